This design comes from an exercise in tuning for small area on the open sky130 flow, not from production work.
At most, simulation tests tie the RTL to the original design; equivalence was not proved.
Runs are listed by start time; runs that overlapped did not see each other's results, and the first one shown may already differ from the original design.
The series may have gaps, and a smaller design here may also do less where the tests do not look.
Only the layout flow was run in run 3; the RTL was not checked for function there.
In runs 7 to 12 the design's own scripts or RTL, not TritonCTS, make the clock network.
The flow treats the clock pin as an ideal source. Dropping or thinning the clock tree relies on that and would not hold on a real chip.
Power figures rest on the tool's default switching activity, not on a simulated workload.

==> design/flow/config.mk <==
export PLATFORM = sky130hd
export DESIGN_NAME = isp_flash_programmer
export DESIGN_NICKNAME = isp_flash_programmer
export VERILOG_FILES = /design/flow/design.v
export SDC_FILE = /design/flow/constraint.sdc
export NUM_CORES = 4
export LEC_CHECK = 0
export CAP_MARGIN = 20
export CORE_MARGIN = 2
export CORE_UTILIZATION = 40
export SLEW_MARGIN = 20
==> design/flow/run.sh <==
#!/bin/bash
# synth_recipe.tcl (not shown) runs the flow's synth.tcl, then flattens the netlist and writes it again
# the make line also repeats each setting of config.mk as NAME=value (left out here)
make -C /OpenROAD-flow-scripts/flow DESIGN_CONFIG=/design/flow/config.mk WORK_HOME=/design/flow/orfs CLKGATE_MAP_FILE= SYNTH_SCRIPT=/design/flow/synth_recipe.tcl finish
==> design/flow/constraint.sdc <==
create_clock -name core_clock -period 5.0 [get_ports {clk}]
set_input_delay 1.0000 -clock core_clock [delete_from_list [all_inputs] [get_ports {clk}]]
set_output_delay 1.0000 -clock core_clock [all_outputs]
set_load 0.01 [all_outputs]
==> design/flow/design.v <==
module isp_result_encoder (
    input  wire       c_inv,
    input  wire       c_tmo,
    input  wire       c_flt,
    output reg  [1:0] result
);
    localparam [1:0] R_SUCCESS = 2'd0,
                     R_TIMEOUT = 2'd1,
                     R_HWFAULT = 2'd2,
                     R_INVALID = 2'd3;
    always @(*) begin
        if (c_inv)
            result = R_INVALID;
        else if (c_tmo)
            result = R_TIMEOUT;
        else if (c_flt)
            result = R_HWFAULT;
        else
            result = R_SUCCESS;
    end
endmodule
module isp_flash_programmer (
    input  wire        clk,
    input  wire        rst,           
    input  wire        req_valid,
    output wire        req_ready,
    input  wire [2:0]  req_op,
    input  wire [31:0] req_addr,
    input  wire [31:0] req_arg,
    output wire        rsp_valid,
    input  wire        rsp_ready,
    output wire [1:0]  rsp_result,
    output wire [31:0] rsp_rdata,
    output wire [1:0]  rsp_verdict,
    output wire        busy,
    output reg         bus_en,
    output reg         bus_we,
    output reg  [2:0]  bus_reg,
    output reg  [31:0] bus_wdata,
    input  wire [31:0] bus_rdata
);
    localparam integer    CNT_W                = 3;
    localparam [CNT_W-1:0] N_MAX               = 3'd4;
    localparam [31:0]     BUSY_MASK            = 32'h0000_0001;
    localparam [31:0]     FAIL_MASK            = 32'h0000_0040;
    localparam [31:0]     GO_VALUE             = 32'h0000_0001;
    localparam [31:0]     C_PAGE_ERASE         = 32'h0000_0022;
    localparam [31:0]     C_PAGE_ERASE_SPECIAL = 32'h0000_0022;
    localparam [31:0]     C_READ               = 32'h0000_0000;
    localparam [31:0]     C_PROGRAM            = 32'h0000_0021;
    localparam [31:0]     C_RUN_CKSUM          = 32'h0000_002D;
    localparam [31:0]     C_READ_CKSUM         = 32'h0000_000D;
    localparam [31:0]     C_RUN_ALL1           = 32'h0000_0028;
    localparam [31:0]     C_READ_ALL1          = 32'h0000_0008;
    localparam [31:0]     SPECIAL_ERASE_ADDR   = 32'h0020_0000;
    localparam [31:0]     ERASE_UNLOCK_KEY     = 32'h0055_AA03;
    localparam [31:0]     ALL1_YES             = 32'hA11F_FFFF;
    localparam [31:0]     ALL1_NO              = 32'hA110_0000;
    localparam [31:0]     SENTINEL             = 32'hFFFF_FFFF;
    localparam [2:0] OP_ERASE   = 3'd0,
                     OP_READ    = 3'd1,
                     OP_PROGRAM = 3'd2,
                     OP_CKSUM   = 3'd3,
                     OP_VERIFY  = 3'd4;
    localparam [2:0] REG_CMD     = 3'd0,
                     REG_ADDR    = 3'd1,
                     REG_DATA    = 3'd2,
                     REG_TRIG    = 3'd3,
                     REG_STATUS  = 3'd4,
                     REG_FAILCTL = 3'd5;
    localparam [1:0] V_NONE       = 2'd0,
                     V_ALLONES    = 2'd1,
                     V_NOTALLONES = 2'd2;
    localparam [3:0] S_IDLE  = 4'd0,
                     S_CHECK = 4'd1,
                     S_WCMD  = 4'd2,
                     S_WADDR = 4'd3,
                     S_WDATA = 4'd4,
                     S_TRIG  = 4'd5,
                     S_POLL  = 4'd6,
                     S_RFAIL = 4'd7,
                     S_CFAIL = 4'd8,
                     S_RDATA = 4'd9,
                     S_RESP  = 4'd10;
    reg [3:0]       st;
    reg [2:0]       op;
    reg [31:0]      addr;
    reg [31:0]      arg;
    reg             phase;
    reg [CNT_W-1:0] cnt;
    reg [31:0]      fv;
    reg [31:0]      rdata;
    reg [1:0]       verdict;
    reg             c_inv;
    reg             c_tmo;
    reg             c_flt;
    wire is_special = (addr == SPECIAL_ERASE_ADDR);
    wire page_addr  = (addr[8:0] == 9'd0);
    wire word_addr  = (addr[1:0] == 2'd0);
    wire page_arg   = (arg[8:0] == 9'd0);
    reg arg_ok;
    always @(*) begin
        case (op)
            OP_ERASE:   arg_ok = page_addr;
            OP_READ:    arg_ok = word_addr;
            OP_PROGRAM: arg_ok = word_addr;
            OP_CKSUM:   arg_ok = page_addr & page_arg;
            OP_VERIFY:  arg_ok = page_addr & page_arg;
            default:    arg_ok = 1'b0;
        endcase
    end
    reg [31:0] sub_code;
    always @(*) begin
        case (op)
            OP_ERASE:   sub_code = is_special ? C_PAGE_ERASE_SPECIAL : C_PAGE_ERASE;
            OP_READ:    sub_code = C_READ;
            OP_PROGRAM: sub_code = C_PROGRAM;
            OP_CKSUM:   sub_code = phase ? C_READ_CKSUM : C_RUN_CKSUM;
            OP_VERIFY:  sub_code = phase ? C_READ_ALL1 : C_RUN_ALL1;
            default:    sub_code = 32'd0;
        endcase
    end
    reg has_data;
    always @(*) begin
        case (op)
            OP_ERASE:   has_data = is_special;
            OP_PROGRAM: has_data = 1'b1;
            OP_CKSUM:   has_data = ~phase;
            OP_VERIFY:  has_data = ~phase;
            default:    has_data = 1'b0;
        endcase
    end
    wire [31:0] data_val = (op == OP_ERASE) ? ERASE_UNLOCK_KEY : arg;
    wire verify_read = (op == OP_VERIFY) && phase;
    wire rd_busy     = (bus_rdata & BUSY_MASK) != 32'd0;
    wire rd_fail     = (bus_rdata & FAIL_MASK) != 32'd0;
    wire rd_yes      = (bus_rdata == ALL1_YES);
    wire rd_no       = (bus_rdata == ALL1_NO);
    wire cnt_last    = (cnt == {{(CNT_W-1){1'b0}}, 1'b1});
    always @(posedge clk) begin
        if (rst) begin
            st <= S_IDLE;
        end else begin
            case (st)
                S_IDLE: begin
                    if (req_valid) begin
                        op      <= req_op;
                        addr    <= req_addr;
                        arg     <= req_arg;
                        phase   <= 1'b0;
                        c_inv   <= 1'b0;
                        c_tmo   <= 1'b0;
                        c_flt   <= 1'b0;
                        rdata   <= SENTINEL;
                        verdict <= V_NONE;
                        st      <= S_CHECK;
                    end
                end
                S_CHECK: begin
                    if (arg_ok) begin
                        st <= S_WCMD;
                    end else begin
                        c_inv <= 1'b1;
                        st    <= S_RESP;
                    end
                end
                S_WCMD:  st <= S_WADDR;
                S_WADDR: st <= has_data ? S_WDATA : S_TRIG;
                S_WDATA: st <= S_TRIG;
                S_TRIG: begin
                    if (!verify_read)
                        cnt <= N_MAX;
                    st <= S_POLL;
                end
                S_POLL: begin
                    if (!rd_busy) begin
                        case (op)
                            OP_ERASE, OP_PROGRAM: st <= S_RFAIL;
                            OP_READ:              st <= S_RDATA;
                            OP_CKSUM: begin
                                if (phase) begin
                                    st <= S_RDATA;
                                end else begin
                                    phase <= 1'b1;
                                    st    <= S_WCMD;
                                end
                            end
                            default: begin  
                                if (phase) begin
                                    st <= S_RDATA;
                                end else begin
                                    phase <= 1'b1;
                                    cnt   <= N_MAX;
                                    st    <= S_WCMD;
                                end
                            end
                        endcase
                    end else if (cnt_last) begin
                        if (verify_read)
                            c_flt <= 1'b1;
                        else
                            c_tmo <= 1'b1;
                        st <= S_RESP;
                    end else begin
                        cnt <= cnt - 1'b1;
                    end
                end
                S_RFAIL: begin
                    if (rd_fail) begin
                        fv <= bus_rdata;
                        st <= S_CFAIL;
                    end else begin
                        st <= S_RESP;
                    end
                end
                S_CFAIL: begin
                    c_flt <= 1'b1;
                    st    <= S_RESP;
                end
                S_RDATA: begin
                    if (op == OP_VERIFY) begin
                        if (rd_yes) begin
                            verdict <= V_ALLONES;
                            st      <= S_RESP;
                        end else if (rd_no) begin
                            verdict <= V_NOTALLONES;
                            st      <= S_RESP;
                        end else if (cnt_last) begin
                            c_flt <= 1'b1;
                            st    <= S_RESP;
                        end else begin
                            cnt <= cnt - 1'b1;
                            st  <= S_WCMD;
                        end
                    end else begin
                        rdata <= bus_rdata;
                        st    <= S_RESP;
                    end
                end
                S_RESP: begin
                    if (rsp_ready)
                        st <= S_IDLE;
                end
                default: st <= S_IDLE;
            endcase
        end
    end
    always @(*) begin
        bus_en    = 1'b0;
        bus_we    = 1'b0;
        bus_reg   = REG_CMD;
        bus_wdata = 32'd0;
        case (st)
            S_WCMD:  begin bus_en = 1'b1; bus_we = 1'b1; bus_reg = REG_CMD;     bus_wdata = sub_code; end
            S_WADDR: begin bus_en = 1'b1; bus_we = 1'b1; bus_reg = REG_ADDR;    bus_wdata = addr;     end
            S_WDATA: begin bus_en = 1'b1; bus_we = 1'b1; bus_reg = REG_DATA;    bus_wdata = data_val; end
            S_TRIG:  begin bus_en = 1'b1; bus_we = 1'b1; bus_reg = REG_TRIG;    bus_wdata = GO_VALUE; end
            S_POLL:  begin bus_en = 1'b1;                bus_reg = REG_STATUS;                        end
            S_RFAIL: begin bus_en = 1'b1;                bus_reg = REG_FAILCTL;                       end
            S_CFAIL: begin bus_en = 1'b1; bus_we = 1'b1; bus_reg = REG_FAILCTL; bus_wdata = fv;       end
            S_RDATA: begin bus_en = 1'b1;                bus_reg = REG_DATA;                          end
            default: ;
        endcase
        if (rst)
            bus_en = 1'b0;
    end
    assign req_ready   = (st == S_IDLE);
    assign rsp_valid   = (st == S_RESP);
    assign busy        = (st != S_IDLE);
    assign rsp_rdata   = rdata;
    assign rsp_verdict = verdict;
    isp_result_encoder u_enc (
        .c_inv  (c_inv),
        .c_tmo  (c_tmo),
        .c_flt  (c_flt),
        .result (rsp_result)
    );
endmodule
==> results of run 1 <==
## through the flow
stage	utilization, %	setup WS, ns	power [mW]	std cells
floorplan	-	0.203	2.20	446
global placement	53.4	1.39	2.70	792
detailed placement	53.4	1.29	2.72	792
CTS	57.5	0.836	4.02	824
global route	57.7	0.625	4.19	825
finish	57.7	0.786	4.01	825
## worst max path at each step
stage,endpoint,slack [ns],cells past startpoint
detailed placement,bus_wdata[3],1.29,5
global placement,bus_wdata[3],1.39,5
floorplan,fv[0],0.20,2
finish,bus_wdata[3],0.79,5
CTS,bus_wdata[3],0.84,5
global route,bus_wdata[3],0.63,5
## worst max-delay path, stage by stage (launching register included)
cell	delay, ns
dfxtp_1	0.70
or2b_2	0.42
nor2_4	0.67
a222oi_1	0.26
o41ai_1	0.13
clkdlybuf4s50_1	0.61
## registers in the layout (all words and copies together) (netlist names)
signal	flops
cnt	3
fv	31
op	3
c_inv	1
c_flt	1
verdict	2
rdata	32
c_tmo	1
arg	32
addr	32
st	4
phase	1
## layout make-up
| cell class | count | area, sq um |
|---|---|---|
| Inverter | 27 | 101 |
| Clock inverter | 15 | 183 |
| Tap cell | 188 | 235 |
| Sequential cell | 143 | 4250 |
| Clock buffer | 17 | 425 |
| Timing Repair Buffer | 184 | 1850 |
| Multi-Input combinational cell | 251 | 1660 |
| Fill cell | 1235 | 6390 |
## cells in the final DEF (no fill, tap or decap), types with 12 or more instances in the layout
cell type	synthesis	routed
edfxtp_1	139	139
nand2b_1	37	37
clkbuf_16	0	17
a21oi_1	18	17
o21ai_0	19	19
inv_1	24	24
nor4_1	13	12
a222oi_1	22	22
nand2_1	22	22
nor2_1	24	23
clkdlybuf4s50_1	0	178
## power by group through the flow
stage	logic, mW	registers [mW]	clock network, mW
after floorplan	0.606	1.60	0
after CTS	1.07	1.64	1.31
after global routing	1.16	1.66	1.37
final	1.08	1.64	1.30
after global placement	1.05	1.65	0
after detailed placement	1.06	1.66	0
## logic make-up (layout without fill, tap and decap cells)
| kind of cell | count (synthesis) | in the layout | share of synthesized area (%) |
|---|---|---|---|
| buffers and inverters | 52 | 243 | 4.04 |
| adder cells (fa/ha/maj) | 2 | 2 | 0.408 |
| AO/OA/AOI/OAI | 92 | 92 | 11.1 |
| XOR/XNOR | 2 | 2 | 0.286 |
| flip-flops | 143 | 143 | 69.4 |
| AND/OR/NAND/NOR | 155 | 155 | 14.7 |
## layer usage
layer,share of wire (%),wire [um],vias to the layer above,GRT usage (%)
met4,1.5,256,0,6.85
met2,52,8930,213,37.5
met3,8.1,1380,22,6.97
li1,-,-,2088,-
met1,38,6500,2205,24.5
met5,0,0,-,0
==> flow_metrics.py, run 1 <==
metrics = {
    "cts": {
        "cts_root_buf": "clkbuf_16",
        "cts_buffers": 17,
        "clk_latency_ns": 0.42,
        "post_cts_buffers": 0,
        "htreeDepth": 4,
        "clock-sinks": 143,
        "cts.path.max_buffers": 2,
        "ctsResizeCount": 0,
        "cts_tree": "done",
        "cts_hold_buf": 0,
        "clkTransAtPathRegs_ns": 0.06,
    },
    "detailed_routing": {
        "first_pass_iters": 8,
        "drt_iter0_drc": 593,
        "postRouteAntennaNets": 0,
        "routed_wl_um": 17100,
        "drc_errors": 0,
        "routed_via_density": 5.49,
        "num_vias": 4528,
        "wl_per_cell_um": 20.7,
    },
    "placed_design": {
        "port_buffers": 178,
        "dpl_cell_area_sq_um": 8070,
        "hpwl_um": 12300,
        "place_congestion": 0.950,
    },
    "power": {
        "ir_drop_uv": 257,
        "power.share.sequential_pct": 40.8,
        "internal_power_mw": 2.81,
        "sw_frac_of_total_pct": 29.9,
        "switching_power_mw": 1.20,
        "p_leak_nw": 2.90,
        "power.density_nw_per_um2": 461,
        "comb_power_share_pct": 26.9,
        "clock_power_share_pct": 32.3,
    },
    "sta": {
        "timing.hold.ws_ns": 0.675,
        "slew_headroom_pct": 40.7,
        "fmax_mhz": 237,
        "worstMarginPinSlew_ns": 0.889,
        "fin_skew_ns": 0.00785,
        "hold_viol": 0,
        "finalSetupViolCount": 0,
        "rsz0062_at_grt": "false",
        "finalSetupTns_ns": 0,
        "layout_min_cycle_time_ns": 4.21,
        "slew_violations": 0,
        "finalCritPeriodShare_pct": 84.3,
    },
    "critical_path": {
        "arrival_ns": 3.21,
        "cp-startpoint": "st[1]",
        "cp.required_ns": 4.00,
        "worst-path-max-fanout": 33,
        "setup.worst_path.class": "flop to output pin",
        "r2r_setup_slack_ns": 2.34,
        "r2r-start": "st[3]",
        "startpoint_type": "flop",
        "crit_path_end_kind": "output pin",
        "r2r_end": "addr[14]",
        "r2r_cells": 5,
    },
    "final_layout": {
        "drive_gt1_share_pct": 9.58,
        "diodes": 0,
        "synthToLayoutAreaGrowth_pct": 42.0,
        "finalInstanceArea_sq_um": 8700,
        "final_net_count": 729,
    },
    "die": {
        "dieHeight_um": 128,
        "die_area_sq_um": 16300,
        "core_sq_um": 15100,
        "io_pins": 179,
        "std_cell_rows": 45,
        "die_w_um": 128,
        "initial_core_util_pct": 40.6,
    },
    "job": {
        "drv_cap": 0,
    },
    "global_route": {
        "grt_pass1_vias": 4639,
        "grt_start_max_net_pins": 68,
        "antenna_found_initial": 0,
        "track_usage_pct": 21.2,
        "grt_overflow_total": 0,
        "grt_pass1_wl_um": 25800,
    },
    "hold_path": {
        "hold_class": "flop to flop",
        "whs_path_depth": 2,
        "holdPathEnd": "cnt[0]",
        "holdCritStartpoint": "cnt[0]",
    },
    "yosys": {
        "netlist_instances": 446,
        "yosys_warnings": 2,
        "ys_async_sr_fraction_pct": 0,
        "synth_area_sq_um": 6130,
        "synth.top_cells.by_count": "139 x edfxtp_1, 37 x nand2b_1, 24 x inv_1, 24 x nor2_1",
        "ys_seq_elements": 143,
        "synthDistinctLibCells": 59,
        "netlist.area_leader.share_pct": 68.1,
        "synth.most_common_cell": "edfxtp_1",
        "synth.area.top_cells": "edfxtp_1 68%, nand2b_1 3.8%, a222oi_1 3.6%",
        "ys.flop_type": "edfxtp_1",
        "synth_edf_count": 139,
        "synth_fp_nets": 551,
        "synth_top_area_cell": "edfxtp_1",
        "ys_seq_area_share_pct": 69.4,
        "synth_area_per_cell_sq_um": 13.7,
    },
    "status": {
        "status": "timing/DRC/antenna clean",
    },
}
==> run 2: changes to the inputs <==
==> design/flow/design.v (replaced) <==
module isp_result_encoder (
    input  wire       c_inv,
    input  wire       c_tmo,
    input  wire       c_flt,
    output reg  [1:0] result
);
    localparam [1:0] R_SUCCESS = 2'd0,
                     R_TIMEOUT = 2'd1,
                     R_HWFAULT = 2'd2,
                     R_INVALID = 2'd3;
    always @(*) begin
        if (c_inv)
            result = R_INVALID;
        else if (c_tmo)
            result = R_TIMEOUT;
        else if (c_flt)
            result = R_HWFAULT;
        else
            result = R_SUCCESS;
    end
endmodule
module isp_flash_programmer (
    input  wire        clk,
    input  wire        rst,           
    input  wire        req_valid,
    output wire        req_ready,
    input  wire [2:0]  req_op,
    input  wire [31:0] req_addr,
    input  wire [31:0] req_arg,
    output wire        rsp_valid,
    input  wire        rsp_ready,
    output wire [1:0]  rsp_result,
    output wire [31:0] rsp_rdata,
    output wire [1:0]  rsp_verdict,
    output wire        busy,
    output wire        bus_en,
    output wire        bus_we,
    output wire [2:0]  bus_reg,
    output wire [31:0] bus_wdata,
    input  wire [31:0] bus_rdata
);
    localparam [31:0] SPECIAL_ERASE_ADDR = 32'h0020_0000;
    localparam [31:0] ERASE_UNLOCK_KEY   = 32'h0055_AA03;
    localparam [31:0] ALL1_YES           = 32'hA11F_FFFF;
    localparam [31:0] ALL1_NO            = 32'hA110_0000;
    localparam [3:0] S_CMD   = 4'b0000,
                     S_ADDR  = 4'b0001,
                     S_WDATA = 4'b0010,
                     S_TRIG  = 4'b0011,
                     S_POLL  = 4'b0100,
                     S_RFAIL = 4'b0101,
                     S_IDLE  = 4'b0110,
                     S_RESP  = 4'b0111,
                     S_RDATA = 4'b1010,
                     S_WFAIL = 4'b1101;
    reg [3:0]  st;
    reg [1:0]  kind;
    reg        sub;
    reg [1:0]  cnt;
    reg [1:0]  res;
    reg [1:0]  ver;
    reg [31:2] addr;
    reg [31:0] data;
    wire s_idle  = (st == S_IDLE);
    wire s_cmd   = (st == S_CMD);
    wire s_addr  = (st == S_ADDR);
    wire s_wdata = (st == S_WDATA);
    wire s_trig  = (st == S_TRIG);
    wire s_poll  = (st == S_POLL);
    wire s_rfail = (st == S_RFAIL);
    wire s_wfail = (st == S_WFAIL);
    wire s_rdata = (st == S_RDATA);
    wire s_resp  = (st == S_RESP);
    wire q_page = (req_addr[8:0] == 9'd0);
    wire q_word = (req_addr[1:0] == 2'd0);
    wire q_parg = (req_arg[8:0] == 9'd0);
    reg  q_ok;
    always @(*) begin
        case (req_op)
            3'd0:    q_ok = q_page;
            3'd1:    q_ok = q_word;
            3'd2:    q_ok = q_word;
            3'd3:    q_ok = q_page & q_parg;
            3'd4:    q_ok = q_page & q_parg;
            default: q_ok = 1'b0;
        endcase
    end
    wire q_erase = (req_op == 3'd0);
    wire is_special = ({addr, 2'b00} == SPECIAL_ERASE_ADDR);
    wire has_data   = (kind == 2'd0) ? (sub | is_special) : (kind == 2'd3);
    wire rd_busy = bus_rdata[0];
    wire rd_fail = bus_rdata[6];
    wire hi_ok   = (bus_rdata[31:20] == ALL1_YES[31:20]);
    wire rd_yes  = hi_ok & (&bus_rdata[19:0]);
    wire rd_no   = hi_ok & ~(|bus_rdata[19:0]);
    wire last    = (cnt == 2'd0);
    always @(posedge clk) begin
        if (rst) begin
            st <= S_IDLE;
        end else begin
            case (st)
                S_IDLE: if (req_valid) begin
                    case (req_op)
                        3'd0: begin kind <= 2'd0; sub <= 1'b0; end
                        3'd1: begin kind <= 2'd1; sub <= 1'b0; end
                        3'd2: begin kind <= 2'd0; sub <= 1'b1; end
                        3'd3: begin kind <= 2'd3; sub <= 1'b0; end
                        default: begin kind <= 2'd3; sub <= 1'b1; end
                    endcase
                    res <= 2'd3;
                    ver <= 2'd0;
                    st  <= q_ok ? S_CMD : S_RESP;
                end
                S_CMD:   st <= S_ADDR;
                S_ADDR:  st <= has_data ? S_WDATA : S_TRIG;
                S_WDATA: st <= S_TRIG;
                S_TRIG: begin
                    if (kind != 2'd2) cnt <= 2'd3;
                    st <= S_POLL;
                end
                S_POLL: begin
                    if (!rd_busy) begin
                        case (kind)
                            2'd0: st <= S_RFAIL;
                            2'd3: begin
                                kind <= sub ? 2'd2 : 2'd1;
                                sub  <= 1'b1;
                                cnt  <= 2'd3;
                                st   <= S_CMD;
                            end
                            default: st <= S_RDATA;
                        endcase
                    end else if (last) begin
                        res <= (kind == 2'd2) ? 2'd2 : 2'd1;
                        st  <= S_RESP;
                    end else begin
                        cnt <= cnt - 2'd1;
                    end
                end
                S_RFAIL: begin
                    res <= 2'd0;
                    st  <= rd_fail ? S_WFAIL : S_RESP;
                end
                S_WFAIL: begin
                    res <= 2'd2;
                    st  <= S_RESP;
                end
                S_RDATA: begin
                    res <= 2'd0;
                    if (kind == 2'd2) begin
                        if (rd_yes) begin
                            ver <= 2'd1;
                            st  <= S_RESP;
                        end else if (rd_no) begin
                            ver <= 2'd2;
                            st  <= S_RESP;
                        end else if (last) begin
                            res <= 2'd2;
                            st  <= S_RESP;
                        end else begin
                            cnt <= cnt - 2'd1;
                            st  <= S_CMD;
                        end
                    end else begin
                        st <= S_RESP;
                    end
                end
                S_RESP: if (rsp_ready) st <= S_IDLE;
                default: st <= S_IDLE;
            endcase
        end
    end
    always @(posedge clk)
        if (s_idle) addr <= req_addr[31:2];
    wire d_hold = s_cmd | s_addr | s_wdata | s_trig | s_resp;
    wire d_arg  = s_idle & ~q_erase;
    wire d_cap  = s_rfail | s_rdata;
    wire d_ones = s_poll | s_wfail | (s_rfail & ~rd_fail) | (s_rdata & (kind == 2'd2)) |
                  (s_idle & ~q_ok);
    wire d_key  = s_idle & q_erase;
    always @(posedge clk)
        data <= ({32{d_hold}} & data) | ({32{d_arg}} & req_arg) | ({32{d_cap}} & bus_rdata) |
                {32{d_ones}} | ({32{d_key}} & ERASE_UNLOCK_KEY);
    reg [5:0] code;
    always @(*) begin
        case ({kind, sub})
            3'b000: code = 6'h22;
            3'b001: code = 6'h21;
            3'b010: code = 6'h00;
            3'b011: code = 6'h0D;
            3'b100: code = 6'h08;
            3'b101: code = 6'h08;
            3'b110: code = 6'h2D;
            default: code = 6'h28;
        endcase
    end
    assign bus_en    = ~rst & ~(st[2] & st[1]);
    assign bus_we    = ~(st[3] ^ st[2]);
    assign bus_reg   = st[2:0];
    assign bus_wdata = ({32{s_addr}} & {addr, 2'b00}) | ({32{s_wdata | s_wfail}} & data) |
                       ({32{s_cmd}} & {26'd0, code}) | {31'd0, s_trig};
    assign req_ready   = s_idle;
    assign busy        = ~s_idle;
    assign rsp_valid   = s_resp;
    assign rsp_result  = res;
    assign rsp_verdict = ver;
    assign rsp_rdata   = data;
endmodule
==> run 2 against run 1 <==
Final area is 32% lower. Fmax is 4.0% higher. Combinational power is 19% higher. Worst hold slack worse by 0.14 ns. Via count is 12% lower. Clock power is 63% lower. Worst setup slack better by 0.16 ns. Register-to-register slack worse by 0.04 ns. Largest cell class unchanged. Largest power group is now combinational cells.
==> flow_metrics.py, run 2 <==
metrics = {
    "status": {
        "status": "timing/DRC/antenna clean",
    },
    "sta": {
        "slew_headroom_pct": 51.8,
        "finalCritPeriodShare_pct": 81.0,
        "slew_violations": 0,
        "finalSetupViolCount": 0,
        "worstMarginPinSlew_ns": 0.722,
        "fmax_mhz": 247,
        "setup_ws_ns": 0.948,
        "finalSetupTns_ns": 0,
        "hold_viol": 0,
        "timing.hold.ws_ns": 0.531,
        "rsz0062_at_grt": "false",
        "fin_skew_ns": 0.0110,
        "layout_min_cycle_time_ns": 4.05,
    },
    "detailed_routing": {
        "first_pass_iters": 9,
        "routed_via_density": 5.85,
        "drt_iter0_drc": 369,
        "wl_per_cell_um": 20.8,
        "num_vias": 3976,
        "postRouteAntennaNets": 0,
        "routed_wl_um": 14100,
        "drc_errors": 0,
    },
    "critical_path": {
        "r2r-start": "st[3]",
        "arrival_ns": 3.05,
        "setup.worst_path.class": "flop to output pin",
        "worst-path-max-fanout": 17,
        "r2r_setup_slack_ns": 2.30,
        "r2r_cells": 7,
        "r2r_end": "ver[0]",
        "crit_path_end_kind": "output pin",
        "cp.required_ns": 4.00,
        "startpoint_type": "flop",
    },
    "placed_design": {
        "hpwl_um": 10600,
        "post-place-ws_ns": 1.35,
        "port_buffers": 178,
        "place_inst": 664,
        "place_congestion": 0.900,
    },
    "global_route": {
        "antenna_found_initial": 0,
        "grt_pass1_vias": 3932,
        "grt_start_max_net_pins": 33,
        "track_usage_pct": 27.4,
        "grt_pass1_wl_um": 21100,
        "grt_overflow_total": 0,
    },
    "yosys": {
        "ys_seq_area_share_pct": 49.8,
        "synthDistinctLibCells": 51,
        "ys_seq_elements": 75,
        "ys.flop_type": "edfxtp_1",
        "synth_area_per_cell_sq_um": 10.1,
        "synth.top_cells.by_count": "49 x nand2_1, 39 x edfxtp_1, 36 x dfxtp_1",
        "synth.area.top_cells": "edfxtp_1 31%, dfxtp_1 19%, a222oi_1 8.4%",
        "netlist_instances": 378,
        "synth_area_sq_um": 3800,
        "synth_top_area_cell": "edfxtp_1",
        "synth_edf_count": 39,
        "netlist.area_leader.share_pct": 30.8,
        "synth_fp_nets": 488,
        "synth.most_common_cell": "nand2_1",
        "yosys_warnings": 1,
        "ys_async_sr_fraction_pct": 0,
    },
    "final_layout": {
        "final_net_count": 656,
        "final_cell_mix": "178 x clkdlybuf4s50_1, 49 x nand2_1, 39 x edfxtp_1, 36 x dfxtp_1, 32 x a222oi_1",
        "largest_registers": "data x32, addr x30, st x4",
        "regMostFlops": "data",
        "layout_commonest_cell": "clkdlybuf4s50_1",
        "diodes": 0,
        "largest_reg_flops": 32,
        "synthToLayoutAreaGrowth_pct": 55.1,
        "stdcell_count": 680,
        "drive_gt1_share_pct": 5.99,
    },
    "hold_path": {
        "hold_class": "flop to flop",
        "holdCritStartpoint": "data[30]",
        "holdPathEnd": "data[30]",
        "whs_path_depth": 2,
    },
    "cts": {
        "clk_latency_ns": 0.35,
        "cts_buffers": 9,
        "cts_tree": "done",
        "cts_hold_buf": 0,
        "clock-sinks": 75,
        "clkTransAtPathRegs_ns": 0.08,
        "post_cts_buffers": 0,
        "ctsResizeCount": 0,
        "cts.path.max_buffers": 2,
        "cts_root_buf": "clkbuf_8",
        "htreeDepth": 3,
    },
    "die": {
        "core_sq_um": 9240,
        "dieHeight_um": 101,
        "io_pins": 179,
        "std_cell_rows": 35,
        "die_w_um": 101,
        "initial_core_util_pct": 41.1,
        "die_area_sq_um": 10300,
    },
    "power": {
        "power.density_nw_per_um2": 494,
        "p_leak_nw": 2.11,
        "ir_drop_uv": 193,
    },
    "job": {
        "drv_cap": 0,
    },
}
[run 2: changes by cell type after synthesis, sizes merged, moves of 5 or more]
cell    previous run  this run
buf               20         9
dfxtp              4        36
a22oi             10         3
a222oi            22        32
ha                 2         7
nand2b            37         3
a22o               0        29
edfxtp           139        39
nand2             22        49
o21ai             23        12
clkbuf             5        21
inv               27        14
[run 2: per-layer routing]
layer | track usage (%) | share of wire (%)
met1 | 34.2 | 40
met2 | 45.0 | 48
met3 | 7.52 | 9.7
met4 | 10.9 | 2.9
met5 | 0 | 0
[run 2: final cells by class]
cell class              instances  area (sq um)
multi-input cells             259          1740
flip-flops and latches         75          1890
clock inverters                 6          72.6
fillers                       788          3350
clock buffers                  10           128
well taps                     129           161
repair buffers                187          1850
inverters                      14          52.6
[run 2: worst max path at each step]
stage	slack, ns	endpoint	start
6_report	0.95	bus_wdata[18]	st[2]
5_1_grt	0.79	bus_wdata[31]	st[3]
4_1_cts	0.95	bus_wdata[18]	st[2]
3_5_place_dp	1.35	bus_wdata[19]	st[2]
3_3_place_gp	1.45	bus_wdata[18]	st[2]
2_1_floorplan	2.19	bus_wdata[21]	st[2]
[run 2: cell families (layout without fill, tap and decap cells)]
family	after synthesis	count (layout)	share of synthesized area, %
compound gates	121	121	26.0
xor+xnor	3	3	0.692
fa+ha+maj	7	7	2.30
buf+inv	44	217	4.74
flops	75	75	49.8
simple gates	128	128	16.5
[run 2: worst max-delay path, stage by stage (launching register included)]
cell and delay, ns:
dfxtp_1 0.37, inv_1 0.11, ha_1 0.40, nand2_1 0.18
o21ai_2 0.60, buf_4 0.34, a22o_1 0.18, clkdlybuf4s50_1 0.53
[run 2: power by group]
part / switching, mW / internal, mW
clock network: 0.249 / 0.236
registers: 0.192 / 0.940
logic: 0.665 / 0.628
total: 1.11 / 1.80
[run 2: per-stage QoR]
step	area [sq um]	util (%)	power, mW
global route	5890	63.8	3.07
finish	5890	63.8	2.91
global placement	5690	61.6	2.41
detailed placement	5690	61.6	2.42
floorplan	3800	-	1.76
CTS	5890	63.8	2.91
==> run 3: changes to the inputs <==
==> design/flow/design.v (replaced) <==
module isp_result_encoder (
    input  wire       c_inv,
    input  wire       c_tmo,
    input  wire       c_flt,
    output reg  [1:0] result
);
    localparam [1:0] R_SUCCESS = 2'd0,
                     R_TIMEOUT = 2'd1,
                     R_HWFAULT = 2'd2,
                     R_INVALID = 2'd3;
    always @(*) begin
        if (c_inv)
            result = R_INVALID;
        else if (c_tmo)
            result = R_TIMEOUT;
        else if (c_flt)
            result = R_HWFAULT;
        else
            result = R_SUCCESS;
    end
endmodule
module isp_flash_programmer (
    input  wire        clk,
    input  wire        rst,           
    input  wire        req_valid,
    output wire        req_ready,
    input  wire [2:0]  req_op,
    input  wire [31:0] req_addr,
    input  wire [31:0] req_arg,
    output wire        rsp_valid,
    input  wire        rsp_ready,
    output wire [1:0]  rsp_result,
    output wire [31:0] rsp_rdata,
    output wire [1:0]  rsp_verdict,
    output wire        busy,
    output wire        bus_en,
    output wire        bus_we,
    output wire [2:0]  bus_reg,
    output wire [31:0] bus_wdata,
    input  wire [31:0] bus_rdata
);
    localparam [31:0] SPECIAL_ERASE_ADDR = 32'h0020_0000;
    localparam [31:0] ERASE_UNLOCK_KEY   = 32'h0055_AA03;
    localparam [31:0] ALL1_YES           = 32'hA11F_FFFF;
    localparam [31:0] ALL1_NO            = 32'hA110_0000;
    localparam [3:0] S_CMD   = 4'b0000,
                     S_ADDR  = 4'b0001,
                     S_WDATA = 4'b0010,
                     S_TRIG  = 4'b0011,
                     S_POLL  = 4'b0100,
                     S_RFAIL = 4'b0101,
                     S_IDLE  = 4'b0110,
                     S_RESP  = 4'b0111,
                     S_RDATA = 4'b1010,
                     S_WFAIL = 4'b1101;
    localparam [2:0] C_ERASE  = 3'b000,    
                     C_ERASES = 3'b001,    
                     C_READ   = 3'b010,    
                     C_PROG   = 3'b011,    
                     C_CKRES  = 3'b100,    
                     C_CKRUN  = 3'b101,    
                     C_A1RES  = 3'b110,    
                     C_A1RUN  = 3'b111;    
    reg [3:0]  st;
    reg [2:0]  cls;
    reg [1:0]  cnt;
    reg [31:2] addr;
    reg [31:0] data;
    wire s_idle  = (st == S_IDLE);
    wire s_cmd   = (st == S_CMD);
    wire s_addr  = (st == S_ADDR);
    wire s_wdata = (st == S_WDATA);
    wire s_trig  = (st == S_TRIG);
    wire s_poll  = (st == S_POLL);
    wire s_rfail = (st == S_RFAIL);
    wire s_wfail = (st == S_WFAIL);
    wire s_rdata = (st == S_RDATA);
    wire s_resp  = (st == S_RESP);
    wire q_page = (req_addr[8:0] == 9'd0);
    wire q_word = (req_addr[1:0] == 2'd0);
    wire q_parg = (req_arg[8:0] == 9'd0);
    wire q_spec = (req_addr[31:9] == SPECIAL_ERASE_ADDR[31:9]);
    reg  q_ok;
    reg  [2:0] q_cls;
    always @(*) begin
        case (req_op)
            3'd0:    begin q_ok = q_page;          q_cls = q_spec ? C_ERASES : C_ERASE; end
            3'd1:    begin q_ok = q_word;          q_cls = C_READ;  end
            3'd2:    begin q_ok = q_word;          q_cls = C_PROG;  end
            3'd3:    begin q_ok = q_page & q_parg; q_cls = C_CKRUN; end
            3'd4:    begin q_ok = q_page & q_parg; q_cls = C_A1RUN; end
            default: begin q_ok = 1'b0;            q_cls = C_A1RUN; end
        endcase
    end
    wire q_erase = (req_op == 3'd0);
    wire a1res   = (cls == C_A1RES);
    wire rd_busy = bus_rdata[0];
    wire rd_fail = bus_rdata[6];
    wire hi_ok   = (bus_rdata[31:20] == ALL1_YES[31:20]);
    wire rd_yes  = hi_ok & (&bus_rdata[19:0]);
    wire rd_no   = hi_ok & ~(|bus_rdata[19:0]);
    wire last    = (cnt == 2'b01);
    always @(posedge clk) begin
        if (rst) begin
            st <= S_IDLE;
        end else begin
            case (st)
                S_IDLE: if (req_valid) begin
                    cls <= q_cls;
                    cnt <= 2'b11;
                    st  <= q_ok ? S_CMD : S_RESP;
                end
                S_CMD:   st <= S_ADDR;
                S_ADDR:  st <= cls[0] ? S_WDATA : S_TRIG;
                S_WDATA: st <= S_TRIG;
                S_TRIG: begin
                    if (!a1res) cnt <= 2'b00;
                    st <= S_POLL;
                end
                S_POLL: begin
                    if (!rd_busy) begin
                        if (!cls[2]) begin
                            st <= cls[1] & ~cls[0] ? S_RDATA : S_RFAIL;
                        end else if (cls[0]) begin
                            cls[0] <= 1'b0;
                            cnt    <= 2'b00;
                            st     <= S_CMD;
                        end else begin
                            st <= S_RDATA;
                        end
                    end else if (last) begin
                        if (a1res) cnt <= 2'b10;
                        st <= S_RESP;
                    end else begin
                        cnt <= cnt - 2'd1;
                    end
                end
                S_RFAIL: begin
                    cnt <= 2'b00;
                    st  <= rd_fail ? S_WFAIL : S_RESP;
                end
                S_WFAIL: begin
                    cnt <= 2'b10;
                    st  <= S_RESP;
                end
                S_RDATA: begin
                    if (a1res) begin
                        if (rd_yes | rd_no) begin
                            cls[0] <= rd_yes;
                            cnt    <= 2'b00;
                            st     <= S_RESP;
                        end else if (last) begin
                            cnt <= 2'b10;
                            st  <= S_RESP;
                        end else begin
                            cnt <= cnt - 2'd1;
                            st  <= S_CMD;
                        end
                    end else begin
                        cnt <= 2'b00;
                        st  <= S_RESP;
                    end
                end
                S_RESP: if (rsp_ready) st <= S_IDLE;
                default: st <= S_IDLE;
            endcase
        end
    end
    always @(posedge clk)
        if (s_idle) addr <= req_addr[31:2];
    wire d_hold = s_cmd | s_addr | s_wdata | s_trig | s_resp;
    wire d_arg  = s_idle & ~q_erase;
    wire d_key  = s_idle & q_erase;
    wire d_cap  = s_rfail | s_rdata;
    wire d_ones = s_poll | s_wfail | (s_rfail & ~rd_fail) | (s_rdata & a1res) |
                  (s_idle & ~q_ok);
    always @(posedge clk)
        data <= ({32{d_hold}} & data) | ({32{d_arg}} & req_arg) | ({32{d_cap}} & bus_rdata) |
                {32{d_ones}} | ({32{d_key}} & ERASE_UNLOCK_KEY);
    wire [5:0] code;
    assign code[5] = cls[2] ? cls[0] : ~(cls[1] & ~cls[0]);
    assign code[4] = 1'b0;
    assign code[3] = cls[2];
    assign code[2] = cls[2] & ~cls[1];
    assign code[1] = ~cls[2] & ~cls[1];
    assign code[0] = cls[2] ? ~cls[1] : (cls[1] & cls[0]);
    assign bus_en    = ~rst & ~(st[2] & st[1]);
    assign bus_we    = ~(st[3] ^ st[2]);
    assign bus_reg   = st[2:0];
    assign bus_wdata = ({32{s_addr}} & {addr, 2'b00}) | ({32{s_wdata | s_wfail}} & data) |
                       ({32{s_cmd}} & {26'd0, code}) | {31'd0, s_trig};
    assign req_ready   = s_idle;
    assign busy        = ~s_idle;
    assign rsp_valid   = s_resp;
    assign rsp_result  = cnt;
    assign rsp_rdata   = data;
    assign rsp_verdict = (cls[2] & cls[1] & (cnt == 2'b00)) ? {~cls[0], cls[0]} : 2'b00;
endmodule
==> design/flow/flow/run.sh (new file) <==
#!/bin/bash
# Standard ORFS layout, with the port buffers made of the smallest buffer cell.
set -euo pipefail
export BUFFER_PORTS_ARGS="-buffer_cell sky130_fd_sc_hd__buf_1"
bash standard.sh > flow_make.log 2>&1
==> design/flow/standard.sh (new file) <==
#!/bin/bash
# synth_recipe.tcl (not shown) runs the flow's synth.tcl, then flattens the netlist and writes it again
# the make line also repeats each setting of config.mk as NAME=value (left out here)
make -C /OpenROAD-flow-scripts/flow DESIGN_CONFIG=/design/flow/config.mk WORK_HOME=/design/flow/orfs CLKGATE_MAP_FILE= SYNTH_SCRIPT=/design/flow/synth_recipe.tcl "${@:-finish}"
--- a/design/flow/config.mk
+++ b/design/flow/config.mk
@@ -8,4 +8,5 @@
 export CAP_MARGIN = 20
 export CORE_MARGIN = 2
-export CORE_UTILIZATION = 40
+export CORE_UTILIZATION = 70
+export CTS_BUF_LIST = sky130_fd_sc_hd__clkbuf_8
 export SLEW_MARGIN = 20
removed: design/flow/run.sh
==> run 3 against run 2 <==
Sequential power fell by 5%. Largest power group unchanged. Via count up 4.9%. Worst hold slack gained 0.012 ns. Register-to-register slack worse by 0.03 ns. Clock skew grew 0.0026 ns. Area after synthesis shrank 3.8%. Critical path depth stayed put. Routed wire length shrank 9.3%. Sequential share of layout area up 7.2 points. Still clean on timing, DRC and antenna. Clock power rose by 7.4%. Highest routed layer unchanged. Critical endpoint unchanged. Worst setup slack improved by 0.23 ns. Power grew 2.4%.
==> flow_metrics.py, run 3 <==
metrics = {
    "sta": {
        "layout_min_cycle_time_ns": 3.82,
        "setup_ws_ns": 1.18,
        "finalSetupTns_ns": 0,
        "fmax_mhz": 262,
        "slew_headroom_pct": 27.9,
        "hold_viol": 0,
        "worstMarginPinSlew_ns": 1.08,
        "timing.hold.ws_ns": 0.542,
        "rsz0062_at_grt": "false",
        "fin_skew_ns": 0.0136,
        "slew_violations": 0,
        "finalCritPeriodShare_pct": 76.3,
        "finalSetupViolCount": 0,
    },
    "yosys": {
        "synth_comb_area_leader": "compound AO/OA/AOI/OAI gates",
        "yosys_warnings": 1,
        "netlist.area_leader.share_pct": 28.8,
        "synth_mux_area_share_pct": 0.856,
        "synth.area.top_cells": "edfxtp_1 29%, dfxtp_1 20%, a222oi_1 8.8%",
        "synth.top_cells.by_count": "55 x nand2_1, 36 x dfxtp_1, 35 x edfxtp_1",
        "synth-simple-area-share_pct": 19.1,
        "synth_area_per_cell_sq_um": 10.1,
        "synth.most_common_cell": "nand2_1",
        "synth_compound_area_share_pct": 24.4,
        "ys_seq_area_share_pct": 48.5,
        "synthXorXnorAreaFrac_pct": 0.240,
        "ys.flop_type": "dfxtp_1",
        "netlist_instances": 362,
        "ys_seq_elements": 71,
        "synthAdderAreaFrac_pct": 1.71,
        "synth_edf_count": 35,
        "synth_top_area_cell": "edfxtp_1",
        "synth_fp_nets": 470,
        "synthDistinctLibCells": 56,
        "synth_area_sq_um": 3650,
        "ys_async_sr_fraction_pct": 0,
    },
    "final_layout": {
        "largest_reg_flops": 32,
        "final_cell_mix": "178 x buf_1, 55 x nand2_1, 36 x dfxtp_1, 35 x edfxtp_1, 32 x a222oi_1",
        "finalInstanceArea_sq_um": 4510,
        "drive_gt1_share_pct": 6.23,
        "final_net_count": 633,
        "layout_commonest_cell": "buf_1",
        "regMostFlops": "data",
        "largest_registers": "data x32, addr x30, st x4",
        "diodes": 0,
        "synthToLayoutAreaGrowth_pct": 23.4,
        "fill_cells": 251,
    },
    "die": {
        "core_sq_um": 5070,
        "die_w_um": 76.3,
        "initial_core_util_pct": 72.0,
        "die_area_sq_um": 5810,
        "dieHeight_um": 76.3,
        "io_pins": 179,
        "std_cell_rows": 26,
    },
    "global_route": {
        "use_met3_pct": 12.7,
        "grt.busiest_layer": "met2",
        "grt_use_met1_pct": 48.9,
        "grt_pass1_wl_um": 19800,
        "antenna_found_initial": 0,
        "grt_start_max_net_pins": 34,
        "track_usage_pct": 43.3,
        "grt_overflow_total": 0,
        "grt_pass1_vias": 4010,
        "use_met2_pct": 71.5,
    },
    "critical_path": {
        "r2r_end": "data[27]",
        "max_stage_delay_ns": 0.59,
        "startpoint_type": "flop",
        "cp.required_ns": 4.00,
        "crit_path_end_kind": "output pin",
        "r2r_setup_slack_ns": 2.27,
        "slowest_stage": "o21ai_2",
        "crit_chain": "inv_1, ha_1, nand2_1, o21ai_2, buf_4, a22o_1, buf_1",
        "worst-path-max-fanout": 19,
        "setup.worst_path.class": "flop to output pin",
        "r2r-start": "st[2]",
        "r2r_cells": 5,
        "arrival_ns": 2.82,
    },
    "cts": {
        "cts_tree": "done",
        "cts_buffers": 9,
        "clk_latency_ns": 0.37,
        "cts_hold_buf": 0,
        "clock-sinks": 71,
        "cts_root_buf": "clkbuf_8",
        "post_cts_buffers": 0,
        "ctsResizeCount": 0,
        "cts.path.max_buffers": 2,
        "clkTransAtPathRegs_ns": 0.08,
        "htreeDepth": 3,
    },
    "detailed_routing": {
        "routed_wl_um": 12800,
        "drc_errors": 0,
        "routed_via_density": 6.95,
        "postRouteAntennaNets": 0,
        "first_pass_iters": 10,
        "drt_iter0_drc": 794,
        "num_vias": 4172,
        "wl_per_cell_um": 21.3,
    },
    "placed_design": {
        "port_buffers": 178,
        "place_congestion": 0.947,
        "dpl_cell_area_sq_um": 4280,
        "hpwl_um": 8310,
        "post-place-ws_ns": 1.67,
    },
    "job": {
        "drv_cap": 0,
    },
    "status": {
        "status": "timing/DRC/antenna clean",
    },
    "hold_path": {
        "hold_class": "flop to flop",
        "holdCritStartpoint": "data[4]",
        "whs_path_depth": 2,
        "holdPathEnd": "data[4]",
    },
    "power": {
        "p_leak_nw": 1.58,
        "power.density_nw_per_um2": 660,
        "ir_drop_uv": 415,
    },
}
run 3: changes by cell type in the layout (fill, tap and decap cells not counted), sizes merged, moves of 3 or more:
cell / previous run / this run
a21oi: 18 / 10
nand2: 49 / 55
clkdlybuf4s50: 178 / 0
nand2b: 3 / 6
nor2b: 1 / 4
nor3: 12 / 5
edfxtp: 39 / 35
inv: 16 / 8
buf: 9 / 182
run 3: how the worst max path moves through the flow:
stage,from,endpoint,depth (start not counted)
after floorplan,st[2],req_ready,5
after global placement,st[0],bus_wdata[19],3
after detailed placement,st[0],bus_wdata[19],3
after CTS,st[0],bus_wdata[18],3
after global routing,st[2],bus_wdata[28],7
final,st[2],bus_wdata[18],7
run 3: metal layers:
| metal | up-vias | routed length, um |
|---|---|---|
| li1 | 1761 | - |
| met1 | 1859 | 4170 |
| met2 | 447 | 6000 |
| met3 | 105 | 1760 |
| met4 | 0 | 876 |
| met5 | - | 0 |
run 3: final cells by class:
type	instances	area [sq um]	share of cell area [%]
flip-flops and latches	71	1770	39.3
well taps	70	87.6	1.94
clock inverters	6	85.1	1.89
repair buffers	182	698	15.5
inverters	7	26.3	0.583
clock buffers	10	138	3.05
multi-input cells	254	1700	37.8
run 3: cell families after synthesis:
group	Yosys count
adders and majority gates	5
muxes	3
xor gates and xnor gates	1
and+or+nand+nor	136
AOI/OAI and AO/OA	109
DFF	71
buffers and inverters	37
run 3: metrics by stage:
stage | util [%] | power, mW | instances
global route | 88.9 | 3.10 | 600
finish | 88.9 | 2.98 | 600
floorplan | - | 1.97 | 362
global placement | 84.4 | 2.32 | 584
CTS | 88.8 | 2.91 | 600
detailed placement | 84.4 | 2.36 | 584
run 3: power breakdown:
part | internal [mW] | total (mW) | switching [mW]
sequential | 0.898 | 1.07 | 0.176
combinational | 0.494 | 1.38 | 0.888
clock | 0.293 | 0.521 | 0.229
total | 1.68 | 2.98 | 1.29
run 3: critical path, delay by kind of cell, from the launching register on:
| kind | cells | cell delay, ns |
|---|---|---|
| simple gates | 1 | 0.18 |
| fa+ha+maj | 1 | 0.40 |
| buf+inv | 3 | 0.70 |
| flops | 1 | 0.37 |
| compound gates | 2 | 0.79 |
==> run 4: changes to the inputs <==
--- a/design/flow/design.v
+++ b/design/flow/design.v
@@ -44,14 +44,14 @@
     localparam [31:0] ALL1_YES           = 32'hA11F_FFFF;
     localparam [31:0] ALL1_NO            = 32'hA110_0000;
-    localparam [3:0] S_CMD   = 4'b0000,
-                     S_ADDR  = 4'b0001,
-                     S_WDATA = 4'b0010,
-                     S_TRIG  = 4'b0011,
+    localparam [3:0] S_CMD   = 4'b1000,
+                     S_ADDR  = 4'b1001,
+                     S_WDATA = 4'b1010,
+                     S_TRIG  = 4'b1011,
                      S_POLL  = 4'b0100,
                      S_RFAIL = 4'b0101,
+                     S_WFAIL = 4'b1101,
+                     S_RDATA = 4'b0010,
                      S_IDLE  = 4'b0110,
-                     S_RESP  = 4'b0111,
-                     S_RDATA = 4'b1010,
-                     S_WFAIL = 4'b1101;
+                     S_RESP  = 4'b0111;
     localparam [2:0] C_ERASE  = 3'b000,    
                      C_ERASES = 3'b001,    
@@ -115,5 +115,5 @@
                 S_WDATA: st <= S_TRIG;
                 S_TRIG: begin
-                    if (!a1res) cnt <= 2'b00;
+                    if (!a1res) cnt <= 2'b11;
                     st <= S_POLL;
                 end
@@ -124,5 +124,5 @@
                         end else if (cls[0]) begin
                             cls[0] <= 1'b0;
-                            cnt    <= 2'b00;
+                            cnt    <= 2'b11;
                             st     <= S_CMD;
                         end else begin
@@ -133,5 +133,5 @@
                         st <= S_RESP;
                     end else begin
-                        cnt <= cnt - 2'd1;
+                        cnt <= {cnt[0], ~cnt[1]};
                     end
                 end
@@ -154,5 +154,5 @@
                             st  <= S_RESP;
                         end else begin
-                            cnt <= cnt - 2'd1;
+                            cnt <= {cnt[0], ~cnt[1]};
                             st  <= S_CMD;
                         end
@@ -186,5 +186,5 @@
     assign code[0] = cls[2] ? ~cls[1] : (cls[1] & cls[0]);
     assign bus_en    = ~rst & ~(st[2] & st[1]);
-    assign bus_we    = ~(st[3] ^ st[2]);
+    assign bus_we    = st[3];
     assign bus_reg   = st[2:0];
     assign bus_wdata = ({32{s_addr}} & {addr, 2'b00}) | ({32{s_wdata | s_wfail}} & data) |
--- a/design/flow/config.mk
+++ b/design/flow/config.mk
@@ -8,5 +8,5 @@
 export CAP_MARGIN = 20
 export CORE_MARGIN = 2
-export CORE_UTILIZATION = 70
+export CORE_UTILIZATION = 50
 export CTS_BUF_LIST = sky130_fd_sc_hd__clkbuf_8
 export SLEW_MARGIN = 20
==> run 4 against run 3 <==
Global-route usage is 13 points lower. Worst hold slack worse by 0.028 ns. Worst setup slack better by 0.18 ns. Fmax is 5.0% higher. Via count is 9.4% lower. Clock skew is 0.00090 ns higher. Synthesized cell count is 0.28% lower. Utilization is 24 points lower. Flip-flop and latch count stayed put. Sequential power is 5% higher. Largest cell class unchanged.
==> flow_metrics.py, run 4 <==
metrics = {
    "sta": {
        "setup_ws_ns": 1.36,
        "slew_violations": 0,
        "finalSetupViolCount": 0,
        "finalSetupTns_ns": 0,
        "hold_viol": 0,
        "fmax_mhz": 275,
        "worstMarginPinSlew_ns": 1.02,
        "layout_min_cycle_time_ns": 3.64,
        "fin_skew_ns": 0.0145,
        "finalCritPeriodShare_pct": 72.7,
        "slew_headroom_pct": 31.6,
        "rsz0062_at_grt": "false",
    },
    "placed_design": {
        "port_buffers": 178,
        "place_congestion": 0.939,
        "post-place-ws_ns": 1.56,
        "hpwl_um": 8440,
    },
    "die": {
        "initial_core_util_pct": 51.7,
        "io_pins": 179,
        "die_area_sq_um": 7750,
        "std_cell_rows": 30,
        "dieHeight_um": 88.0,
        "die_w_um": 88.0,
        "core_sq_um": 6830,
    },
    "cts": {
        "cts.path.max_buffers": 2,
        "cts_root_buf": "clkbuf_8",
        "ctsResizeCount": 0,
        "cts_tree": "done",
        "htreeDepth": 3,
        "cts_hold_buf": 0,
        "clkTransAtPathRegs_ns": 0.09,
        "clk_latency_ns": 0.35,
        "post_cts_buffers": 0,
        "cts_buffers": 9,
        "clock-sinks": 71,
    },
    "final_layout": {
        "diodes": 0,
        "largest_reg_flops": 32,
        "drive_gt1_share_pct": 6.17,
        "final_util_pct": 65.2,
        "largest_registers": "data x32, addr x30, st x4",
        "multi_input_area_sq_um": 1630,
        "synthToLayoutAreaGrowth_pct": 26.1,
        "regMostFlops": "data",
        "final_net_count": 633,
        "area.sequential_sq_um": 1770,
        "final_cell_mix": "178 x buf_1, 52 x nand2_1, 36 x dfxtp_1, 35 x edfxtp_1, 29 x a22o_1",
        "fill_cells": 631,
        "layout_commonest_cell": "buf_1",
    },
    "yosys": {
        "ys_async_sr_fraction_pct": 0,
        "synth_edf_count": 35,
        "ys.flop_type": "dfxtp_1",
        "netlist_instances": 361,
        "synth_area_per_cell_sq_um": 9.78,
        "ys_seq_elements": 71,
        "synth_fp_nets": 464,
        "synth_top_area_cell": "edfxtp_1",
        "ys_seq_area_share_pct": 50.2,
        "yosys_warnings": 1,
        "synthDistinctLibCells": 48,
        "synth.top_cells.by_count": "53 x nand2_1, 36 x dfxtp_1, 35 x edfxtp_1",
        "synth.most_common_cell": "nand2_1",
        "synth.area.top_cells": "edfxtp_1 30%, dfxtp_1 20%, a22o_1 7.2%",
        "netlist.area_leader.share_pct": 29.8,
        "synth_area_sq_um": 3530,
    },
    "detailed_routing": {
        "drt_iter0_drc": 355,
        "first_pass_iters": 9,
        "drc_errors": 0,
        "routed_via_density": 5.99,
        "postRouteAntennaNets": 0,
        "wl_per_cell_um": 18.5,
        "num_vias": 3781,
        "routed_wl_um": 11600,
    },
    "global_route": {
        "grt_overflow_total": 0,
        "track_usage_pct": 30.3,
        "antenna_found_initial": 0,
        "grt_pass1_wl_um": 17600,
        "grt_start_max_net_pins": 43,
        "grt_pass1_vias": 3460,
    },
    "critical_path": {
        "worst-path-max-fanout": 18,
        "crit_path_end_kind": "output pin",
        "arrival_ns": 2.64,
        "setup.worst_path.class": "flop to output pin",
        "startpoint_type": "flop",
        "cp.required_ns": 4.00,
    },
    "status": {
        "status": "timing/DRC/antenna clean",
    },
    "power": {
        "power_mw": 2.73,
        "power.density_nw_per_um2": 613,
        "ir_drop_uv": 289,
        "p_leak_nw": 1.47,
    },
    "hold_path": {
        "hold_class": "flop to flop",
    },
    "job": {
        "drv_cap": 0,
    },
}
==> run 4: cell count changes after synthesis, sizes merged, moves of 3 or more <==
| cell | change |
|---|---|
| nand4 | +10 |
| a222oi | -9 |
| nor3 | +7 |
| o21ai | +7 |
| ha | -5 |
| clkbuf | -4 |
| nand3 | +3 |
| nor4 | +3 |
==> run 4: kinds of logic (layout without fill, tap and decap cells) <==
group,Yosys count,in the layout,share of synthesized area (%)
AND/OR/NAND/NOR,148,148,21.3
XOR/XNOR,2,2,0.496
flip-flops,71,71,50.2
AO/OA/AOI/OAI,108,108,23.8
buffers and inverters,32,206,4.22
==> run 4: critical path, stage by stage (launching register included) <==
cell	delay (ns)
dfxtp_1	0.67
nand2_1	0.21
nor3_2	0.72
buf_4	0.37
a22o_1	0.16
buf_1	0.15
==> run 4: cell type report <==
| cell class | instances | area share [%] |
|---|---|---|
| multi-input combinational | 258 | 36.7 |
| sequential | 71 | 39.8 |
| timing repair buffer | 183 | 16.0 |
| clock inverter | 7 | 1.46 |
| inverter | 7 | 0.590 |
| clock buffer | 9 | 2.78 |
| tap | 96 | 2.70 |
==> run 4: per-stage QoR <==
step	hold WS, ns	cell area, sq um	std cells
6_report	0.515	4450	631
5_1_grt	0.536	4450	631
4_1_cts	0.519	4430	630
3_5_place_dp	0.500	4240	614
3_3_place_gp	0.496	4240	614
2_1_floorplan	0.519	3530	361
==> run 4: path summary, 6_finish.rpt <==
| kind | from | end | slack (ns) | cells after the start |
|---|---|---|---|---|
| setup / recovery | st[3] | bus_wdata[18] | 1.36 | 5 |
| hold / removal | data[16] | data[16] | 0.51 | 2 |
| setup reg to reg | st[1] | data[21] | 2.55 | 4 |
| hold reg to reg | data[16] | data[16] | 0.51 | 2 |
==> run 4: power breakdown <==
group	internal, mW	switching (mW)	leakage (nW)
sequential	0.937	0.184	0.643
clock	0.189	0.252	0.0856
combinational	0.395	0.772	0.739
==> run 4: routing by layer <==
| layer | wire length (um) | track usage (%) | share of wire (%) | vias up |
|---|---|---|---|---|
| li1 | - | - | - | 1775 |
| met1 | 4830 | 41.3 | 41 | 1748 |
| met2 | 5350 | 46.8 | 46 | 237 |
| met3 | 1210 | 8.11 | 10 | 21 |
| met4 | 266 | 10.9 | 2.3 | 0 |
| met5 | 0 | 0 | 0 | - |
==> run 5: changes to the inputs <==
==> design/flow/flow/run.sh (replaced) <==
#!/bin/bash
# Standard ORFS layout with three changes: the port buffers are the smallest
# buffer cell, the clock tree uses clkbuf_4 leaves under a clkbuf_8 root, and
# non-critical gates are downsized after global routing (power recovery).
set -euo pipefail
export BUFFER_PORTS_ARGS="-buffer_cell sky130_fd_sc_hd__buf_1"
export CTS_ARGS="-sink_clustering_enable -repair_clock_nets -root_buf sky130_fd_sc_hd__clkbuf_8 -buf_list sky130_fd_sc_hd__clkbuf_4"
export RECOVER_POWER=100
bash standard.sh > flow_make.log 2>&1
--- a/design/flow/config.mk
+++ b/design/flow/config.mk
@@ -9,4 +9,3 @@
 export CORE_MARGIN = 2
 export CORE_UTILIZATION = 50
-export CTS_BUF_LIST = sky130_fd_sc_hd__clkbuf_8
 export SLEW_MARGIN = 20
==> run 5 against run 4 <==
Clock skew increased by 0.00075 ns. Worst hold slack about the same. Largest cell class unchanged. Fmax decreased by 9.6%. Largest power group unchanged. Register-to-register slack got worse by 1.1 ns. Highest routed layer unchanged. Area after synthesis unchanged. Sequential share of layout area increased by 0.33 points. Sequential power about the same. Still clean on timing, DRC and antenna.
==> flow_metrics.py, run 5 <==
metrics = {
    "yosys": {
        "synth_fp_nets": 464,
        "synth_top_area_cell": "edfxtp_1",
        "netlist_instances": 361,
        "ys_seq_elements": 71,
        "ys.flop_type": "dfxtp_1",
        "synth.most_common_cell": "nand2_1",
        "netlist.area_leader.share_pct": 29.8,
        "synth_area_per_cell_sq_um": 9.78,
        "synthDistinctLibCells": 48,
        "synth_edf_count": 35,
        "synth.top_cells.by_count": "53 x nand2_1, 36 x dfxtp_1, 35 x edfxtp_1",
        "synth.area.top_cells": "edfxtp_1 30%, dfxtp_1 20%, a22o_1 7.2%",
        "ys_async_sr_fraction_pct": 0,
        "yosys_warnings": 1,
        "synth_area_sq_um": 3530,
        "ys_seq_area_share_pct": 50.2,
    },
    "sta": {
        "finalSetupViolCount": 0,
        "slew_headroom_pct": 7.95,
        "layout_min_cycle_time_ns": 4.02,
        "fin_skew_ns": 0.0152,
        "rsz0062_at_grt": "false",
        "finalSetupTns_ns": 0,
        "slew_violations": 0,
        "hold_viol": 0,
        "fmax_mhz": 249,
        "worstMarginPinSlew_ns": 1.37,
        "finalCritPeriodShare_pct": 80.4,
    },
    "hold_path": {
        "whs_path_depth": 2,
        "hold_class": "flop to flop",
    },
    "critical_path": {
        "arrival_ns": 3.02,
        "cp.required_ns": 4.00,
        "r2r_cells": 7,
        "worst-path-max-fanout": 18,
        "setup.worst_path.class": "flop to output pin",
        "startpoint_type": "flop",
        "crit_path_end_kind": "output pin",
    },
    "power": {
        "p_leak_nw": 1.45,
        "ir_drop_uv": 291,
        "comb_power_share_pct": 42.0,
        "internal_power_mw": 1.50,
        "sw_frac_of_total_pct": 44.3,
        "clock_power_share_pct": 16.4,
        "power.share.sequential_pct": 41.6,
        "power_mw": 2.69,
        "switching_power_mw": 1.19,
        "power.density_nw_per_um2": 610,
    },
    "global_route": {
        "grt_overflow_total": 0,
        "grt_pass1_vias": 3460,
        "grt_start_max_net_pins": 43,
        "track_usage_pct": 30.3,
        "antenna_found_initial": 0,
        "grt_pass1_wl_um": 17600,
    },
    "cts": {
        "post_cts_buffers": 0,
        "cts.path.max_buffers": 2,
        "cts_buffers": 9,
        "clkTransAtPathRegs_ns": 0.09,
        "cts_hold_buf": 0,
        "cts_tree": "done",
        "clock-sinks": 71,
        "clk_latency_ns": 0.35,
        "htreeDepth": 3,
        "ctsResizeCount": 0,
        "cts_root_buf": "clkbuf_8",
    },
    "detailed_routing": {
        "num_vias": 3767,
        "routed_via_density": 5.97,
        "first_pass_iters": 6,
        "drt_iter0_drc": 374,
        "routed_wl_um": 11600,
        "drc_errors": 0,
        "postRouteAntennaNets": 0,
        "wl_per_cell_um": 18.4,
    },
    "final_layout": {
        "regMostFlops": "data",
        "diodes": 0,
        "synthToLayoutAreaGrowth_pct": 25.1,
        "final_cell_mix": "176 x buf_1, 52 x nand2_1, 36 x dfxtp_1, 35 x edfxtp_1, 29 x a22o_1",
        "layout_commonest_cell": "buf_1",
        "drive_gt1_share_pct": 5.23,
        "final_net_count": 633,
        "largest_reg_flops": 32,
        "largest_registers": "data x32, addr x30, st x4",
    },
    "job": {
        "drv_cap": 0,
    },
    "placed_design": {
        "place_congestion": 0.939,
        "hpwl_um": 8440,
        "port_buffers": 178,
    },
    "die": {
        "die_w_um": 88.0,
        "dieHeight_um": 88.0,
        "initial_core_util_pct": 51.7,
        "core_sq_um": 6830,
        "io_pins": 179,
        "die_area_sq_um": 7750,
        "std_cell_rows": 30,
    },
    "status": {
        "status": "timing/DRC/antenna clean",
    },
}
## run 5: cell count changes in the layout (fill, tap and decap cells not counted)
cell	before	now
a21boi_0	2	3
a21boi_2	1	0
a221oi_1	0	1
a221oi_2	1	0
and2_0	0	1
and2_1	1	0
buf_1	178	176
buf_4	4	3
buf_8	1	0
clkbuf_1	0	4
nor3_1	9	10
nor3_4	1	0
## run 5: worst paths after layout
| kind | from | endpoint | slack, ns |
|---|---|---|---|
| min | data[16] | data[16] | 0.51 |
| min reg2reg | data[16] | data[16] | 0.51 |
| max reg2reg | st[1] | data[22] | 1.42 |
| max | st[3] | bus_wdata[18] | 0.98 |
## run 5: kinds of logic (layout without fill, tap and decap cells)
logic type,after synthesis,in the layout,share of synthesized area (%)
AOI/OAI and AO/OA,108,108,23.8
xor gates and xnor gates,2,2,0.496
buffers and inverters,32,206,4.22
DFF,71,71,50.2
and+or+nand+nor,148,148,21.3
## run 5: metrics by stage
stage               util [%]  hold slack, ns  instances  area (sq um)  setup slack, ns
finish                  64.7           0.515        631          4420            0.978
global route            64.7           0.536        631          4420            0.694
CTS                     64.9           0.519        630          4430             1.35
detailed placement      62.1           0.500        614          4240             1.56
global placement        62.1           0.496        614          4240             1.73
floorplan                  -           0.519        361          3530             1.93
## run 5: layout make-up
type | instances | area [sq um]
clock inverters | 7 | 65.1
multi-input cells | 258 | 1610
clock buffers | 9 | 124
flip-flops and latches | 71 | 1770
repair buffers | 183 | 698
fillers | 637 | 2410
inverters | 7 | 26.3
well taps | 96 | 120
## run 5: critical path, cell delays in order (launching register included)
cell	delay [ns]
dfxtp_1	0.67
nand2_1	0.21
nor3_2	0.72
clkbuf_1	0.68
a22o_1	0.23
buf_1	0.16
## run 5: routing by layer
metal / wire (um) / track usage, % / up-vias
li1: - / - / 1774
met1: 4810 / 41.3 / 1762
met2: 5430 / 46.8 / 212
met3: 1110 / 8.11 / 19
met4: 270 / 10.9 / 0
met5: 0 / 0 / -
## run 5: power groups by stage
stage	Clock, mW	Sequential [mW]	Combinational (mW)
after floorplan	0	1.11	0.802
after global placement	0	1.13	1.12
after detailed placement	0	1.13	1.14
after CTS	0.443	1.12	1.14
after global routing	0.462	1.15	1.27
final	0.442	1.12	1.13
==> run 6: changes to the inputs <==
==> design/flow/flow/run.sh (replaced) <==
#!/bin/bash
# ORFS layout (standard.sh) with these changes:
#  - after the standard synthesis, the combinational gates between the
#    registers are re-mapped for area by ABC (flow/remap.sh); the registers
#    are kept exactly as the standard synthesis made them;
#  - the port buffers are the smallest buffer cell;
#  - the clock tree uses clkbuf_4 leaves under a clkbuf_8 root;
#  - non-critical gates are downsized after global routing (power recovery).
set -euo pipefail
export BUFFER_PORTS_ARGS="-buffer_cell sky130_fd_sc_hd__buf_1"
export CTS_ARGS="-sink_clustering_enable -repair_clock_nets -root_buf sky130_fd_sc_hd__clkbuf_8 -buf_list sky130_fd_sc_hd__clkbuf_4"
export RECOVER_POWER=100
R=orfs/results/sky130hd/isp_flash_programmer/base
bash standard.sh synth > synth.log 2>&1
cp $R/1_2_yosys.v std_1_2_yosys.v
bash flow/remap.sh "$PWD/std_1_2_yosys.v" "$PWD/remapped.v" "$FLOW_TOP" "$PWD/remap" > remap.log 2>&1
cp remapped.v $R/1_2_yosys.v
rm -f $R/1_synth.odb $R/1_synth.sdc
bash standard.sh > flow_make.log 2>&1
==> design/flow/flow/remap.sh (new file) <==
#!/bin/bash
# Re-maps the combinational logic of the standard synthesis netlist for area.
# The registers (their instances, names, cell types and connections) are kept
# as black boxes; only the gates between them are re-mapped by ABC with several
# area-oriented scripts, and the smallest result is kept.
# usage: remap.sh IN.v OUT.v TOP WORKDIR
set -uo pipefail
IN=$1; OUT=$2; TOP=$3; WD=$4
HERE=$(cd "$(dirname "$0")" && pwd)
LIB=${FLOW_HOME}/platforms/sky130hd/lib/sky130_fd_sc_hd__tt_025C_1v80.lib
mkdir -p "$WD"
# don't-use cells of the platform, as the standard synthesis passes them to ABC
DU=""
for c in $(make -s -C "$FLOW_HOME" --no-print-directory DESIGN_CONFIG="$PWD/config.mk" WORK_HOME="$PWD/orfs" print-DONT_USE_CELLS 2>/dev/null | sed 's/^DONT_USE_CELLS = //'); do
  case "$c" in sky130_*) DU="$DU -dont_use $c";; esac
done
# sequential and tie cells used by the netlist stay black boxes
SEQ=$(grep -o 'sky130_fd_sc_hd__[a-z0-9_]*' "$IN" | sort -u | grep -E '__(e?dfx|df[rsb]|sdf|sedf|dl|conb)' | tr '\n' ' ')
best=""; bestarea=""
i=0
while read -r script; do
  [ -z "$script" ] && continue
  i=$((i+1))
  echo "$script" | tr ';' '\n' > "$WD/s$i.abc"
  cat > "$WD/s$i.ys" <<EOY
read_liberty -ignore_miss_func $LIB
setattr -mod -set blackbox 1 $SEQ
read_verilog $IN
hierarchy -top $TOP
flatten
abc -script $WD/s$i.abc -liberty $LIB $DU
opt_clean -purge
hilomap -singleton -hicell sky130_fd_sc_hd__conb_1 HI -locell sky130_fd_sc_hd__conb_1 LO
splitnets
opt_clean -purge
rename -hide w:*.*
opt_clean -purge
tee -q -o $WD/s$i.stat stat -liberty $LIB
write_verilog -noattr -nohex -nodec $WD/s$i.v
EOY
  ( timeout 600 yosys -q -s "$WD/s$i.ys" > "$WD/s$i.log" 2>&1 ) &
done < "$HERE/remap_scripts.txt"
wait
for f in "$WD"/s*.stat; do
  a=$(grep -o "Chip area for module '[^']*': [0-9.]*" "$f" | awk '{print $NF}')
  [ -z "$a" ] && continue
  v=${f%.stat}.v
  [ -s "$v" ] || continue
  echo "$(basename $f .stat) area $a"
  if [ -z "$bestarea" ] || awk "BEGIN{exit !($a < $bestarea)}"; then best=$v; bestarea=$a; fi
done
# the standard netlist's own area, for comparison
cat > "$WD/s0.ys" <<EOY
read_liberty -lib $LIB
read_verilog $IN
hierarchy -top $TOP
tee -q -o $WD/s0.stat stat -liberty $LIB
EOY
yosys -q -s "$WD/s0.ys" > "$WD/s0.log" 2>&1
a0=$(grep -o "Chip area for module '[^']*': [0-9.]*" "$WD/s0.stat" | awk '{print $NF}')
echo "standard area $a0"
if [ -n "$best" ] && awk "BEGIN{exit !($bestarea < $a0)}"; then
  echo "keeping $best ($bestarea)"
  cp "$best" "$OUT"
else
  echo "keeping the standard netlist"
  [ "$IN" != "$OUT" ] && cp "$IN" "$OUT"
fi
==> design/flow/flow/remap_scripts.txt (new file) <==
strash;&get -n;&st;&dch;&nf -a;&put;topo
strash;&get -n;&st;&deepsyn -T 20;&dch;&nf -a;&put;topo
strash;&get -n;&st;&deepsyn -T 60;&dch;&nf -a;&put;topo
strash;&get -n;&st;&deepsyn -T 20;&dch;&nf -a -E 1000 -R 1000;&put;topo
==> run 6 against run 5 <==
Now fails the layout checks on max-capacitance violations, max-slew violations. Sequential share of layout area up 1.1 points. Clock power up 26%. Non-clock buffer count up 2. Via count down 2.0%. Clock skew down 0.0043 ns. Routed wire length down 1.9%. Final area down 2.7%. Clock-buffer cell count up 1. Worst setup slack better by 0.11 ns. Utilization up 3.4 points. Area after synthesis down 8.1%. Fmax up 2.9%. Largest cell class unchanged.
==> flow_metrics.py, run 6 <==
metrics = {
    "detailed_routing": {
        "drc_errors": 0,
        "num_vias": 3693,
        "wl_per_cell_um": 19.6,
        "first_pass_iters": 7,
        "routed_wl_um": 11400,
        "routed_via_density": 6.36,
        "postRouteAntennaNets": 0,
        "drt_iter0_drc": 337,
    },
    "final_layout": {
        "multi_input_area_sq_um": 1470,
        "layout_commonest_cell": "buf_1",
        "largest_reg_flops": 32,
        "synthToLayoutAreaGrowth_pct": 32.5,
        "final_net_count": 602,
        "diodes": 0,
        "final_cell_mix": "177 x buf_1, 48 x nand2_1, 36 x dfxtp_1, 35 x edfxtp_1, 33 x a222oi_1",
        "area.sequential_sq_um": 1770,
        "drive_gt1_share_pct": 4.37,
        "regMostFlops": "data",
        "fill_cells": 521,
        "final_util_pct": 68.1,
        "largest_registers": "data x32, addr x30, st x4",
    },
    "critical_path": {
        "crit_path_end_kind": "output pin",
        "arrival_ns": 2.91,
        "r2r_setup_slack_ns": 1.15,
        "setup.worst_path.class": "flop to output pin",
        "cp.required_ns": 4.00,
        "worst-path-max-fanout": 25,
        "startpoint_type": "flop",
    },
    "placed_design": {
        "port_buffers": 178,
        "place_congestion": 0.920,
        "hpwl_um": 8290,
    },
    "die": {
        "dieHeight_um": 84.6,
        "core_sq_um": 6310,
        "die_w_um": 84.6,
        "std_cell_rows": 29,
        "initial_core_util_pct": 51.4,
        "die_area_sq_um": 7150,
        "io_pins": 179,
    },
    "sta": {
        "finalCritPeriodShare_pct": 78.2,
        "finalSetupViolCount": 0,
        "fmax_mhz": 256,
        "slew_violations": 32,
        "finalSetupTns_ns": 0,
        "layout_min_cycle_time_ns": 3.91,
        "rsz0062_at_grt": "false",
        "slew_headroom_pct": -0.829,
        "worstMarginPinSlew_ns": 1.51,
        "fin_skew_ns": 0.0110,
        "hold_viol": 0,
    },
    "hold_path": {
        "hold_class": "flop to flop",
    },
    "cts": {
        "ctsResizeCount": 0,
        "cts_hold_buf": 0,
        "htreeDepth": 3,
        "clk_latency_ns": 0.35,
        "cts_root_buf": "clkbuf_8",
        "clkTransAtPathRegs_ns": 0.08,
        "post_cts_buffers": 0,
        "cts_tree": "done",
        "cts_buffers": 9,
        "cts.path.max_buffers": 2,
        "clock-sinks": 71,
    },
    "power": {
        "power.density_nw_per_um2": 640,
        "ir_drop_uv": 407,
        "comb_power_share_pct": 41.1,
        "sw_frac_of_total_pct": 41.5,
        "power_mw": 2.75,
        "internal_power_mw": 1.61,
        "power.share.sequential_pct": 38.6,
        "p_leak_nw": 1.47,
        "clock_power_share_pct": 20.3,
        "switching_power_mw": 1.14,
    },
    "status": {
        "status": "failed layout checks",
        "violations": "max-capacitance violations, max-slew violations",
    },
    "global_route": {
        "antenna_found_initial": 0,
        "grt_start_max_net_pins": 32,
        "grt_pass1_vias": 3462,
        "grt_pass1_wl_um": 17600,
        "grt_overflow_total": 0,
        "track_usage_pct": 31.4,
    },
    "yosys": {
        "yosys_warnings": 1,
        "netlist_instances": 303,
        "synth_fp_nets": 406,
        "synth_area_per_cell_sq_um": 10.7,
        "synth_area_sq_um": 3240,
    },
    "job": {
        "drv_cap": 1,
    },
}
## run 6: final timing paths
| check | start | end | cells after the start |
|---|---|---|---|
| worst max-delay path | st[1] | bus_wdata[1] | 6 |
| worst min-delay path | data[22] | data[22] | 2 |
| worst max register to register | st[3] | data[9] | 9 |
| worst min register to register | data[22] | data[22] | 2 |
## run 6: stage by stage
| step | cell area (sq um) | cells | setup slack, ns | hold slack [ns] |
|---|---|---|---|---|
| 3_3_place_gp | 4080 | 565 | 1.65 | 0.497 |
| 5_1_grt | 4300 | 581 | 0.874 | 0.569 |
| 4_1_cts | 4310 | 581 | 1.44 | 0.528 |
| 2_1_floorplan | 3240 | 303 | 0.902 | 0.538 |
| 6_report | 4300 | 581 | 1.09 | 0.526 |
| 3_5_place_dp | 4080 | 565 | 1.54 | 0.502 |
## run 6: power by group through the flow
stage / Sequential (mW) / Combinational, mW / Clock [mW]
after global routing: 1.09 / 1.23 / 0.587
final: 1.06 / 1.13 / 0.559
after floorplan: 1.08 / 0.668 / 0
after CTS: 1.05 / 1.13 / 0.557
after global placement: 1.06 / 1.11 / 0
after detailed placement: 1.07 / 1.13 / 0
## run 6: critical path: stages, from the launching register on
cell      delay (ns)
dfxtp_1         0.67
nand2b_1        0.17
o21ai_0         0.87
buf_4           0.44
nand2_1         0.14
o31ai_1         0.09
buf_1           0.18
## run 6: cell type report
class                           instances  area share, %
Tap cell                               77           2.24
Clock inverter                          6           2.50
Inverter                                4          0.349
Sequential cell                        71           41.2
Timing Repair Buffer                  185           16.5
Multi-Input combinational cell        228           34.1
Clock buffer                           10           3.06
## run 6: routing by layer
| metal | share of wire, % | vias to the layer above | track usage (%) |
|---|---|---|---|
| met5 | 0 | - | 0 |
| met4 | 2.3 | 0 | 13.0 |
| met3 | 9.2 | 24 | 6.19 |
| met2 | 50 | 227 | 52.2 |
| met1 | 38 | 1776 | 40.2 |
| li1 | - | 1666 | - |
==> run 7: changes to the inputs <==
--- a/design/flow/flow/run.sh
+++ b/design/flow/flow/run.sh
@@ -5,9 +5,17 @@
 #    are kept exactly as the standard synthesis made them;
 #  - the port buffers are the smallest buffer cell;
-#  - the clock tree uses clkbuf_4 leaves under a clkbuf_8 root;
+#  - the clock tree is a balanced two-level tree, one root buffer and a few
+#    leaf buffers over groups of registers (flow/clock_tree.tcl, used by
+#    ORFS's CTS step in place of its clock_tree_synthesis call);
 #  - non-critical gates are downsized after global routing (power recovery).
+# Each tool's output goes to a log file in this folder (ORFS's own logs are
+# under orfs/logs/).
 set -euo pipefail
 export BUFFER_PORTS_ARGS="-buffer_cell sky130_fd_sc_hd__buf_1"
-export CTS_ARGS="-sink_clustering_enable -repair_clock_nets -root_buf sky130_fd_sc_hd__clkbuf_8 -buf_list sky130_fd_sc_hd__clkbuf_4"
+export PRE_CTS_TCL="$PWD/flow/clock_tree.tcl"
+export CLKTREE_NET=clk
+export CLKTREE_LEAVES=5
+export CLKTREE_LEAF_CELL=sky130_fd_sc_hd__clkbuf_8
+export CLKTREE_ROOT_CELL=sky130_fd_sc_hd__clkbuf_4
 export RECOVER_POWER=100
 R=orfs/results/sky130hd/isp_flash_programmer/base
==> design/flow/flow/clock_tree.tcl (new file) <==
# Sourced by ORFS's cts.tcl (PRE_CTS_TCL) before its call of clock_tree_synthesis.
# It replaces that call with a small balanced two-level clock tree: the
# registers are split into CLKTREE_LEAVES groups by position (k-means), each
# group gets one leaf buffer at its centre, and one root buffer, driven by the
# clock port, drives the leaf buffers. Every register goes through exactly one
# root and one leaf buffer, so no register's clock is delayed on purpose.
proc clock_tree_synthesis { args } {
  set k $::env(CLKTREE_LEAVES)
  set leaf_cell $::env(CLKTREE_LEAF_CELL)
  set root_cell $::env(CLKTREE_ROOT_CELL)
  set block [ord::get_db_block]
  set clk_net [$block findNet $::env(CLKTREE_NET)]
  set pins {}
  foreach it [$clk_net getITerms] {
    set inst [$it getInst]
    set b [$inst getBBox]
    lappend pins [list [$inst getName]/[[$it getMTerm] getName] \
      [expr {([$b xMin] + [$b xMax]) / 2.0}] [expr {([$b yMin] + [$b yMax]) / 2.0}]]
  }
  set n [llength $pins]
  # deterministic start: sinks sorted by angle around their centre
  set sx 0.0; set sy 0.0
  foreach p $pins { set sx [expr {$sx + [lindex $p 1]}]; set sy [expr {$sy + [lindex $p 2]}] }
  set mx [expr {$sx / $n}]; set my [expr {$sy / $n}]
  set ang {}
  foreach p $pins { lappend ang [list [expr {atan2([lindex $p 2] - $my, [lindex $p 1] - $mx)}] $p] }
  set ang [lsort -real -index 0 $ang]
  set cx {}; set cy {}
  for {set c 0} {$c < $k} {incr c} {
    set p [lindex $ang [expr {int(($c + 0.5) * $n / $k)}] 1]
    lappend cx [lindex $p 1]; lappend cy [lindex $p 2]
  }
  for {set iter 0} {$iter < 50} {incr iter} {
    set asg {}
    foreach p $pins {
      set best 0; set bd 1e30
      for {set c 0} {$c < $k} {incr c} {
        set d [expr {abs([lindex $p 1] - [lindex $cx $c]) + abs([lindex $p 2] - [lindex $cy $c])}]
        if {$d < $bd} { set bd $d; set best $c }
      }
      lappend asg $best
    }
    set ncx {}; set ncy {}
    for {set c 0} {$c < $k} {incr c} {
      set tx 0.0; set ty 0.0; set m 0
      foreach p $pins a $asg { if {$a == $c} { set tx [expr {$tx + [lindex $p 1]}]; set ty [expr {$ty + [lindex $p 2]}]; incr m } }
      if {$m > 0} { lappend ncx [expr {$tx / $m}]; lappend ncy [expr {$ty / $m}] } else { lappend ncx [lindex $cx $c]; lappend ncy [lindex $cy $c] }
    }
    set cx $ncx; set cy $ncy
  }
  set dbu [$block getDbUnitsPerMicron]
  set lx 0.0; set ly 0.0; set used 0
  for {set c 0} {$c < $k} {incr c} {
    set group {}
    foreach p $pins a $asg { if {$a == $c} { lappend group [get_pins [lindex $p 0]] } }
    if {[llength $group] == 0} { continue }
    set x [expr {[lindex $cx $c] / $dbu}]; set y [expr {[lindex $cy $c] / $dbu}]
    puts "clock leaf $c: [llength $group] registers at ($x, $y)"
    insert_buffer -buffer_cell $leaf_cell -net $::env(CLKTREE_NET) -load_pins $group \
      -location [list $x $y] -buffer_name clkbuf_leaf_$c -net_name clknet_leaf_$c
    set lx [expr {$lx + $x}]; set ly [expr {$ly + $y}]; incr used
  }
  insert_buffer -buffer_cell $root_cell -net $::env(CLKTREE_NET) \
    -location [list [expr {$lx / $used}] [expr {$ly / $used}]] -buffer_name clkbuf_root -net_name clknet_root
  foreach net [$block getNets] {
    if {[string match clknet_* [$net getName]]} { $net setSigType CLOCK }
  }
  $clk_net setSigType CLOCK
  set_propagated_clock [all_clocks]
}
==> run 7 against run 6 <==
The layout still fails its checks (max-capacitance violations, max-slew violations). Largest cell class unchanged. Sequential share of layout area rose by 1.7 points. Sequential power rose by 5%. Utilization fell by 2.7 points. Flip-flop and latch count did not move.
==> flow_metrics.py, run 7 <==
metrics = {
    "critical_path": {
        "crit_chain": "clkinv_1, nor3b_1, nand2_1, o21ai_0, clkbuf_2, a22oi_1, o21ai_0, buf_1",
        "crit_top_cell": "o21ai_0",
        "arrival_ns": 3.02,
        "r2r_setup_slack_ns": 1.36,
        "slowest_stage": "clkbuf_2",
        "setup.worst_path.class": "flop to output pin",
        "worst-path-max-fanout": 32,
        "crit_path_end_kind": "output pin",
        "max_stage_delay_ns": 0.58,
        "startpoint_type": "flop",
        "cp.required_ns": 4.00,
    },
    "global_route": {
        "grt_pass1_vias": 3357,
        "grt_overflow_total": 0,
        "grt_pass1_wl_um": 16700,
        "antenna_found_initial": 0,
        "track_usage_pct": 28.2,
        "grt_start_max_net_pins": 41,
    },
    "detailed_routing": {
        "routed_wl_um": 10700,
        "drc_errors": 0,
        "first_pass_iters": 5,
        "num_vias": 3555,
        "drt_iter0_drc": 316,
        "wl_per_cell_um": 18.6,
        "postRouteAntennaNets": 0,
        "routed_via_density": 6.18,
    },
    "sta": {
        "slew_headroom_pct": -43.2,
        "finalSetupTns_ns": 0,
        "finalCritPeriodShare_pct": 80.4,
        "fmax_mhz": 249,
        "slew_violations": 41,
        "layout_min_cycle_time_ns": 4.02,
        "hold_viol": 0,
        "finalSetupViolCount": 0,
        "fin_skew_ns": 0.0283,
        "rsz0062_at_grt": "false",
        "worstMarginPinSlew_ns": 2.15,
        "timing.hold.ws_ns": 0.522,
    },
    "power": {
        "ir_drop_uv": 358,
        "power.density_nw_per_um2": 636,
        "internal_power_mw": 1.44,
        "comb_power_share_pct": 47.3,
        "clock_power_share_pct": 10.4,
        "power.share.sequential_pct": 42.3,
        "p_leak_nw": 1.35,
        "switching_power_mw": 1.18,
        "sw_frac_of_total_pct": 45.1,
    },
    "cts": {
        "ctsResizeCount": 0,
        "post_cts_buffers": 0,
        "cts_hold_buf": 0,
        "clk_latency_ns": 0.41,
        "clkTransAtPathRegs_ns": 0.10,
    },
    "final_layout": {
        "diodes": 0,
        "final_util_pct": 65.4,
        "layout_commonest_cell": "buf_1",
        "final_net_count": 603,
        "drive_gt1_share_pct": 2.41,
        "regMostFlops": "data",
        "largest_registers": "data x32, addr x30, st x4",
        "finalInstanceArea_sq_um": 4130,
        "synthToLayoutAreaGrowth_pct": 27.0,
        "largest_reg_flops": 32,
        "final_cell_mix": "177 x buf_1, 52 x nand2_1, 36 x dfxtp_1, 35 x edfxtp_1, 28 x a22o_1",
        "stdcell_count": 575,
    },
    "yosys": {
        "synth_area_sq_um": 3250,
        "synth_fp_nets": 413,
        "synth_area_per_cell_sq_um": 10.5,
        "netlist_instances": 310,
        "yosys_warnings": 1,
    },
    "placed_design": {
        "hpwl_um": 7880,
        "port_buffers": 178,
        "dpl_cell_area_sq_um": 4070,
        "place_inst": 569,
        "place_congestion": 0.900,
    },
    "die": {
        "die_w_um": 84.6,
        "io_pins": 179,
        "die_area_sq_um": 7160,
        "initial_core_util_pct": 51.5,
        "std_cell_rows": 29,
        "dieHeight_um": 84.6,
        "core_sq_um": 6310,
    },
    "status": {
        "status": "failed layout checks",
        "violations": "max-capacitance violations, max-slew violations",
    },
    "hold_path": {
        "hold_class": "flop to flop",
    },
    "job": {
        "drv_cap": 1,
    },
}
## run 7: worst max-delay path, delay by kind of cell, from the launching register on
| family | cells | cell delay (ns) |
|---|---|---|
| AND/OR/NAND/NOR | 2 | 0.67 |
| flip-flops | 1 | 0.48 |
| buffers and inverters | 3 | 1.05 |
| AO/OA/AOI/OAI | 3 | 0.43 |
## run 7: final cells by class, clock buffers not listed
class	instances	area [sq um]
tap	77	96.3
multi-input combinational	234	1480
fill	597	2180
timing repair buffer	182	688
sequential	71	1770
inverter	5	18.8
## run 7: final timing paths
| path | end | depth (start not counted) | startpoint |
|---|---|---|---|
| worst min-delay path | data[24] | 2 | data[24] |
| worst min register to register | data[24] | 2 | data[24] |
| worst max-delay path | bus_wdata[2] | 8 | st[2] |
| worst max register to register | data[22] | 7 | st[1] |
## run 7: power by group through the flow
stage	registers (mW)	clock network, mW	logic (mW)
after CTS	1.09	0.275	1.26
after global placement	1.10	0	1.22
final	1.11	0.273	1.24
after global routing	1.14	0.297	1.38
after floorplan	1.12	0	0.754
after detailed placement	1.10	0	1.26
## run 7: stage by stage
stage / worst slack [ns] / total power [mW]
2_1_floorplan: 1.01 / 1.88
3_3_place_gp: 1.33 / 2.32
3_5_place_dp: 1.30 / 2.36
4_1_cts: 1.15 / 2.63
5_1_grt: 0.670 / 2.82
6_report: 0.982 / 2.63
## run 7: metal layers
layer | track usage [%] | wire length (um) | up-vias
li1 | - | - | 1660
met1 | 39.9 | 4500 | 1683
met2 | 47.8 | 5140 | 200
met3 | 3.74 | 911 | 12
met4 | 3.90 | 122 | 0
met5 | 0 | 0 | -
==> run 8: changes to the inputs <==
--- a/design/flow/flow/run.sh
+++ b/design/flow/flow/run.sh
@@ -8,5 +8,6 @@
 #    leaf buffers over groups of registers (flow/clock_tree.tcl, used by
 #    ORFS's CTS step in place of its clock_tree_synthesis call);
-#  - non-critical gates are downsized after global routing (power recovery).
+#  - non-critical gates are downsized after global routing (power recovery),
+#    then max slew and capacitance are repaired again (flow/post_grt.tcl).
 # Each tool's output goes to a log file in this folder (ORFS's own logs are
 # under orfs/logs/).
@@ -19,4 +20,5 @@
 export CLKTREE_ROOT_CELL=sky130_fd_sc_hd__clkbuf_4
 export RECOVER_POWER=100
+export POST_GLOBAL_ROUTE_TCL="$PWD/flow/post_grt.tcl"
 R=orfs/results/sky130hd/isp_flash_programmer/base
 bash standard.sh synth > synth.log 2>&1
==> design/flow/flow/post_grt.tcl (new file) <==
# Sourced at the end of ORFS's global route step (POST_GLOBAL_ROUTE_TCL).
# Power recovery can downsize a buffer below what its load needs; repair the
# max-slew and max-capacitance limits again, then re-legalise and re-route the
# changed nets incrementally.
log_cmd global_route -start_incremental
repair_design_helper
log_cmd detailed_placement
log_cmd global_route -end_incremental -congestion_report_file $::env(REPORTS_DIR)/congestion_post_final_repair.rpt
log_cmd estimate_parasitics -global_routing
report_check_types -max_slew -max_capacitance
write_guides $::env(RESULTS_DIR)/route.guide
==> run 8 against run 7 <==
Now clean on timing, DRC and antenna. Synthesized cell count up 2.3%. Power down 0.61%. Critical path depth unchanged. Register-to-register slack better by 0.55 ns. Flip-flop and latch count unchanged. Area after synthesis about the same. Cell count up 1.4%. Largest cell class unchanged.
==> flow_metrics.py, run 8 <==
metrics = {
    "power": {
        "ir_drop_uv": 515,
        "power.density_nw_per_um2": 629,
        "power_mw": 2.61,
        "p_leak_nw": 1.39,
    },
    "critical_path": {
        "crit_chain": "clkinv_1, nor3b_1, nand2_1, o21ai_2, clkbuf_1, a211oi_1, o31ai_1, buf_1",
        "startpoint_type": "flop",
        "cp.required_ns": 4.00,
        "arrival_ns": 3.22,
        "crit_path_end_kind": "output pin",
        "setup.worst_path.class": "flop to output pin",
        "worst-path-max-fanout": 18,
        "max_stage_delay_ns": 0.76,
        "slowest_stage": "clkbuf_1",
        "r2r_setup_slack_ns": 1.91,
        "r2r_cells": 11,
    },
    "sta": {
        "fin_skew_ns": 0.0424,
        "finalSetupViolCount": 0,
        "layout_min_cycle_time_ns": 4.22,
        "finalSetupTns_ns": 0,
        "fmax_mhz": 237,
        "worstMarginPinSlew_ns": 1.08,
        "hold_viol": 0,
        "slew_headroom_pct": 28.0,
        "slew_violations": 0,
        "finalCritPeriodShare_pct": 84.4,
    },
    "detailed_routing": {
        "routed_wl_um": 11000,
        "routed_via_density": 6.22,
        "drc_errors": 0,
        "first_pass_iters": 8,
        "postRouteAntennaNets": 0,
        "drt_iter0_drc": 275,
        "num_vias": 3627,
        "wl_per_cell_um": 18.8,
    },
    "global_route": {
        "grt_pass1_vias": 3430,
        "antenna_found_initial": 0,
        "track_usage_pct": 29.1,
        "grt_pass1_wl_um": 17000,
        "grt_start_max_net_pins": 42,
        "grt_overflow_total": 0,
    },
    "yosys": {
        "netlist_instances": 317,
        "synth_area_sq_um": 3250,
        "synth_area_per_cell_sq_um": 10.3,
        "yosys_warnings": 1,
        "synth_fp_nets": 420,
    },
    "final_layout": {
        "largest_reg_flops": 32,
        "layout_commonest_cell": "buf_1",
        "drive_gt1_share_pct": 2.57,
        "diodes": 0,
        "final_cell_mix": "177 x buf_1, 47 x nand2_1, 36 x nor2_1, 36 x dfxtp_1, 35 x edfxtp_1",
        "largest_registers": "data x32, addr x30, st x4",
        "synthToLayoutAreaGrowth_pct": 27.6,
        "regMostFlops": "data",
        "final_net_count": 611,
        "fill_cells": 581,
    },
    "die": {
        "io_pins": 179,
        "die_w_um": 84.7,
        "dieHeight_um": 84.7,
        "std_cell_rows": 29,
        "core_sq_um": 6310,
        "initial_core_util_pct": 51.5,
        "die_area_sq_um": 7170,
    },
    "placed_design": {
        "place_congestion": 1.05,
        "port_buffers": 178,
        "hpwl_um": 8130,
    },
    "cts": {
        "clkTransAtPathRegs_ns": 0.09,
        "post_cts_buffers": 0,
        "cts_hold_buf": 0,
        "ctsResizeCount": 0,
        "clk_latency_ns": 0.42,
    },
    "status": {
        "status": "timing/DRC/antenna clean",
    },
    "job": {
        "drv_cap": 0,
    },
    "hold_path": {
        "whs_path_depth": 2,
        "hold_class": "flop to flop",
    },
}
-- run 8: cell count changes in the layout (fill, tap and decap cells not counted), moves of 3 or more --
cell / previous run / this run
nand3_1: 4 / 8
a31oi_1: 4 / 1
nor2_1: 21 / 36
a22oi_1: 13 / 10
nand2b_1: 7 / 4
nand2_1: 52 / 47
-- run 8: final cells by class, clock buffers not listed --
class                           count  area, sq um  share of cell area (%)
Sequential cell                    71         1770                    42.7
Multi-Input combinational cell    240         1470                    35.4
Timing Repair Buffer              183          717                    17.3
Tap cell                           77         96.3                    2.32
Inverter                            6         22.5                   0.542
-- run 8: report_power, final --
group          total (mW)  internal, mW  switching, mW
logic                1.21         0.414          0.795
clock network       0.270        0.0991          0.171
registers            1.13         0.949          0.182
total                2.61          1.46           1.15
-- run 8: worst max-delay path: cells and delay by family, from the launching register on --
kind	cells	cell delay (ns)
flip-flops	1	0.49
buffers and inverters	3	1.24
AO/OA/AOI/OAI	3	0.55
AND/OR/NAND/NOR	2	0.56
-- run 8: path summary, 6_finish.rpt --
check / endpoint / start
min: data[29] / data[29]
max reg2reg: data[11] / st[1]
min reg2reg: data[29] / data[29]
max: bus_wdata[0] / st[2]
-- run 8: metal layers --
layer  vias up  routed length, um  global-route usage, %
met3        19               1150                   4.62
met2       221               5430                   50.6
met5         -                  0                      0
met1      1711               4180                   38.5
met4         0                195                   6.06
li1       1676                  -                      -
-- run 8: stage by stage --
stage	util, %	cell area (sq um)	worst slack [ns]	hold WS (ns)	std cells
final	65.8	4150	0.781	0.522	583
after detailed placement	64.3	4060	1.41	0.502	576
after global placement	64.3	4060	1.53	0.499	576
after CTS	65.5	4140	1.29	0.528	582
after floorplan	-	3250	1.18	0.536	317
==> run 9: changes to the inputs <==
--- a/design/flow/flow/run.sh
+++ b/design/flow/flow/run.sh
@@ -8,6 +8,4 @@
 #    leaf buffers over groups of registers (flow/clock_tree.tcl, used by
 #    ORFS's CTS step in place of its clock_tree_synthesis call);
-#  - non-critical gates are downsized after global routing (power recovery),
-#    then max slew and capacitance are repaired again (flow/post_grt.tcl).
 # Each tool's output goes to a log file in this folder (ORFS's own logs are
 # under orfs/logs/).
@@ -19,6 +17,4 @@
 export CLKTREE_LEAF_CELL=sky130_fd_sc_hd__clkbuf_8
 export CLKTREE_ROOT_CELL=sky130_fd_sc_hd__clkbuf_4
-export RECOVER_POWER=100
-export POST_GLOBAL_ROUTE_TCL="$PWD/flow/post_grt.tcl"
 R=orfs/results/sky130hd/isp_flash_programmer/base
 bash standard.sh synth > synth.log 2>&1
removed: design/flow/flow/post_grt.tcl
==> run 9 against run 8 <==
Still clean. Synthesized cell count fell by 4.4%. Area after synthesis down 0.27%. Utilization did not move. Combinational power decreased by 6%. Worst hold slack improved by 0.010 ns. Register-to-register slack got worse by 0.32 ns. Power shrank 5.2%. Via count rose by 0.58%. Clock skew shrank 0.021 ns. Global-route usage rose by 0.66 points. Worst setup slack better by 0.59 ns. Final area stayed put. Critical path type unchanged. Largest power group unchanged.
==> flow_metrics.py, run 9 <==
metrics = {
    "placed_design": {
        "place_congestion": 0.920,
        "port_buffers": 178,
        "hpwl_um": 8290,
        "dpl_cell_area_sq_um": 4080,
        "place_inst": 565,
    },
    "power": {
        "p_leak_nw": 1.40,
        "ir_drop_uv": 306,
        "power_mw": 2.48,
        "power.density_nw_per_um2": 596,
    },
    "detailed_routing": {
        "drt_iter0_drc": 345,
        "drc_errors": 0,
        "routed_wl_um": 11200,
        "wl_per_cell_um": 19.6,
        "num_vias": 3648,
        "routed_via_density": 6.39,
        "first_pass_iters": 10,
        "postRouteAntennaNets": 0,
    },
    "final_layout": {
        "diodes": 0,
        "layout_commonest_cell": "buf_1",
        "final_net_count": 599,
        "area.sequential_sq_um": 1770,
        "stdcell_count": 571,
        "multi_input_area_sq_um": 1470,
        "final_cell_mix": "178 x buf_1, 48 x nand2_1, 36 x dfxtp_1, 35 x edfxtp_1, 33 x a222oi_1",
        "largest_registers": "data x32, addr x30, st x4",
        "final_util_pct": 65.8,
        "finalInstanceArea_sq_um": 4150,
        "regMostFlops": "data",
        "drive_gt1_share_pct": 3.44,
        "synthToLayoutAreaGrowth_pct": 28.0,
        "largest_reg_flops": 32,
        "fill_cells": 543,
    },
    "global_route": {
        "grt_overflow_total": 0,
        "grt_pass1_vias": 3436,
        "grt_pass1_wl_um": 17400,
        "antenna_found_initial": 0,
        "grt_start_max_net_pins": 32,
        "track_usage_pct": 29.7,
    },
    "die": {
        "die_area_sq_um": 7150,
        "dieHeight_um": 84.6,
        "die_w_um": 84.6,
        "std_cell_rows": 29,
        "io_pins": 179,
        "initial_core_util_pct": 51.4,
        "core_sq_um": 6310,
    },
    "sta": {
        "slew_headroom_pct": 32.9,
        "finalSetupViolCount": 0,
        "slew_violations": 0,
        "finalCritPeriodShare_pct": 72.5,
        "finalSetupTns_ns": 0,
        "worstMarginPinSlew_ns": 1.01,
        "rsz0062_at_grt": "false",
        "hold_viol": 0,
        "fmax_mhz": 276,
        "layout_min_cycle_time_ns": 3.63,
        "fin_skew_ns": 0.0214,
    },
    "critical_path": {
        "cp.required_ns": 4.00,
        "setup.worst_path.class": "flop to output pin",
        "worst-path-max-fanout": 19,
        "crit_path_end_kind": "output pin",
        "startpoint_type": "flop",
        "arrival_ns": 2.63,
    },
    "cts": {
        "clkTransAtPathRegs_ns": 0.11,
        "post_cts_buffers": 0,
        "clk_latency_ns": 0.41,
        "cts_hold_buf": 0,
        "ctsResizeCount": 0,
    },
    "yosys": {
        "netlist_instances": 303,
        "synth_area_per_cell_sq_um": 10.7,
        "yosys_warnings": 1,
        "synth_area_sq_um": 3240,
        "synth_fp_nets": 406,
    },
    "job": {
        "drv_cap": 0,
    },
    "hold_path": {
        "hold_class": "flop to flop",
    },
    "status": {
        "status": "timing/DRC/antenna clean",
    },
}
## run 9: cell type report, clock buffers not listed
cell class | instances | area share [%]
Tap cell | 77 | 2.32
Timing Repair Buffer | 185 | 17.4
Inverter | 4 | 0.362
Sequential cell | 71 | 42.7
Multi-Input combinational cell | 228 | 35.4
## run 9: final timing paths
check | start | end | slack [ns] | cells after the start
worst max-delay path | st[3] | req_ready | 1.37 | 5
worst min-delay path | data[22] | data[22] | 0.53 | 2
worst max register to register | st[3] | st[1] | 1.59 | 9
worst min register to register | data[22] | data[22] | 0.53 | 2
## run 9: stage by stage
| step | setup slack, ns | hold WS, ns |
|---|---|---|
| floorplan | 0.902 | 0.538 |
| global placement | 1.65 | 0.497 |
| detailed placement | 1.54 | 0.502 |
| CTS | 1.39 | 0.535 |
| global route | 1.25 | 0.571 |
| finish | 1.37 | 0.532 |
## run 9: layer usage
| metal | wire [um] | global-route usage (%) |
|---|---|---|
| met1 | 4210 | 39.1 |
| met2 | 5700 | 52.0 |
| met3 | 1080 | 4.13 |
| met4 | 235 | 7.22 |
| met5 | 0 | 0 |
## run 9: worst max-delay path: stages, from the launching register on
cell	delay, ns
dfxtp_1	0.54
nand2b_1	0.30
nor2_1	0.14
nand2_1	0.24
clkinv_1	0.67
buf_1	0.33
## run 9: report_power, final
part,internal [mW],switching [mW]
registers,0.895,0.163
logic,0.390,0.751
clock network,0.0993,0.177
total,1.38,1.09
==> run 10: changes to the inputs <==
--- a/design/flow/config.mk
+++ b/design/flow/config.mk
@@ -6,6 +6,6 @@
 export NUM_CORES = 4
 export LEC_CHECK = 0
-export CAP_MARGIN = 20
+export CAP_MARGIN = 0
 export CORE_MARGIN = 2
 export CORE_UTILIZATION = 50
-export SLEW_MARGIN = 20
+export SLEW_MARGIN = 0
==> run 10 against run 9 <==
Still clean. Utilization unchanged. Worst setup slack unchanged. Via count unchanged. Clock skew unchanged. Final area unchanged. Largest cell class unchanged.
==> flow_metrics.py, run 10 <==
metrics = {
    "global_route": {
        "track_usage_pct": 29.7,
        "antenna_found_initial": 0,
        "grt_pass1_vias": 3436,
        "grt_overflow_total": 0,
        "grt_pass1_wl_um": 17400,
        "grt_start_max_net_pins": 32,
    },
    "critical_path": {
        "worst-path-max-fanout": 19,
        "crit_path_end_kind": "output pin",
        "arrival_ns": 2.63,
        "startpoint_type": "flop",
        "cp.required_ns": 4.00,
        "setup.worst_path.class": "flop to output pin",
    },
    "final_layout": {
        "final_cell_mix": "178 x buf_1, 48 x nand2_1, 36 x dfxtp_1, 35 x edfxtp_1, 33 x a222oi_1",
        "finalInstanceArea_sq_um": 4150,
        "fill_cells": 543,
        "diodes": 0,
        "final_net_count": 599,
        "layout_commonest_cell": "buf_1",
        "drive_gt1_share_pct": 3.44,
        "largest_registers": "data x32, addr x30, st x4",
        "largest_reg_flops": 32,
        "regMostFlops": "data",
        "synthToLayoutAreaGrowth_pct": 28.0,
        "final_util_pct": 65.8,
    },
    "detailed_routing": {
        "drt_iter0_drc": 345,
        "first_pass_iters": 10,
        "routed_via_density": 6.39,
        "drc_errors": 0,
        "routed_wl_um": 11200,
        "wl_per_cell_um": 19.6,
        "postRouteAntennaNets": 0,
        "num_vias": 3648,
    },
    "power": {
        "power.share.sequential_pct": 42.7,
        "sw_frac_of_total_pct": 44.1,
        "p_leak_nw": 1.40,
        "clock_power_share_pct": 11.2,
        "power.density_nw_per_um2": 596,
        "comb_power_share_pct": 46.1,
        "ir_drop_uv": 306,
        "switching_power_mw": 1.09,
        "internal_power_mw": 1.38,
    },
    "yosys": {
        "synth_area_per_cell_sq_um": 10.7,
        "synth_fp_nets": 406,
        "netlist_instances": 303,
        "yosys_warnings": 1,
        "synth_area_sq_um": 3240,
    },
    "die": {
        "die_area_sq_um": 7150,
        "core_sq_um": 6310,
        "dieHeight_um": 84.6,
        "die_w_um": 84.6,
        "initial_core_util_pct": 51.4,
        "io_pins": 179,
        "std_cell_rows": 29,
    },
    "cts": {
        "clkTransAtPathRegs_ns": 0.11,
        "post_cts_buffers": 0,
        "ctsResizeCount": 0,
        "clk_latency_ns": 0.41,
        "cts_hold_buf": 0,
    },
    "sta": {
        "timing.hold.ws_ns": 0.532,
        "finalSetupViolCount": 0,
        "slew_headroom_pct": 32.9,
        "fmax_mhz": 276,
        "rsz0062_at_grt": "false",
        "finalCritPeriodShare_pct": 72.5,
        "worstMarginPinSlew_ns": 1.01,
        "finalSetupTns_ns": 0,
        "fin_skew_ns": 0.0214,
        "hold_viol": 0,
        "layout_min_cycle_time_ns": 3.63,
        "slew_violations": 0,
    },
    "placed_design": {
        "port_buffers": 178,
        "place_congestion": 0.920,
        "dpl_cell_area_sq_um": 4080,
        "hpwl_um": 8290,
    },
    "status": {
        "status": "timing/DRC/antenna clean",
    },
    "job": {
        "drv_cap": 0,
    },
    "hold_path": {
        "hold_class": "flop to flop",
    },
}
## run 10: final cells by class, clock buffers not listed
class | instances | area (sq um) | area share (%)
multi-input combinational | 228 | 1470 | 35.4
timing repair buffer | 185 | 721 | 17.4
sequential | 71 | 1770 | 42.7
tap | 77 | 96.3 | 2.32
inverter | 4 | 15.0 | 0.362
## run 10: power by group through the flow
| stage | logic, mW | clock network, mW | registers (mW) |
|---|---|---|---|
| floorplan | 0.668 | 0 | 1.08 |
| global placement | 1.11 | 0 | 1.06 |
| detailed placement | 1.13 | 0 | 1.07 |
| CTS | 1.13 | 0.279 | 1.05 |
| global route | 1.24 | 0.296 | 1.08 |
| finish | 1.14 | 0.276 | 1.06 |
## run 10: worst paths after layout
path | startpoint | endpoint | slack, ns | cells past startpoint
worst min register to register | data[22] | data[22] | 0.53 | 2
worst max register to register | st[3] | st[1] | 1.59 | 9
worst max-delay path | st[3] | req_ready | 1.37 | 5
worst min-delay path | data[22] | data[22] | 0.53 | 2
## run 10: metrics by stage
step                cells  power, mW  worst slack, ns
floorplan             303       1.74            0.902
global placement      565       2.16             1.65
detailed placement    565       2.20             1.54
CTS                   571       2.46             1.39
global route          571       2.62             1.25
finish                571       2.48             1.37
## run 10: critical path: stages, from the launching register on
cell	delay [ns]
dfxtp_1	0.54
nand2b_1	0.30
nor2_1	0.14
nand2_1	0.24
clkinv_1	0.67
buf_1	0.33
## run 10: layer usage
layer	global-route usage, %	vias up	wire [um]
met1	39.1	1742	4210
met5	0	-	0
met2	52.0	229	5700
met3	4.13	19	1080
met4	7.22	0	235
li1	-	1658	-
==> run 11: changes to the inputs <==
--- a/design/flow/config.mk
+++ b/design/flow/config.mk
@@ -6,6 +6,6 @@
 export NUM_CORES = 4
 export LEC_CHECK = 0
-export CAP_MARGIN = 0
+export CAP_MARGIN = 20
 export CORE_MARGIN = 2
-export CORE_UTILIZATION = 50
-export SLEW_MARGIN = 0
+export CORE_UTILIZATION = 60
+export SLEW_MARGIN = 20
==> run 11 against run 10 <==
Largest power group unchanged. Final area about the same. First-iteration DRC count up 44%. Power up 0.29%.
==> flow_metrics.py, run 11 <==
metrics = {
    "status": {
        "status": "timing/DRC/antenna clean",
    },
    "hold_path": {
        "holdCritStartpoint": "data[4]",
        "holdPathEnd": "data[4]",
        "whs_path_depth": 2,
        "hold_class": "flop to flop",
    },
    "sta": {
        "finalCritPeriodShare_pct": 75.1,
        "worstMarginPinSlew_ns": 0.952,
        "hold_viol": 0,
        "rsz0062_at_grt": "false",
        "slew_headroom_pct": 36.5,
        "fmax_mhz": 266,
        "layout_min_cycle_time_ns": 3.75,
        "slew_violations": 0,
        "finalSetupViolCount": 0,
        "finalSetupTns_ns": 0,
        "fin_skew_ns": 0.0326,
    },
    "global_route": {
        "grt_pass1_wl_um": 16500,
        "grt_start_max_net_pins": 33,
        "antenna_found_initial": 0,
        "track_usage_pct": 34.4,
        "grt_pass1_vias": 3355,
        "grt_overflow_total": 0,
    },
    "final_layout": {
        "drive_gt1_share_pct": 3.43,
        "layout_commonest_cell": "buf_1",
        "final_cell_mix": "178 x buf_1, 48 x nand2_1, 36 x dfxtp_1, 35 x edfxtp_1, 33 x a222oi_1",
        "stdcell_count": 565,
        "largest_reg_flops": 32,
        "final_net_count": 600,
        "finalInstanceArea_sq_um": 4150,
        "largest_registers": "data x32, addr x30, st x4",
        "final_util_pct": 80.2,
        "regMostFlops": "data",
        "diodes": 0,
        "synthToLayoutAreaGrowth_pct": 27.8,
    },
    "power": {
        "p_leak_nw": 1.40,
        "comb_power_share_pct": 46.2,
        "clock_power_share_pct": 11.0,
        "power.density_nw_per_um2": 599,
        "ir_drop_uv": 398,
        "switching_power_mw": 1.09,
        "sw_frac_of_total_pct": 44.0,
        "internal_power_mw": 1.39,
        "power.share.sequential_pct": 42.8,
    },
    "critical_path": {
        "cp.required_ns": 4.00,
        "worst-path-max-fanout": 23,
        "crit_path_end_kind": "output pin",
        "r2r_end": "data[20]",
        "r2r-start": "st[3]",
        "r2r_cells": 11,
        "r2r_setup_slack_ns": 1.61,
        "startpoint_type": "flop",
        "setup.worst_path.class": "flop to output pin",
        "arrival_ns": 2.75,
    },
    "yosys": {
        "synth_area_per_cell_sq_um": 10.7,
        "synth_fp_nets": 406,
        "synth_area_sq_um": 3240,
        "netlist_instances": 303,
        "yosys_warnings": 1,
    },
    "die": {
        "die_w_um": 77.5,
        "die_area_sq_um": 6010,
        "core_sq_um": 5170,
        "io_pins": 179,
        "dieHeight_um": 77.5,
        "std_cell_rows": 26,
        "initial_core_util_pct": 62.7,
    },
    "cts": {
        "clkTransAtPathRegs_ns": 0.09,
        "clk_latency_ns": 0.41,
        "post_cts_buffers": 0,
        "cts_hold_buf": 0,
        "ctsResizeCount": 0,
    },
    "placed_design": {
        "dpl_cell_area_sq_um": 4070,
        "port_buffers": 178,
        "place_congestion": 0.964,
        "place_inst": 559,
        "hpwl_um": 8100,
    },
    "detailed_routing": {
        "first_pass_iters": 6,
        "postRouteAntennaNets": 0,
        "drt_iter0_drc": 498,
        "m1WireLength_um": 3810,
        "drc_errors": 0,
        "route.met2.wl_um": 5550,
        "wl_per_cell_um": 19.6,
        "dr_wl_met3_um": 1270,
        "top_layer": "met4",
        "routed_via_density": 6.57,
        "num_vias": 3712,
        "routed_wl_um": 11100,
    },
    "job": {
        "drv_cap": 0,
    },
}
-- run 11: worst max path at each step --
stage	startpoint	endpoint	depth (start not counted)
after floorplan	st[3]	data[0]	9
after global placement	req_arg[2]	data[1]	10
after detailed placement	req_arg[2]	data[18]	10
after CTS	st[3]	bus_wdata[17]	5
after global routing	st[3]	bus_wdata[17]	5
final	st[3]	bus_wdata[17]	5
-- run 11: critical path: stages, from the launching register on --
cell     delay (ns)
dfxtp_1        0.53
nor2b_1        0.39
and3_1         0.85
buf_4          0.30
a22o_1         0.15
buf_1          0.15
-- run 11: power by group through the flow --
stage / clock network, mW / logic [mW] / registers (mW)
5_1_grt: 0.295 / 1.24 / 1.09
3_5_place_dp: 0 / 1.12 / 1.07
6_report: 0.272 / 1.15 / 1.06
4_1_cts: 0.277 / 1.12 / 1.06
2_1_floorplan: 0 / 0.668 / 1.08
3_3_place_gp: 0 / 1.08 / 1.06
-- run 11: per-layer routing --
layer	global-route usage, %	vias to the layer above
met2	60.2	323
met4	12.1	0
li1	-	1663
met3	6.05	45
met5	0	-
met1	42.8	1681
-- run 11: metrics by stage --
stage / worst slack (ns) / hold WS [ns] / power, mW
2_1_floorplan: 0.902 / 0.538 / 1.74
3_3_place_gp: 1.51 / 0.509 / 2.13
3_5_place_dp: 1.45 / 0.524 / 2.18
4_1_cts: 1.31 / 0.547 / 2.46
5_1_grt: 1.10 / 0.575 / 2.62
6_report: 1.25 / 0.545 / 2.48
-- run 11: layout make-up, clock buffers not listed --
class                   instances  area (sq um)
flip-flops and latches         71          1770
well taps                      70          87.6
inverters                       4          15.0
fillers                       348          1020
repair buffers                186           728
multi-input cells             228          1470
==> run 12: changes to the inputs <==
--- a/design/flow/design.v
+++ b/design/flow/design.v
@@ -53,5 +53,6 @@
                      S_RDATA = 4'b0010,
                      S_IDLE  = 4'b0110,
-                     S_RESP  = 4'b0111;
+                     S_RESP  = 4'b0111,
+                     S_INV   = 4'b1110;    
     localparam [2:0] C_ERASE  = 3'b000,    
                      C_ERASES = 3'b001,    
@@ -77,4 +78,5 @@
     wire s_rdata = (st == S_RDATA);
     wire s_resp  = (st == S_RESP);
+    wire s_inv   = (st == S_INV);
     wire q_page = (req_addr[8:0] == 9'd0);
     wire q_word = (req_addr[1:0] == 2'd0);
@@ -109,6 +111,7 @@
                     cls <= q_cls;
                     cnt <= 2'b11;
-                    st  <= q_ok ? S_CMD : S_RESP;
-                end
+                    st  <= q_ok ? S_CMD : S_INV;
+                end
+                S_INV:   st <= S_RESP;
                 S_CMD:   st <= S_ADDR;
                 S_ADDR:  st <= cls[0] ? S_WDATA : S_TRIG;
@@ -173,6 +176,5 @@
     wire d_key  = s_idle & q_erase;
     wire d_cap  = s_rfail | s_rdata;
-    wire d_ones = s_poll | s_wfail | (s_rfail & ~rd_fail) | (s_rdata & a1res) |
-                  (s_idle & ~q_ok);
+    wire d_ones = s_poll | s_wfail | (s_rfail & ~rd_fail) | (s_rdata & a1res) | s_inv;
     always @(posedge clk)
         data <= ({32{d_hold}} & data) | ({32{d_arg}} & req_arg) | ({32{d_cap}} & bus_rdata) |
--- a/design/flow/config.mk
+++ b/design/flow/config.mk
@@ -8,4 +8,4 @@
 export CAP_MARGIN = 20
 export CORE_MARGIN = 2
-export CORE_UTILIZATION = 60
+export CORE_UTILIZATION = 50
 export SLEW_MARGIN = 20
==> run 12 against run 11 <==
Flip-flop and latch count stayed put. Clock skew is 0.0049 ns higher. Power is 1.1% higher. Utilization is 15 points lower. Sequential share of layout area is 0.27 points higher. Sequential power is 7% higher. Worst hold slack worse by 0.034 ns. Routed wire length is 2.6% lower. Critical endpoint is now bus_wdata[30]. Largest cell class unchanged.
==> flow_metrics.py, run 12 <==
metrics = {
    "die": {
        "io_pins": 179,
        "std_cell_rows": 29,
        "core_sq_um": 6280,
        "initial_core_util_pct": 51.2,
        "dieHeight_um": 84.1,
        "die_area_sq_um": 7080,
        "die_w_um": 84.1,
    },
    "global_route": {
        "track_usage_pct": 28.2,
        "grt_overflow_total": 0,
        "grt_start_max_net_pins": 40,
        "antenna_found_initial": 0,
        "grt_pass1_wl_um": 16400,
        "grt_pass1_vias": 3306,
    },
    "sta": {
        "hold_viol": 0,
        "fmax_mhz": 268,
        "timing.hold.ws_ns": 0.511,
        "fin_skew_ns": 0.0375,
        "finalSetupTns_ns": 0,
        "finalSetupViolCount": 0,
        "layout_min_cycle_time_ns": 3.74,
        "slew_headroom_pct": 29.9,
        "finalCritPeriodShare_pct": 74.7,
        "rsz0062_at_grt": "false",
        "worstMarginPinSlew_ns": 1.05,
        "slew_violations": 0,
    },
    "yosys": {
        "synth_area_per_cell_sq_um": 10.6,
        "synth_area_sq_um": 3210,
        "netlist_instances": 302,
        "yosys_warnings": 1,
        "synth_fp_nets": 405,
    },
    "critical_path": {
        "arrival_ns": 2.74,
        "crit_path_end_kind": "output pin",
        "cp.required_ns": 4.00,
        "max_stage_delay_ns": 0.81,
        "path_delay_family": "simple AND/OR/NAND/NOR gates",
        "worst-path-max-fanout": 17,
        "path_buf_inv": 2,
        "crit_chain": "nand2b_1, nor3b_2, buf_4, a22o_1, buf_1",
        "setup.worst_path.class": "flop to output pin",
        "r2r_end": "cnt[0]",
        "r2r-start": "st[1]",
        "r2r_setup_slack_ns": 1.99,
        "r2r_cells": 8,
        "startpoint_type": "flop",
        "slowest_stage": "nor3b_2",
    },
    "cts": {
        "cts_hold_buf": 0,
        "clkTransAtPathRegs_ns": 0.08,
        "ctsResizeCount": 0,
        "post_cts_buffers": 0,
        "clk_latency_ns": 0.40,
    },
    "final_layout": {
        "layout_commonest_cell": "buf_1",
        "diodes": 0,
        "fill_cells": 556,
        "final_net_count": 596,
        "final_cell_mix": "178 x buf_1, 55 x nand2_1, 36 x dfxtp_1, 35 x edfxtp_1, 32 x a222oi_1",
        "synthToLayoutAreaGrowth_pct": 28.3,
        "largest_registers": "data x32, addr x30, st x4",
        "final_util_pct": 65.7,
        "drive_gt1_share_pct": 3.05,
        "regMostFlops": "data",
        "finalInstanceArea_sq_um": 4120,
        "largest_reg_flops": 32,
    },
    "placed_design": {
        "dpl_cell_area_sq_um": 4020,
        "hpwl_um": 7900,
        "port_buffers": 178,
        "place_congestion": 1.02,
    },
    "power": {
        "ir_drop_uv": 705,
        "power.density_nw_per_um2": 609,
        "p_leak_nw": 1.43,
    },
    "hold_path": {
        "whs_path_depth": 2,
        "holdPathEnd": "data[12]",
        "hold_class": "flop to flop",
        "holdCritStartpoint": "data[12]",
    },
    "detailed_routing": {
        "first_pass_iters": 8,
        "postRouteAntennaNets": 0,
        "drc_errors": 0,
        "routed_via_density": 6.21,
        "wl_per_cell_um": 19.0,
        "drt_iter0_drc": 376,
        "num_vias": 3529,
        "routed_wl_um": 10800,
    },
    "job": {
        "drv_cap": 0,
    },
    "status": {
        "status": "timing/DRC/antenna clean",
    },
}
==> run 12: changes by cell type in the layout (fill, tap and decap cells not counted), moves of 4 or more <==
| cell | delta |
|---|---|
| nor2_1 | -9 |
| o21ai_0 | +5 |
| buf_4 | -4 |
| nand2_1 | +7 |
==> run 12: final cells by class, clock buffers not listed <==
| type | count | area [sq um] | share of cell area, % |
|---|---|---|---|
| multi-input combinational | 225 | 1440 | 35.0 |
| sequential | 71 | 1770 | 43.0 |
| inverter | 6 | 22.5 | 0.546 |
| timing repair buffer | 183 | 713 | 17.3 |
| tap | 77 | 96.3 | 2.34 |
==> run 12: layer usage <==
layer  share of wire, %  vias up  track usage, %
li1                   -     1645               -
met1                 42     1667            39.9
met2                 48      202            46.7
met3                8.6       15            4.13
met4                1.3        0            5.87
met5                  0        -               0
==> run 12: worst min-delay path, stage by stage (launching register included) <==
cell,delay [ns]
dfxtp_1,0.35
a222oi_1,0.07
nand2_1,0.07
==> run 12: worst max path at each step <==
stage	from	end	slack, ns	depth (start not counted)
2_1_floorplan	st[2]	bus_wdata[2]	1.14	3
3_3_place_gp	st[2]	bus_wdata[5]	1.77	5
3_5_place_dp	st[2]	bus_wdata[30]	1.68	5
4_1_cts	st[2]	bus_wdata[30]	1.28	5
5_1_grt	st[2]	bus_wdata[0]	1.10	6
6_report	st[2]	bus_wdata[30]	1.26	5
==> run 12: stage by stage <==
stage / power (mW) / setup WS (ns) / instances
2_1_floorplan: 1.79 / 1.14 / 302
3_3_place_gp: 2.19 / 1.77 / 561
3_5_place_dp: 2.22 / 1.68 / 561
4_1_cts: 2.48 / 1.28 / 567
5_1_grt: 2.67 / 1.10 / 568
6_report: 2.51 / 1.26 / 568
==> run 12: where the power goes <==
part	internal, mW	leakage, nW	switching [mW]
sequential	0.935	0.643	0.197
clock	0.0993	0.0406	0.168
combinational	0.380	0.748	0.729
total	1.41	1.43	1.09

==> what the ideal ports hide <==
Ports are ideal in the flow. The routed layouts listed here were re-timed in OpenROAD.
Step 1: set_driving_cell puts a clkbuf_16 on clk and a buf_2 on each other input, an assumption about the parent block.
Step 2 adds t to the input delays and takes it off the output delays; t is the mean of the earliest and latest rising clock arrival at the registers after step 1. Input paths then give back, and output paths get back, about the clock's delay inside the block.
a / b / c = ideal ports / drivers / drivers and shift; a / b = the first two.
run | t (ns) | slack for setup (ns) | latest minus earliest clock arrival (ns) | slew at the worst register clock pin (ns) | worst data-port slew with drivers (ns)
run 1 | 0.455 | 0.786 / 0.747 / 1.202 | 0.009 / 0.009 | 0.06 / 0.06 | 0.05
run 2 | 0.378 | 0.948 / 0.915 / 1.292 | 0.014 / 0.015 | 0.09 / 0.09 | 0.06
run 3 | 0.387 | 1.183 / 1.155 / 1.542 | 0.013 / 0.014 | 0.08 / 0.08 | 0.07
run 4 | 0.378 | 1.364 / 1.331 / 1.709 | 0.016 / 0.016 | 0.09 / 0.09 | 0.05
run 5 | 0.376 | 0.978 / 0.946 / 0.682 | 0.015 / 0.016 | 0.09 / 0.09 | 0.05
run 6 | 0.373 | 1.091 / 1.060 / 1.079 | 0.013 / 0.013 | 0.08 / 0.08 | 0.06
run 7 | 0.424 | 0.982 / 0.952 / 1.230 | 0.028 / 0.029 | 0.10 / 0.10 | 0.05
run 8 | 0.429 | 0.781 / 0.749 / 1.177 | 0.042 / 0.043 | 0.11 / 0.11 | 0.05
run 9 | 0.430 | 1.373 / 1.341 / 1.500 | 0.025 / 0.025 | 0.11 / 0.11 | 0.06
run 10 | 0.430 | 1.373 / 1.341 / 1.500 | 0.025 / 0.025 | 0.11 / 0.11 | 0.06
run 11 | 0.423 | 1.245 / 1.215 / 1.418 | 0.033 / 0.032 | 0.10 / 0.10 | 0.06
run 12 | 0.410 | 1.264 / 1.237 / 1.647 | 0.038 / 0.037 | 0.12 / 0.12 | 0.05
For run 5, which loses most, drivers alone change the setup slack by -0.032 ns; drivers and shift together by -0.296 ns.
